Background: an optimization exercise with open tools, aiming at a short achievable clock period and few clock cycles. Do not read the settings as production practice. Where RTL was checked, it was by simulation tests only, not by an equivalence proof against the original. The runs stand in the order in which they began. Some may have run side by side, so a run need not build on the results above it, and the first need not be the original design. Some runs may be left out. An edit can pass the tests and still lose a function that they never use. No functional check of the RTL was part of run 1. Power is estimated from default activity; no workload was simulated.

## flow/config.mk

```make
export PLATFORM = sky130hd
export DESIGN_NAME = acars_framer
export DESIGN_NICKNAME = acars_framer
export VERILOG_FILES = /design/flow/design.v
export SDC_FILE = /design/flow/constraint.sdc
export NUM_CORES = 4
export LEC_CHECK = 0
export CAP_MARGIN = 20
export CORE_MARGIN = 2
export CORE_UTILIZATION = 40
export PLACE_DENSITY = 0.6
export SLEW_MARGIN = 20
```

## flow/constraint.sdc

```tcl
create_clock -name core_clock -period 9.0 [get_ports {clk}]
set_input_delay 1.8000 -clock core_clock [delete_from_list [all_inputs] [get_ports {clk}]]
set_output_delay 1.8000 -clock core_clock [all_outputs]
set_load 0.01 [all_outputs]
```

## flow/design.v

```verilog
module acars_framer (
    input  wire       clk,
    input  wire       rst,
    input  wire       bit_valid,
    input  wire       bit_in,
    output wire       bit_ready,
    output wire       out_valid,
    input  wire       out_ready,
    output wire [7:0] out_data,
    output wire       out_last,
    output wire       out_corrected
);
    localparam [39:0] SYNC_CHECK = 40'h01_1616_2AAB;
    localparam [7:0]  ODD_SOH    = 8'h01;
    localparam [7:0]  ODD_ETX    = 8'h83;
    localparam [7:0]  ODD_ETB    = 8'h97;
    localparam integer PREKEY_MIN = 24;
    localparam integer SYNC_BITS  = 40;
    localparam integer SYNC_MAX   = 55;
    localparam integer SYNC_TOL   = 3;
    localparam integer MAXBLK     = 244;
    localparam integer RAW_CAP    = 247;
    localparam [2:0] S_HEADLOST  = 3'd0,
                     S_HEADFOUND = 3'd1,
                     S_SYNC      = 3'd2,
                     S_TEXT      = 3'd3,
                     S_CRC1      = 3'd4,
                     S_CRC2      = 3'd5,
                     S_END       = 3'd6;
    localparam [1:0] C_RUN   = 2'd0,    
                     C_SYNC  = 2'd1,    
                     C_CHECK = 2'd2,    
                     C_OUT   = 2'd3;    
    reg [1:0]  ctl;
    reg [2:0]  state;
    reg [7:0]  outbits;
    reg [3:0]  nbits;
    reg [4:0]  prekey_cnt;
    reg [39:0] sync_forming;
    reg [5:0]  sync_have;
    reg [7:0]  sync_byte;
    reg [2:0]  sync_j;
    reg [7:0]  raw [0:RAW_CAP-1];
    reg [7:0]  raw_len;
    reg        cand_flip;       
    reg [7:0]  cand_i;
    reg [2:0]  cand_j;
    reg [7:0]  rd_idx;
    reg [15:0] crc;
    reg        corrected;
    function [15:0] crc_byte;
        input [15:0] c;
        input [7:0]  b;
        integer k;
        reg [15:0] r;
        begin
            r = c ^ {8'h00, b};
            for (k = 0; k < 8; k = k + 1)
                r = r[0] ? ((r >> 1) ^ 16'h8408) : (r >> 1);
            crc_byte = r;
        end
    endfunction
    function [5:0] popcount40;
        input [39:0] v;
        integer k;
        reg [5:0] n;
        begin
            n = 6'd0;
            for (k = 0; k < 40; k = k + 1)
                n = n + {5'd0, v[k]};
            popcount40 = n;
        end
    endfunction
    wire [7:0]  new_outbits = {bit_in, outbits[7:1]};
    wire        take_bit    = (ctl == C_RUN) && bit_valid;
    wire        sbit        = sync_byte[sync_j];
    wire [39:0] sf_next     = {sbit, sync_forming[39:1]};
    wire [5:0]  have_next   = sync_have + 6'd1;
    wire        sync_match  = (have_next >= SYNC_BITS) &&
                              (popcount40(sf_next ^ SYNC_CHECK) <= SYNC_TOL);
    wire        sync_tmo    = (have_next >= SYNC_MAX);
    wire [7:0]  rd_byte     = raw[rd_idx];
    wire [7:0]  flip_mask   = (cand_flip && rd_idx == cand_i) ? (8'd1 << cand_j) : 8'd0;
    wire [15:0] crc_next    = crc_byte(crc, rd_byte ^ flip_mask);
    wire        scan_last   = (rd_idx == raw_len - 8'd1);
    assign bit_ready     = (ctl == C_RUN);
    assign out_valid     = (ctl == C_OUT);
    assign out_data      = rd_byte;
    assign out_last      = (ctl == C_OUT) && scan_last;
    assign out_corrected = (ctl == C_OUT) && corrected;
    always @(posedge clk) begin
        if (rst) begin
            ctl          <= C_RUN;
            state        <= S_HEADLOST;
            outbits      <= 8'd0;
            nbits        <= 4'd0;
            prekey_cnt   <= 5'd0;
            sync_forming <= 40'd0;
            sync_have    <= 6'd0;
            sync_byte    <= 8'd0;
            sync_j       <= 3'd0;
            raw_len      <= 8'd0;
            cand_flip    <= 1'b0;
            cand_i       <= 8'd0;
            cand_j       <= 3'd0;
            rd_idx       <= 8'd0;
            crc          <= 16'd0;
            corrected    <= 1'b0;
        end else begin
            case (ctl)
            C_RUN: if (take_bit) begin
                outbits <= new_outbits;
                if (nbits != 4'd7) begin
                    nbits <= nbits + 4'd1;
                end else begin
                    case (state)
                    S_HEADLOST: begin
                        nbits <= 4'd7;
                        if (new_outbits == 8'hFF) begin
                            prekey_cnt <= prekey_cnt + 5'd1;
                            if (prekey_cnt + 5'd1 > PREKEY_MIN)
                                state <= S_HEADFOUND;
                        end else begin
                            prekey_cnt <= 5'd0;
                            raw_len    <= 8'd0;
                        end
                    end
                    S_HEADFOUND: begin
                        if (new_outbits == 8'hFF) begin
                            nbits <= 4'd7;
                        end else begin
                            sync_forming <= 40'd0;
                            sync_have    <= 6'd0;
                            raw_len      <= 8'd0;
                            state        <= S_SYNC;
                            sync_byte    <= new_outbits;
                            sync_j       <= 3'd0;
                            ctl          <= C_SYNC;
                        end
                    end
                    S_SYNC: begin
                        sync_byte <= new_outbits;
                        sync_j    <= 3'd0;
                        ctl       <= C_SYNC;
                    end
                    S_TEXT: begin
                        nbits        <= 4'd0;
                        raw[raw_len] <= new_outbits;
                        raw_len      <= raw_len + 8'd1;
                        if (raw_len > MAXBLK) begin
                            state      <= S_HEADLOST;
                            prekey_cnt <= 5'd0;
                            raw_len    <= 8'd0;
                        end else if (new_outbits == ODD_ETX || new_outbits == ODD_ETB) begin
                            state <= S_CRC1;
                        end
                    end
                    S_CRC1: begin
                        nbits        <= 4'd0;
                        raw[raw_len] <= new_outbits;
                        raw_len      <= raw_len + 8'd1;
                        state        <= S_CRC2;
                    end
                    S_CRC2: begin
                        nbits        <= 4'd0;
                        raw[raw_len] <= new_outbits;
                        raw_len      <= raw_len + 8'd1;
                        state        <= S_END;
                    end
                    default: begin
                        nbits     <= 4'd0;
                        cand_flip <= 1'b0;
                        cand_i    <= 8'd0;
                        cand_j    <= 3'd0;
                        rd_idx    <= 8'd0;
                        crc       <= 16'd0;
                        ctl       <= C_CHECK;
                    end
                    endcase
                end
            end
            C_SYNC: begin
                sync_forming <= sf_next;
                sync_have    <= have_next;
                sync_j       <= sync_j + 3'd1;
                if (sync_match) begin
                    state   <= S_TEXT;
                    raw[0]  <= ODD_SOH;
                    raw_len <= 8'd1;
                    nbits   <= 4'd7 - {1'b0, sync_j};
                    ctl     <= C_RUN;
                end else if (sync_tmo) begin
                    state      <= S_HEADLOST;
                    prekey_cnt <= 5'd0;
                    raw_len    <= 8'd0;
                    nbits      <= 4'd7 - {1'b0, sync_j};
                    ctl        <= C_RUN;
                end else if (sync_j == 3'd7) begin
                    nbits <= 4'd0;
                    ctl   <= C_RUN;
                end
            end
            C_CHECK: begin
                if (!scan_last) begin
                    crc    <= crc_next;
                    rd_idx <= rd_idx + 8'd1;
                end else if (crc_next == 16'd0) begin
                    if (cand_flip)
                        raw[cand_i] <= raw[cand_i] ^ (8'd1 << cand_j);
                    corrected <= cand_flip;
                    rd_idx    <= 8'd0;
                    ctl       <= C_OUT;
                end else if (cand_flip && cand_i == raw_len - 8'd1 && cand_j == 3'd7) begin
                    state      <= S_HEADLOST;
                    prekey_cnt <= 5'd0;
                    raw_len    <= 8'd0;
                    ctl        <= C_RUN;
                end else begin
                    if (cand_flip) begin
                        cand_j <= cand_j + 3'd1;
                        if (cand_j == 3'd7)
                            cand_i <= cand_i + 8'd1;
                    end
                    cand_flip <= 1'b1;
                    crc       <= 16'd0;
                    rd_idx    <= 8'd0;
                end
            end
            default: begin  
                if (out_ready) begin
                    if (scan_last) begin
                        state      <= S_HEADLOST;
                        prekey_cnt <= 5'd0;
                        raw_len    <= 8'd0;
                        rd_idx     <= 8'd0;
                        corrected  <= 1'b0;
                        ctl        <= C_RUN;
                    end else begin
                        rd_idx <= rd_idx + 8'd1;
                    end
                end
            end
            endcase
        end
    end
endmodule
```

## flow/run.sh

```bash
#!/bin/bash
# synth_recipe.tcl (not shown) runs the flow's synth.tcl, then flattens the netlist and writes it again
# the make line also repeats each setting of config.mk as NAME=value (left out here)
make -C /OpenROAD-flow-scripts/flow DESIGN_CONFIG=/design/flow/config.mk WORK_HOME=/design/flow/orfs CLKGATE_MAP_FILE= SYNTH_SCRIPT=/design/flow/synth_recipe.tcl finish
```

==> results of run 1 <==
area by class of cell:
class                           instances  area (sq um)  share of cell area [%]
Sequential cell                      2114         62140                   52.94
Multi-Input combinational cell       3306         38560                   32.85
Clock buffer                          256          5607                   4.776
Timing Repair Buffer                  513          4707                   4.010
Tap cell                             3384          4234                   3.607
Clock inverter                        146          1790                   1.525
Inverter                               86         322.8                  0.2750
Antenna cell                           10         25.02                 0.02132
worst min path at each step:
stage | to | slack (ps)
5_1_grt | sync_forming[24] | 500
3_5_place_dp | sync_forming[13] | 460
2_1_floorplan | sync_forming[38] | 450
6_report | sync_forming[16] | 470
4_1_cts | sync_forming[24] | 470
3_3_place_gp | sync_forming[21] | 450
worst max-delay path, cell delays in order (launching register included):
cell       delay, ps
dfxtp_4         1110
inv_2            750
a2111oi_0        600
nor4_1           130
o311ai_1         970
o311ai_1         320
buf_4            270
nand4_1           90
buf_4            210
xnor2_1          200
or3_1            390
nor4bb_1         530
nor4_4           110
nor3_4           850
buf_4            410
a31oi_1          320
nor2_1           900
cells by family (layout without fill, tap and decap cells):
kind of cell / Yosys count / in the layout / synth area share (%)
buf+inv: 561 / 1001 / 2.599
fa+ha+maj: 64 / 64 / 1.005
mux: 1413 / 1413 / 25.75
other cells: 0 / 10 / 0
simple gates: 1047 / 1047 / 4.937
flops: 2114 / 2114 / 60.37
compound gates: 703 / 703 / 4.605
xor+xnor: 79 / 79 / 0.7371
sequential cells by signal, indices dropped and copies added, names as in the netlist, named ones only:
| name | flops |
|---|---|
| raw | 1976 |
| sync_have | 6 |
| rd_idx | 8 |
| cand_flip | 1 |
| crc | 16 |
| cand_j | 3 |
| raw_len | 8 |
| corrected | 1 |
| sync_byte | 8 |
| ctl | 2 |
| sync_forming | 39 |
| nbits | 4 |
| outbits | 7 |
| cand_i | 8 |
| prekey_cnt | 5 |
| state | 3 |
| sync_j | 3 |
stage by stage:
stage          cell area (sq um)  util [%]  std cells  setup slack [ps]
6_report                  117400     45.81       9815             375.6
4_1_cts                   117300     45.78       9805             575.9
3_3_place_gp              109800     42.84       9400             435.2
3_5_place_dp              109900     42.90       9403             635.9
5_1_grt                   117400     45.80       9807             202.7
2_1_floorplan             103000         -       5981             227.2
layout by cell type (no fill, tap or decap), types with 17 or more instances in the layout:
| cell type | count |
|---|---|
| edfxtp_1 | 1976 |
| mux4_2 | 983 |
| buf_4 | 432 |
| mux2i_1 | 394 |
| nand2_1 | 278 |
| nor2_1 | 266 |
| clkbuf_16 | 217 |
| a21oi_1 | 158 |
| a22oi_1 | 153 |
| nand3_1 | 140 |
| dfxtp_1 | 126 |
| nor3_1 | 88 |
| inv_1 | 80 |
| o21ai_0 | 78 |
| a31oi_1 | 70 |
| buf_12 | 64 |
| xnor2_1 | 47 |
| nand4_1 | 40 |
| nor2b_1 | 39 |
| clkinv_2 | 38 |
| clkbuf_1 | 36 |
| bufinv_16 | 34 |
| ha_1 | 32 |
| a211oi_1 | 31 |
| o211ai_1 | 31 |
| clkinv_1 | 31 |
| fa_1 | 31 |
| nor3_2 | 29 |
| mux2_2 | 27 |
| xor2_1 | 27 |
| o22ai_1 | 24 |
| and2_1 | 21 |
| or3_1 | 21 |
| clkinvlp_4 | 19 |
| a22o_1 | 18 |
| nor4_1 | 17 |
| or4_1 | 17 |
layer usage:
layer  up-vias  global-route usage, %  share of wire, %
met5         -                      0             0.019
met4        10                  12.33               5.3
met3       787                  6.853                12
met2      4710                  39.36                44
met1     34500                  37.43                38
li1      25440                      -                 -
==> results.cfg, run 1 <==
[sta]
timing.final.crit_share_pct = 95.83
finalClockSkew_ps = 56.76
setup_violations = 0
timing.slew.headroom_pct = 20.10
worst_pin_slew_ps = 1196
grt_setup_unrepaired = no
fmax_mhz = 116.0
maxSlewViolCount = 0
min_period_ps = 8624
whs_ps = 468.0
final-hold-violation-count = 0
setup_tns_ps = 0

[worst_setup_path]
ff2ff_path_depth = 16
path_class = reg -> reg
critPathLaunchType = register
endpoint = raw[40][3]
r2r_end = raw[40][3]
crit_path_end_kind = register
arrival_ps = 9140
r2r_slack_ps = 380
cp_max_fo = 39
required_ps = 9520

[synth]
ys_types = 94
syn_area_sq_um = 102900
yosys-top-cells-count = edfxtp_1 (1976), mux4_2 (983), mux2i_1 (401), nand2_1 (278), nor2_1 (270)
syn_inst = 5981
synth.top_cell.area_share_pct = 57.68
yosysWarnings = 1
synth_top_cells_by_area = edfxtp_1 (58%), mux4_2 (22%), mux2i_1 (3.9%), dfxtp_1 (2.7%), a22oi_1 (1.1%)
avgSynthCellArea_sq_um = 17.20
synth_top_cell_by_area = edfxtp_1
ys_ff_latch = 2114
ys.flop_type = edfxtp_1
seq_area_frac_synth_pct = 60.37
synthMostInstantiatedCell = edfxtp_1
synth_edf_count = 1976
syn-num-nets = 6050
async_flop_share_pct = 0

[clock_tree]
clk_path_buf_depth = 3
path_clk_slew_ps = 60
numCtsBuffers = 214
clock_sinks = 2114
insertion_delay_ps = 910
cts_tree = built
cts_hold_buffers = 0
cts_resized = 0
cts_root_buffer = clkbuf_16
h-tree-depth = 4
postCtsSetupRepairBufs = 0

[floorplanning]
core_sq_um = 256200
pin_count = 17
rows = 186
die_y_microns = 511.1
dieArea_sq_um = 261200
die_x_microns = 511.1
start_util_pct = 40.15

[run_status]
run_status = timing/DRC/antenna clean

[detailed_routing]
totalWireLength_mm = 356.7
drc = 0
initialDrtViolationCount = 11080
drtAntennaViolNets = 0
vias_per_cell = 6.668
wl_per_cell_microns = 36.34
drt-pass1-iter-count = 10
vias = 65450

[cells_and_area]
syn_to_final_growth_pct = 14.12
layout.nets = 6304
layout-drive-gt1-share_pct = 30.67
fill_cells = 21500

[min_path]
hold_class = reg -> reg
holdPathStages = 2
hp-start = sync_forming[16]

[place]
place_congestion = 0.9838
port_buffers = 16
dpl.hpwl_mm = 244.0

[grt]
grt_max_degree = 113
grt_pass1_vias = 63420
grt_use_total_pct = 26.79
grt_first_pass_wirelength_mm = 498.0
antenna_found_initial = 22
globalRouteOverflowTotal = 0

[run]
maxCapViolCount = 0
Power of run 1 is not shown: the default activity estimate is doubtful for this run.
==> inputs of run 2 (changes only) <==
==> flow/design.v (replaced) <==
module acars_framer (
    input  wire       clk,
    input  wire       rst,
    input  wire       bit_valid,
    input  wire       bit_in,
    output wire       bit_ready,
    output wire       out_valid,
    input  wire       out_ready,
    output wire [7:0] out_data,
    output wire       out_last,
    output wire       out_corrected
);
    localparam [39:0] SYNC_CHECK = 40'h01_1616_2AAB;
    localparam [7:0]  ODD_SOH    = 8'h01;
    localparam [7:0]  ODD_ETX    = 8'h83;
    localparam [7:0]  ODD_ETB    = 8'h97;
    localparam [2:0] S_HEADLOST  = 3'd0,
                     S_HEADFOUND = 3'd1,
                     S_SYNC      = 3'd2,
                     S_TEXT      = 3'd3,
                     S_CRC1      = 3'd4,
                     S_CRC2      = 3'd5,
                     S_END       = 3'd6;
    function [15:0] crc_byte;
        input [15:0] c;
        input [7:0]  b;
        integer k;
        reg [15:0] r;
        begin
            r = c ^ {8'h00, b};
            for (k = 0; k < 8; k = k + 1)
                r = r[0] ? ((r >> 1) ^ 16'h8408) : (r >> 1);
            crc_byte = r;
        end
    endfunction
    function [2:0] pop5;
        input [4:0] v;
        begin
            pop5 = {2'b00, v[0]} + {2'b00, v[1]} + {2'b00, v[2]} +
                   {2'b00, v[3]} + {2'b00, v[4]};
        end
    endfunction
    function [2:0] sat4;    
        input [2:0] a;
        input [2:0] b;
        reg [3:0] s;
        begin
            s = {1'b0, a} + {1'b0, b};
            sat4 = (s > 4'd4) ? 3'd4 : s[2:0];
        end
    endfunction
    function [6:0] klook;   
        input [15:0] v;
        begin
            case (v)
            16'h0001: klook = {1'b1, 6'd0};
            16'h8408: klook = {1'b1, 6'd1};
            16'h4204: klook = {1'b1, 6'd2};
            16'h2102: klook = {1'b1, 6'd3};
            16'h1081: klook = {1'b1, 6'd4};
            16'h8c48: klook = {1'b1, 6'd5};
            16'h4624: klook = {1'b1, 6'd6};
            16'h2312: klook = {1'b1, 6'd7};
            16'h1189: klook = {1'b1, 6'd8};
            16'h8ccc: klook = {1'b1, 6'd9};
            16'h4666: klook = {1'b1, 6'd10};
            16'h2333: klook = {1'b1, 6'd11};
            16'h9591: klook = {1'b1, 6'd12};
            16'hcec0: klook = {1'b1, 6'd13};
            16'h6760: klook = {1'b1, 6'd14};
            16'h33b0: klook = {1'b1, 6'd15};
            16'h19d8: klook = {1'b1, 6'd16};
            16'h0cec: klook = {1'b1, 6'd17};
            16'h0676: klook = {1'b1, 6'd18};
            16'h033b: klook = {1'b1, 6'd19};
            16'h8595: klook = {1'b1, 6'd20};
            16'hc6c2: klook = {1'b1, 6'd21};
            16'h6361: klook = {1'b1, 6'd22};
            16'hb5b8: klook = {1'b1, 6'd23};
            16'h5adc: klook = {1'b1, 6'd24};
            16'h2d6e: klook = {1'b1, 6'd25};
            16'h16b7: klook = {1'b1, 6'd26};
            16'h8f53: klook = {1'b1, 6'd27};
            16'hc3a1: klook = {1'b1, 6'd28};
            16'he5d8: klook = {1'b1, 6'd29};
            16'h72ec: klook = {1'b1, 6'd30};
            16'h3976: klook = {1'b1, 6'd31};
            16'h1cbb: klook = {1'b1, 6'd32};
            16'h8a55: klook = {1'b1, 6'd33};
            16'hc122: klook = {1'b1, 6'd34};
            16'h6091: klook = {1'b1, 6'd35};
            16'hb440: klook = {1'b1, 6'd36};
            16'h5a20: klook = {1'b1, 6'd37};
            16'h2d10: klook = {1'b1, 6'd38};
            16'h1688: klook = {1'b1, 6'd39};
            16'h0b44: klook = {1'b1, 6'd40};
            16'h05a2: klook = {1'b1, 6'd41};
            16'h02d1: klook = {1'b1, 6'd42};
            16'h8560: klook = {1'b1, 6'd43};
            16'h42b0: klook = {1'b1, 6'd44};
            16'h2158: klook = {1'b1, 6'd45};
            16'h10ac: klook = {1'b1, 6'd46};
            16'h0856: klook = {1'b1, 6'd47};
            16'h042b: klook = {1'b1, 6'd48};
            16'h861d: klook = {1'b1, 6'd49};
            16'hc706: klook = {1'b1, 6'd50};
            16'h6383: klook = {1'b1, 6'd51};
            16'hb5c9: klook = {1'b1, 6'd52};
            16'hdeec: klook = {1'b1, 6'd53};
            16'h6f76: klook = {1'b1, 6'd54};
            16'h37bb: klook = {1'b1, 6'd55};
            16'h9fd5: klook = {1'b1, 6'd56};
            16'hcbe2: klook = {1'b1, 6'd57};
            16'h65f1: klook = {1'b1, 6'd58};
            16'hb6f0: klook = {1'b1, 6'd59};
            16'h5b78: klook = {1'b1, 6'd60};
            16'h2dbc: klook = {1'b1, 6'd61};
            16'h16de: klook = {1'b1, 6'd62};
            16'h0b6f: klook = {1'b1, 6'd63};
            default: klook = 7'd0;
            endcase
        end
    endfunction
    reg        rdy;
    reg        tk;          
    reg        bi;          
    assign bit_ready = rdy;
    reg [39:0] h;
    reg [3:0]  fill;        
    reg        step;        
    reg [2:0]  ga [0:7];    
    reg [2:0]  gb [0:3];    
    reg [7:3]  fm;          
    wire [39:0] mm;
    genvar gm;
    generate
        for (gm = 0; gm < 40; gm = gm + 1) begin : g_mm
            assign mm[gm] = h[gm] ^ SYNC_CHECK[39 - gm];
        end
    endgenerate
    wire [4:0] gsum = {2'b00, gb[0]} + {2'b00, gb[1]} + {2'b00, gb[2]} + {2'b00, gb[3]};
    integer gi;
    always @(posedge clk) begin
        if (tk) begin
            h <= {h[38:0], bi};
            for (gi = 0; gi < 8; gi = gi + 1)
                ga[gi] <= pop5(mm[5*gi +: 5]);
            for (gi = 0; gi < 4; gi = gi + 1)
                gb[gi] <= sat4(ga[2*gi], ga[2*gi+1]);
            fm <= {fm[6:3], (gsum <= 5'd3)};
        end
    end
    wire [7:0] w = {h[0], h[1], h[2], h[3], h[4], h[5], h[6], h[7]};
    wire       w_ff  = &w;
    wire       w_end = (w == ODD_ETX) || (w == ODD_ETB);
    wire       run   = step && fill[3];
    reg [2:0]  state;
    reg [2:0]  skip;        
    reg [4:0]  prekey_cnt;
    reg [5:0]  sync_have;
    reg [7:0]  raw_len;
    reg [15:0] crc;
    wire [15:0] crc_next = crc_byte(crc, w);
    reg [7:0]  mem [0:255];
    reg [8:0]  fs9;         
    reg [8:0]  wp9;         
    reg [8:0]  rp9;         
    reg        we;
    reg [7:0]  wa;
    reg [7:0]  wd;
    reg [15:0] syn;
    reg [7:0]  slen;
    reg [7:0]  dq_start [0:3];
    reg [7:0]  dq_len   [0:3];
    reg [7:0]  dq_fi    [0:3];
    reg [2:0]  dq_fj    [0:3];
    reg [3:0]  dq_corr;
    reg [1:0]  dq_w, dq_r;
    reg [2:0]  dq_n;
    reg [15:0] vv [0:31];
    reg [6:0]  kl [0:31];
    reg        syn_zero;
    reg        d_found;
    reg [10:0] d_val;
    reg        f_ok;
    reg [7:0]  f_i;
    reg [2:0]  f_j;
    wire        accept = syn_zero || f_ok;
    wire        dpush  = run && (skip == 3'd0) && (state == S_END) && accept;
    always @(posedge clk) begin
        vv[0] <= {^(syn & 16'h8000), ^(syn & 16'h4000), ^(syn & 16'h2000), ^(syn & 16'h1000), ^(syn & 16'h0800), ^(syn & 16'h0400), ^(syn & 16'h0200), ^(syn & 16'h0100), ^(syn & 16'h0080), ^(syn & 16'h0040), ^(syn & 16'h0020), ^(syn & 16'h0010), ^(syn & 16'h0008), ^(syn & 16'h0004), ^(syn & 16'h0002), ^(syn & 16'h0001)};
        vv[1] <= {^(syn & 16'h6b53), ^(syn & 16'hb5a9), ^(syn & 16'hdad4), ^(syn & 16'h6d6a), ^(syn & 16'hb6b5), ^(syn & 16'h3009), ^(syn & 16'h9804), ^(syn & 16'hcc02), ^(syn & 16'he601), ^(syn & 16'hf300), ^(syn & 16'h7980), ^(syn & 16'hbcc0), ^(syn & 16'hb533), ^(syn & 16'h5a99), ^(syn & 16'had4c), ^(syn & 16'hd6a6)};
        vv[2] <= {^(syn & 16'hb9e4), ^(syn & 16'hdcf2), ^(syn & 16'h6e79), ^(syn & 16'hb73c), ^(syn & 16'hdb9e), ^(syn & 16'hd42b), ^(syn & 16'hea15), ^(syn & 16'hf50a), ^(syn & 16'h7a85), ^(syn & 16'h3d42), ^(syn & 16'h9ea1), ^(syn & 16'h4f50), ^(syn & 16'h9e4c), ^(syn & 16'hcf26), ^(syn & 16'he793), ^(syn & 16'h73c9)};
        vv[3] <= {^(syn & 16'h9042), ^(syn & 16'h4821), ^(syn & 16'h2410), ^(syn & 16'h9208), ^(syn & 16'h4904), ^(syn & 16'h34c0), ^(syn & 16'h1a60), ^(syn & 16'h8d30), ^(syn & 16'h4698), ^(syn & 16'ha34c), ^(syn & 16'h51a6), ^(syn & 16'h28d3), ^(syn & 16'h042b), ^(syn & 16'h8215), ^(syn & 16'h410a), ^(syn & 16'h2085)};
        vv[4] <= {^(syn & 16'h5875), ^(syn & 16'hac3a), ^(syn & 16'h561d), ^(syn & 16'h2b0e), ^(syn & 16'h9587), ^(syn & 16'h92b6), ^(syn & 16'hc95b), ^(syn & 16'he4ad), ^(syn & 16'hf256), ^(syn & 16'hf92b), ^(syn & 16'h7c95), ^(syn & 16'hbe4a), ^(syn & 16'h8750), ^(syn & 16'hc3a8), ^(syn & 16'h61d4), ^(syn & 16'hb0ea)};
        vv[5] <= {^(syn & 16'hd409), ^(syn & 16'hea04), ^(syn & 16'hf502), ^(syn & 16'h7a81), ^(syn & 16'h3d40), ^(syn & 16'h4aa9), ^(syn & 16'h2554), ^(syn & 16'h92aa), ^(syn & 16'h4955), ^(syn & 16'ha4aa), ^(syn & 16'h5255), ^(syn & 16'h292a), ^(syn & 16'h409c), ^(syn & 16'ha04e), ^(syn & 16'h5027), ^(syn & 16'ha813)};
        vv[6] <= {^(syn & 16'he00c), ^(syn & 16'h7006), ^(syn & 16'h3803), ^(syn & 16'h1c01), ^(syn & 16'h0e00), ^(syn & 16'h670c), ^(syn & 16'h3386), ^(syn & 16'h19c3), ^(syn & 16'h0ce1), ^(syn & 16'h0670), ^(syn & 16'h8338), ^(syn & 16'hc19c), ^(syn & 16'h00c2), ^(syn & 16'h0061), ^(syn & 16'h8030), ^(syn & 16'hc018)};
        vv[7] <= {^(syn & 16'heb84), ^(syn & 16'hf5c2), ^(syn & 16'h7ae1), ^(syn & 16'h3d70), ^(syn & 16'h1eb8), ^(syn & 16'he4d8), ^(syn & 16'hf26c), ^(syn & 16'h7936), ^(syn & 16'h3c9b), ^(syn & 16'h9e4d), ^(syn & 16'h4f26), ^(syn & 16'ha793), ^(syn & 16'hb84d), ^(syn & 16'h5c26), ^(syn & 16'hae13), ^(syn & 16'hd709)};
        vv[8] <= {^(syn & 16'h5a05), ^(syn & 16'h2d02), ^(syn & 16'h9681), ^(syn & 16'hcb40), ^(syn & 16'he5a0), ^(syn & 16'h28d5), ^(syn & 16'h946a), ^(syn & 16'h4a35), ^(syn & 16'ha51a), ^(syn & 16'hd28d), ^(syn & 16'he946), ^(syn & 16'hf4a3), ^(syn & 16'ha054), ^(syn & 16'hd02a), ^(syn & 16'h6815), ^(syn & 16'hb40a)};
        vv[9] <= {^(syn & 16'h7a4d), ^(syn & 16'h3d26), ^(syn & 16'h9e93), ^(syn & 16'hcf49), ^(syn & 16'h67a4), ^(syn & 16'h499f), ^(syn & 16'ha4cf), ^(syn & 16'hd267), ^(syn & 16'he933), ^(syn & 16'hf499), ^(syn & 16'h7a4c), ^(syn & 16'hbd26), ^(syn & 16'ha4de), ^(syn & 16'hd26f), ^(syn & 16'he937), ^(syn & 16'hf49b)};
        vv[10] <= {^(syn & 16'he6aa), ^(syn & 16'h7355), ^(syn & 16'h39aa), ^(syn & 16'h9cd5), ^(syn & 16'hce6a), ^(syn & 16'h019f), ^(syn & 16'h00cf), ^(syn & 16'h8067), ^(syn & 16'hc033), ^(syn & 16'h6019), ^(syn & 16'h300c), ^(syn & 16'h1806), ^(syn & 16'h6aa9), ^(syn & 16'h3554), ^(syn & 16'h9aaa), ^(syn & 16'hcd55)};
        vv[11] <= {^(syn & 16'h2bdd), ^(syn & 16'h95ee), ^(syn & 16'h4af7), ^(syn & 16'ha57b), ^(syn & 16'h52bd), ^(syn & 16'h0283), ^(syn & 16'h8141), ^(syn & 16'hc0a0), ^(syn & 16'h6050), ^(syn & 16'hb028), ^(syn & 16'h5814), ^(syn & 16'h2c0a), ^(syn & 16'hbdd8), ^(syn & 16'h5eec), ^(syn & 16'haf76), ^(syn & 16'h57bb)};
        vv[12] <= {^(syn & 16'ha8aa), ^(syn & 16'hd455), ^(syn & 16'h6a2a), ^(syn & 16'hb515), ^(syn & 16'h5a8a), ^(syn & 16'h05ef), ^(syn & 16'h82f7), ^(syn & 16'h417b), ^(syn & 16'h20bd), ^(syn & 16'h105e), ^(syn & 16'h882f), ^(syn & 16'h4417), ^(syn & 16'h8aa1), ^(syn & 16'h4550), ^(syn & 16'ha2a8), ^(syn & 16'h5154)};
        vv[13] <= {^(syn & 16'h80cc), ^(syn & 16'h4066), ^(syn & 16'h2033), ^(syn & 16'h1019), ^(syn & 16'h080c), ^(syn & 16'h04ca), ^(syn & 16'h0265), ^(syn & 16'h8132), ^(syn & 16'hc099), ^(syn & 16'h604c), ^(syn & 16'h3026), ^(syn & 16'h1813), ^(syn & 16'h0cc5), ^(syn & 16'h0662), ^(syn & 16'h0331), ^(syn & 16'h0198)};
        vv[14] <= {^(syn & 16'h91f8), ^(syn & 16'hc8fc), ^(syn & 16'h647e), ^(syn & 16'hb23f), ^(syn & 16'h591f), ^(syn & 16'h3d77), ^(syn & 16'h9ebb), ^(syn & 16'hcf5d), ^(syn & 16'he7ae), ^(syn & 16'h73d7), ^(syn & 16'h39eb), ^(syn & 16'h1cf5), ^(syn & 16'h1f82), ^(syn & 16'h8fc1), ^(syn & 16'h47e0), ^(syn & 16'h23f0)};
        vv[15] <= {^(syn & 16'haf49), ^(syn & 16'h57a4), ^(syn & 16'h2bd2), ^(syn & 16'h15e9), ^(syn & 16'h8af4), ^(syn & 16'hea33), ^(syn & 16'hf519), ^(syn & 16'h7a8c), ^(syn & 16'hbd46), ^(syn & 16'hdea3), ^(syn & 16'h6f51), ^(syn & 16'hb7a8), ^(syn & 16'hf49d), ^(syn & 16'h7a4e), ^(syn & 16'hbd27), ^(syn & 16'h5e93)};
        vv[16] <= {^(syn & 16'hf3a8), ^(syn & 16'h79d4), ^(syn & 16'h3cea), ^(syn & 16'h9e75), ^(syn & 16'hcf3a), ^(syn & 16'h9435), ^(syn & 16'h4a1a), ^(syn & 16'h250d), ^(syn & 16'h9286), ^(syn & 16'h4943), ^(syn & 16'h24a1), ^(syn & 16'h9250), ^(syn & 16'h3a80), ^(syn & 16'h9d40), ^(syn & 16'hcea0), ^(syn & 16'he750)};
        vv[17] <= {^(syn & 16'h17f0), ^(syn & 16'h8bf8), ^(syn & 16'h45fc), ^(syn & 16'ha2fe), ^(syn & 16'hd17f), ^(syn & 16'h7f4f), ^(syn & 16'h3fa7), ^(syn & 16'h1fd3), ^(syn & 16'h8fe9), ^(syn & 16'h47f4), ^(syn & 16'ha3fa), ^(syn & 16'hd1fd), ^(syn & 16'h7f0e), ^(syn & 16'hbf87), ^(syn & 16'h5fc3), ^(syn & 16'h2fe1)};
        vv[18] <= {^(syn & 16'hd924), ^(syn & 16'hec92), ^(syn & 16'h7649), ^(syn & 16'hbb24), ^(syn & 16'hdd92), ^(syn & 16'hb7ed), ^(syn & 16'hdbf6), ^(syn & 16'h6dfb), ^(syn & 16'hb6fd), ^(syn & 16'h5b7e), ^(syn & 16'h2dbf), ^(syn & 16'h96df), ^(syn & 16'h924b), ^(syn & 16'hc925), ^(syn & 16'h6492), ^(syn & 16'hb249)};
        vv[19] <= {^(syn & 16'hea3e), ^(syn & 16'h751f), ^(syn & 16'h3a8f), ^(syn & 16'h1d47), ^(syn & 16'h0ea3), ^(syn & 16'hed6f), ^(syn & 16'h76b7), ^(syn & 16'h3b5b), ^(syn & 16'h9dad), ^(syn & 16'h4ed6), ^(syn & 16'h276b), ^(syn & 16'h93b5), ^(syn & 16'ha3e4), ^(syn & 16'h51f2), ^(syn & 16'ha8f9), ^(syn & 16'hd47c)};
        vv[20] <= {^(syn & 16'had39), ^(syn & 16'hd69c), ^(syn & 16'heb4e), ^(syn & 16'hf5a7), ^(syn & 16'hfad3), ^(syn & 16'h5050), ^(syn & 16'ha828), ^(syn & 16'hd414), ^(syn & 16'hea0a), ^(syn & 16'hf505), ^(syn & 16'hfa82), ^(syn & 16'hfd41), ^(syn & 16'hd399), ^(syn & 16'h69cc), ^(syn & 16'hb4e6), ^(syn & 16'h5a73)};
        vv[21] <= {^(syn & 16'h5dec), ^(syn & 16'haef6), ^(syn & 16'h577b), ^(syn & 16'h2bbd), ^(syn & 16'h95de), ^(syn & 16'h9703), ^(syn & 16'hcb81), ^(syn & 16'h65c0), ^(syn & 16'h32e0), ^(syn & 16'h1970), ^(syn & 16'h0cb8), ^(syn & 16'h065c), ^(syn & 16'hdec2), ^(syn & 16'hef61), ^(syn & 16'h77b0), ^(syn & 16'hbbd8)};
        vv[22] <= {^(syn & 16'h1156), ^(syn & 16'h88ab), ^(syn & 16'h4455), ^(syn & 16'h222a), ^(syn & 16'h1115), ^(syn & 16'h19dc), ^(syn & 16'h0cee), ^(syn & 16'h8677), ^(syn & 16'h433b), ^(syn & 16'h219d), ^(syn & 16'h10ce), ^(syn & 16'h0867), ^(syn & 16'h1565), ^(syn & 16'h8ab2), ^(syn & 16'h4559), ^(syn & 16'h22ac)};
        vv[23] <= {^(syn & 16'h197d), ^(syn & 16'h8cbe), ^(syn & 16'h465f), ^(syn & 16'h232f), ^(syn & 16'h9197), ^(syn & 16'h51b6), ^(syn & 16'ha8db), ^(syn & 16'hd46d), ^(syn & 16'hea36), ^(syn & 16'h751b), ^(syn & 16'h3a8d), ^(syn & 16'h1d46), ^(syn & 16'h97de), ^(syn & 16'hcbef), ^(syn & 16'h65f7), ^(syn & 16'h32fb)};
        vv[24] <= {^(syn & 16'h1891), ^(syn & 16'h8c48), ^(syn & 16'hc624), ^(syn & 16'h6312), ^(syn & 16'hb189), ^(syn & 16'hc055), ^(syn & 16'h602a), ^(syn & 16'h3015), ^(syn & 16'h180a), ^(syn & 16'h8c05), ^(syn & 16'h4602), ^(syn & 16'h2301), ^(syn & 16'h8911), ^(syn & 16'hc488), ^(syn & 16'h6244), ^(syn & 16'h3122)};
        vv[25] <= {^(syn & 16'h57b8), ^(syn & 16'habdc), ^(syn & 16'h55ee), ^(syn & 16'h2af7), ^(syn & 16'h957b), ^(syn & 16'h1d05), ^(syn & 16'h0e82), ^(syn & 16'h8741), ^(syn & 16'hc3a0), ^(syn & 16'h61d0), ^(syn & 16'hb0e8), ^(syn & 16'h5874), ^(syn & 16'h7b82), ^(syn & 16'hbdc1), ^(syn & 16'h5ee0), ^(syn & 16'haf70)};
        vv[26] <= {^(syn & 16'h2abe), ^(syn & 16'h155f), ^(syn & 16'h0aaf), ^(syn & 16'h0557), ^(syn & 16'h02ab), ^(syn & 16'habeb), ^(syn & 16'h55f5), ^(syn & 16'h2afa), ^(syn & 16'h157d), ^(syn & 16'h0abe), ^(syn & 16'h055f), ^(syn & 16'h02af), ^(syn & 16'habe9), ^(syn & 16'h55f4), ^(syn & 16'haafa), ^(syn & 16'h557d)};
        vv[27] <= {^(syn & 16'h95c2), ^(syn & 16'h4ae1), ^(syn & 16'h2570), ^(syn & 16'h92b8), ^(syn & 16'hc95c), ^(syn & 16'hf16c), ^(syn & 16'h78b6), ^(syn & 16'h3c5b), ^(syn & 16'h9e2d), ^(syn & 16'h4f16), ^(syn & 16'h278b), ^(syn & 16'h93c5), ^(syn & 16'h5c20), ^(syn & 16'hae10), ^(syn & 16'h5708), ^(syn & 16'h2b84)};
        vv[28] <= {^(syn & 16'h427f), ^(syn & 16'h213f), ^(syn & 16'h109f), ^(syn & 16'h084f), ^(syn & 16'h0427), ^(syn & 16'hc06c), ^(syn & 16'h6036), ^(syn & 16'hb01b), ^(syn & 16'h580d), ^(syn & 16'h2c06), ^(syn & 16'h9603), ^(syn & 16'hcb01), ^(syn & 16'h27ff), ^(syn & 16'h13ff), ^(syn & 16'h09ff), ^(syn & 16'h84ff)};
        vv[29] <= {^(syn & 16'h8fad), ^(syn & 16'h47d6), ^(syn & 16'ha3eb), ^(syn & 16'hd1f5), ^(syn & 16'h68fa), ^(syn & 16'hbbd0), ^(syn & 16'h5de8), ^(syn & 16'haef4), ^(syn & 16'h577a), ^(syn & 16'habbd), ^(syn & 16'hd5de), ^(syn & 16'heaef), ^(syn & 16'hfada), ^(syn & 16'h7d6d), ^(syn & 16'h3eb6), ^(syn & 16'h1f5b)};
        vv[30] <= {^(syn & 16'h1f64), ^(syn & 16'h8fb2), ^(syn & 16'h47d9), ^(syn & 16'h23ec), ^(syn & 16'h11f6), ^(syn & 16'h979f), ^(syn & 16'h4bcf), ^(syn & 16'h25e7), ^(syn & 16'h92f3), ^(syn & 16'h4979), ^(syn & 16'ha4bc), ^(syn & 16'hd25e), ^(syn & 16'hf64b), ^(syn & 16'hfb25), ^(syn & 16'h7d92), ^(syn & 16'h3ec9)};
        vv[31] <= {^(syn & 16'h6fc9), ^(syn & 16'h37e4), ^(syn & 16'h1bf2), ^(syn & 16'h0df9), ^(syn & 16'h86fc), ^(syn & 16'hacb7), ^(syn & 16'hd65b), ^(syn & 16'h6b2d), ^(syn & 16'h3596), ^(syn & 16'h9acb), ^(syn & 16'h4d65), ^(syn & 16'h26b2), ^(syn & 16'hfc90), ^(syn & 16'h7e48), ^(syn & 16'hbf24), ^(syn & 16'hdf92)};
    end
    always @(posedge clk) begin
        syn_zero <= (syn == 16'd0);
        for (gi = 0; gi < 32; gi = gi + 1)
            kl[gi] <= klook(vv[gi]);
    end
    reg        df;
    reg [10:0] dv;
    wire [10:0] nbits_f = {slen, 3'b000};
    wire [10:0] q_val   = nbits_f - d_val;
    always @(*) begin
        df = 1'b0;
        dv = 11'd0;
        for (gi = 0; gi < 32; gi = gi + 1) begin
            df = df | kl[gi][6];
            dv = dv | ({11{kl[gi][6]}} & {gi[4:0], kl[gi][5:0]});
        end
    end
    always @(posedge clk) begin
        d_found <= df;
        d_val   <= dv;
        f_ok    <= d_found && (d_val != 11'd0) && (d_val <= nbits_f);
        f_i     <= q_val[10:3];
        f_j     <= q_val[2:0];
    end
    reg        ract;
    reg [7:0]  r_start, r_last, r_idx, r_fi;
    reg [8:0]  r_len;
    reg [2:0]  r_fj;
    reg        r_corr;
    reg [3:0]  cred;        
    reg        i_v, i_last, i_corr;
    reg [7:0]  i_a, i_mask;
    reg        m_v, m_last, m_corr;
    reg [3:0]  m_hi;
    reg [7:0]  m_mask;
    reg [7:0]  m_part [0:15];
    reg [7:0]  of_d [0:7];
    reg [7:0]  of_l, of_c;
    reg [2:0]  of_w, of_r;
    reg [3:0]  of_n;
    reg        ov, ol, oc;
    reg [7:0]  od;
    assign out_valid     = ov;
    assign out_data      = od;
    assign out_last      = ol;
    assign out_corrected = oc;
    wire dpop  = !ract && (dq_n != 3'd0);
    wire issue = ract && (cred != 4'd0);
    wire oload = !ov || out_ready;
    wire opop  = oload && (of_n != 4'd0);
    wire [8:0] occ = wp9 - rp9;
    always @(posedge clk) begin
        if (rst) begin
            rdy        <= 1'b0;
            tk         <= 1'b0;
            fill       <= 4'd0;
            step       <= 1'b0;
            state      <= S_HEADLOST;
            skip       <= 3'd0;
            prekey_cnt <= 5'd0;
            sync_have  <= 6'd0;
            raw_len    <= 8'd0;
            crc        <= 16'd0;
            fs9        <= 9'd0;
            wp9        <= 9'd0;
            rp9        <= 9'd0;
            we         <= 1'b0;
            syn        <= 16'd0;
            slen       <= 8'd0;
            dq_w       <= 2'd0;
            dq_r       <= 2'd0;
            dq_n       <= 3'd0;
            ract       <= 1'b0;
            cred       <= 4'd8;
            i_v        <= 1'b0;
            m_v        <= 1'b0;
            of_w       <= 3'd0;
            of_r       <= 3'd0;
            of_n       <= 4'd0;
            ov         <= 1'b0;
            ol         <= 1'b0;
            oc         <= 1'b0;
            od         <= 8'd0;
        end else begin
            rdy  <= (occ <= 9'd248) && (dq_n <= 3'd2);
            tk   <= bit_valid && rdy;
            bi   <= bit_in;
            step <= tk;
            if (tk && !fill[3])
                fill <= fill + 4'd1;
            we <= 1'b0;
            if (run) begin
                if (skip != 3'd0) begin
                    skip <= skip - 3'd1;
                end else begin
                    case (state)
                    S_HEADLOST: begin
                        if (w_ff) begin
                            prekey_cnt <= prekey_cnt + 5'd1;
                            if (prekey_cnt >= 5'd24)
                                state <= S_HEADFOUND;
                        end else begin
                            prekey_cnt <= 5'd0;
                        end
                    end
                    S_HEADFOUND: begin
                        if (!w_ff) begin
                            state     <= S_SYNC;
                            sync_have <= 6'd1;
                        end
                    end
                    S_SYNC: begin
                        if (sync_have >= 6'd39 && fm[7]) begin
                            state   <= S_TEXT;
                            raw_len <= 8'd1;
                            crc     <= crc_byte(16'd0, ODD_SOH);
                            we      <= 1'b1;
                            wa      <= wp9[7:0];
                            wd      <= ODD_SOH;
                            wp9     <= wp9 + 9'd1;
                        end else if (sync_have >= 6'd54) begin
                            state      <= S_HEADLOST;
                            prekey_cnt <= 5'd0;
                        end else begin
                            sync_have <= sync_have + 6'd1;
                        end
                    end
                    S_TEXT, S_CRC1, S_CRC2: begin
                        skip <= 3'd7;
                        if (state == S_TEXT && raw_len > 8'd244) begin
                            state      <= S_HEADLOST;
                            prekey_cnt <= 5'd0;
                            wp9        <= fs9;
                        end else begin
                            we      <= 1'b1;
                            wa      <= wp9[7:0];
                            wd      <= w;
                            wp9     <= wp9 + 9'd1;
                            raw_len <= raw_len + 8'd1;
                            crc     <= crc_next;
                            if (state == S_CRC2) begin
                                state <= S_END;
                                syn   <= crc_next;
                                slen  <= raw_len + 8'd1;
                            end else if (state == S_CRC1) begin
                                state <= S_CRC2;
                            end else if (w_end) begin
                                state <= S_CRC1;
                            end
                        end
                    end
                    default: begin  
                        skip       <= 3'd7;
                        state      <= S_HEADLOST;
                        prekey_cnt <= 5'd0;
                        if (accept)
                            fs9 <= wp9;
                        else
                            wp9 <= fs9;
                    end
                    endcase
                end
            end
            if (dpush) begin
                dq_start[dq_w] <= fs9[7:0];
                dq_len[dq_w]   <= raw_len;
                dq_fi[dq_w]    <= f_i;
                dq_fj[dq_w]    <= f_j;
                dq_corr[dq_w]  <= !syn_zero;
                dq_w           <= dq_w + 2'd1;
            end
            if (dpop)
                dq_r <= dq_r + 2'd1;
            dq_n <= dq_n + {2'b00, dpush} - {2'b00, dpop};
            if (dpop) begin
                ract    <= 1'b1;
                r_start <= dq_start[dq_r];
                r_last  <= dq_len[dq_r] - 8'd1;
                r_len   <= {1'b0, dq_len[dq_r]};
                r_idx   <= 8'd0;
                r_fi    <= dq_fi[dq_r];
                r_fj    <= dq_fj[dq_r];
                r_corr  <= dq_corr[dq_r];
            end
            i_v <= issue;
            if (issue) begin
                i_a    <= r_start + r_idx;
                i_last <= (r_idx == r_last);
                i_mask <= (r_corr && r_idx == r_fi) ? (8'd1 << r_fj) : 8'd0;
                i_corr <= r_corr;
                r_idx  <= r_idx + 8'd1;
                if (r_idx == r_last) begin
                    ract <= 1'b0;
                    rp9  <= rp9 + r_len;
                end
            end
            m_v <= i_v;
            if (m_v) begin
                of_d[of_w]  <= m_part[m_hi] ^ m_mask;
                of_l[of_w]  <= m_last;
                of_c[of_w]  <= m_corr;
                of_w        <= of_w + 3'd1;
            end
            if (opop)
                of_r <= of_r + 3'd1;
            of_n <= opop ? (of_n + {3'b000, m_v} - 4'd1) : (of_n + {3'b000, m_v});
            cred <= opop ? (cred - {3'b000, issue} + 4'd1) : (cred - {3'b000, issue});
            if (oload) begin
                ov <= (of_n != 4'd0);
                od <= of_d[of_r];
                ol <= of_l[of_r];
                oc <= of_c[of_r];
            end
        end
    end
    integer mi;
    always @(posedge clk) begin
        if (we)
            mem[wa] <= wd;
        m_hi   <= i_a[7:4];
        m_last <= i_last;
        m_mask <= i_mask;
        m_corr <= i_corr;
        for (mi = 0; mi < 16; mi = mi + 1)
            m_part[mi] <= mem[{mi[3:0], i_a[3:0]}];
    end
endmodule
==> flow/flow/run.sh (new file) <==
#!/bin/bash
set -euo pipefail
export BUFFER_PORTS_ARGS="-buffer_cell sky130_fd_sc_hd__buf_4"
export SETUP_SLACK_MARGIN=6.2
bash standard.sh > standard_flow.log 2>&1
==> flow/standard.sh (new file) <==
#!/bin/bash
# synth_recipe.tcl (not shown) runs the flow's synth.tcl, then flattens the netlist and writes it again
# the make line also repeats each setting of config.mk as NAME=value (left out here)
make -C /OpenROAD-flow-scripts/flow DESIGN_CONFIG=/design/flow/config.mk WORK_HOME=/design/flow/orfs CLKGATE_MAP_FILE= SYNTH_SCRIPT=/design/flow/synth_recipe.tcl "${@:-finish}"
--- a/flow/config.mk
+++ b/flow/config.mk
@@ -6,4 +6,5 @@
 export NUM_CORES = 4
 export LEC_CHECK = 0
+export ABC_CLOCK_PERIOD_IN_PS = 2500
 export CAP_MARGIN = 20
 export CORE_MARGIN = 2
removed: flow/run.sh
==> run 2 against run 1 <==
Still clean. Flip-flop and latch count grew 1326. Routed wire length grew 110%. Die area grew 74%. Non-clock buffer count shrank 69. Synthesized area grew 75%. Global-route usage grew 4.4 points. Clock-buffer cell count grew 221. Hold slack lost 130 ps. Worst setup slack gained 5400 ps. Via count grew 120%.
==> results.cfg, run 2 <==
[synth]
synth.top_cell.area_share_pct = 40.09
yosys-top-cells-count = edfxtp_1 (2400), nor2_1 (1106), dfxtp_1 (1040), clkbuf_1 (957), nor4_1 (883)
ys.flop_type = edfxtp_1
ys_types = 93
async_flop_share_pct = 0
ys_ff_latch = 3440
synthMostInstantiatedCell = edfxtp_1
yosysWarnings = 6
synth_edf_count = 2400
synth_top_cell_by_area = edfxtp_1
syn_area_sq_um = 179800
avgSynthCellArea_sq_um = 12.06
seq_area_frac_synth_pct = 51.67
syn-num-nets = 15040
synth_top_cells_by_area = edfxtp_1 (40%), dfxtp_1 (12%), mux4_2 (8.5%), xnor2_1 (3.6%), nor4_1 (3.1%)
syn_inst = 14910

[pwr]
power_frac_comb_pct = 11.7
swShare_pct = 25.23
power_frac_seq_pct = 47.5
power_leakage_nw = 64.70
pwr-share-clk_pct = 40.8
p_int_mw = 28.62
total_power_mw = 38.28
irDropWorstVdd_mv = 0.2449
p_sw_mw = 9.659
power_density_nw_per_um2 = 187.0

[detailed_routing]
drc = 0
vias = 143300
initialDrtViolationCount = 21130
drt-pass1-iter-count = 10
totalWireLength_mm = 733.0
wl_per_cell_microns = 35.01
drtAntennaViolNets = 0
vias_per_cell = 6.846

[place]
place_inst = 20080
dpl-instance-area_sq_um = 186800
dpl_worst_slack_ps = 5013
place_congestion = 1.056
port_buffers = 16
dpl.hpwl_mm = 520.1

[floorplanning]
start_util_pct = 40.12
die_x_microns = 674.4
dieArea_sq_um = 454800
pin_count = 17
die_y_microns = 674.4
rows = 246
core_sq_um = 448200

[cells_and_area]
final_common_cell = edfxtp_1
layout.nets = 14730
layout-drive-gt1-share_pct = 21.13
multiInputGateArea_sq_um = 86260
final_util_pct = 45.68
syn_to_final_growth_pct = 13.87
fin_cells = 20930
top_regs = mem: 2048 flops, vv: 512 flops, kl: 224 flops
largest_register_ff_count = 2048
top_register = mem
ff_latch_area_sq_um = 93490
design_area_sq_um = 204700
final_cell_mix = edfxtp_1 (2400), nor2_1 (866), nor4_1 (841), nand4_1 (700), mux4_2 (677)
fill_cells = 40440

[clock_tree]
numCtsBuffers = 364
cts_tree = built
clk_path_buf_depth = 4
h-tree-depth = 5
cts_root_buffer = clkbuf_16
path_clk_slew_ps = 60
cts_hold_buffers = 0
insertion_delay_ps = 1010
clock_sinks = 3440

[min_path]
hold_class = reg -> reg

[worst_setup_path]
critical-path-max-stage-delay_ps = 350
critical_path.top_delay_family = flip-flops
critPathLaunchType = register
crit_slowest_cell = dfxtp_4
path_buf_inv = 1
required_ps = 7200
path_class = reg -> out
crit_path_cell_trace = buf_6
arrival_ps = 1400
cp_max_fo = 2
crit_path_end_kind = primary output

[sta]
maxSlewViolCount = 0
setup_violations = 0
timing.final.crit_share_pct = 35.56
setup_tns_ps = 0
grt_setup_unrepaired = yes
fmax_mhz = 312.5
whs_ps = 337.2
min_period_ps = 3200
worst_pin_slew_ps = 1286
final-hold-violation-count = 0
finalWorstSetupSlack_ps = 5800
timing.slew.headroom_pct = 13.97
finalClockSkew_ps = 88.23

[grt]
grt_util_met3_pct = 6.709
grt_use_total_pct = 31.18
globalRouteOverflowTotal = 0
antenna_found_initial = 65
grt_max_degree = 217
grt_first_pass_wirelength_mm = 1033
grt_pass1_vias = 135900
met1_usage_pct = 40.19
globalRouteMet2Util_pct = 48.26
top_usage_layer = met2

[run_status]
run_status = timing/DRC/antenna clean

[run]
maxCapViolCount = 0
## run 2: cell types whose count changed in the layout (fill, tap and decap cells not counted), sizes merged, moves of 361 or more
cell	change
dfxtp	+902
edfxtp	+424
mux2i	-361
nand2	+387
nand4	+659
nand4b	+414
nor2	+837
nor4	+863
or4b	+375
xnor2	+695
## run 2: routing by layer
metal  up-vias  share of wire, %
li1      59480                 -
met1     71370                38
met2      9806                44
met3      2613               9.6
met4        32               7.8
met5         -             0.031
## run 2: path summary, 6_finish.rpt
path | from | to | slack [ps] | cells past startpoint
hold / removal | i_mask[3] | m_mask[3] | 340 | 0
setup / recovery | rdy | bit_ready | 5800 | 1
hold reg to reg | i_mask[3] | m_mask[3] | 340 | 0
setup reg to reg | kl[28][6] | d_val[0] | 5960 | 3
## run 2: what timing repair did
action | 4_1_cts | 5_1_grt
setup endpoints to repair | 2540 | 1929
cloned | 5 | 5
setup buffers | 39 | 54
gates resized for setup | 642 | 495
pin swaps | 15 | 18
hold endpoints to repair | 0 | 0
## run 2: final cells by class
type	count	share of cell area [%]
Antenna cell	76	0.09290
Clock buffer	477	4.881
Clock inverter	197	1.158
Inverter	172	0.3209
Multi-Input combinational cell	10180	42.14
Sequential cell	3440	45.67
Tap cell	5952	3.638
Timing Repair Buffer	444	2.103
## run 2: logic make-up after synthesis
group | Yosys count | synth area share, %
xor gates and xnor gates | 1066 | 5.231
buffers and inverters | 1291 | 2.738
DFF | 3440 | 51.67
adders and majority gates | 126 | 0.9980
AOI/OAI and AO/OA | 1012 | 4.073
muxes | 739 | 8.840
and+or+nand+nor | 7233 | 26.45
## run 2: power groups by stage
stage / Clock [mW] / Sequential [mW] / Combinational [mW]
2_1_floorplan: 0 / 17.9 / 3.15
3_3_place_gp: 0 / 18.6 / 4.14
3_5_place_dp: 0 / 18.5 / 4.18
4_1_cts: 15.8 / 18.2 / 4.44
5_1_grt: 16.5 / 18.2 / 4.75
6_report: 15.6 / 18.2 / 4.47
Testbench counts for the RTL of run 2, summed over its fixed seeds: cycles 42,714.
==> inputs of run 3 (changes only) <==
--- a/flow/design.v
+++ b/flow/design.v
@@ -169,4 +169,7 @@
     reg [7:0]  wa;
     reg [7:0]  wd;
+    reg [15:0] wb_en;       
+    reg [3:0]  wb_lo [0:15];
+    reg [7:0]  wb_d  [0:15];
     reg [15:0] syn;
     reg [7:0]  slen;
@@ -178,4 +181,5 @@
     reg [1:0]  dq_w, dq_r;
     reg [2:0]  dq_n;
+    reg [15:0] uu [0:3];
     reg [15:0] vv [0:31];
     reg [6:0]  kl [0:31];
@@ -189,36 +193,40 @@
     wire        dpush  = run && (skip == 3'd0) && (state == S_END) && accept;
     always @(posedge clk) begin
-        vv[0] <= {^(syn & 16'h8000), ^(syn & 16'h4000), ^(syn & 16'h2000), ^(syn & 16'h1000), ^(syn & 16'h0800), ^(syn & 16'h0400), ^(syn & 16'h0200), ^(syn & 16'h0100), ^(syn & 16'h0080), ^(syn & 16'h0040), ^(syn & 16'h0020), ^(syn & 16'h0010), ^(syn & 16'h0008), ^(syn & 16'h0004), ^(syn & 16'h0002), ^(syn & 16'h0001)};
-        vv[1] <= {^(syn & 16'h6b53), ^(syn & 16'hb5a9), ^(syn & 16'hdad4), ^(syn & 16'h6d6a), ^(syn & 16'hb6b5), ^(syn & 16'h3009), ^(syn & 16'h9804), ^(syn & 16'hcc02), ^(syn & 16'he601), ^(syn & 16'hf300), ^(syn & 16'h7980), ^(syn & 16'hbcc0), ^(syn & 16'hb533), ^(syn & 16'h5a99), ^(syn & 16'had4c), ^(syn & 16'hd6a6)};
-        vv[2] <= {^(syn & 16'hb9e4), ^(syn & 16'hdcf2), ^(syn & 16'h6e79), ^(syn & 16'hb73c), ^(syn & 16'hdb9e), ^(syn & 16'hd42b), ^(syn & 16'hea15), ^(syn & 16'hf50a), ^(syn & 16'h7a85), ^(syn & 16'h3d42), ^(syn & 16'h9ea1), ^(syn & 16'h4f50), ^(syn & 16'h9e4c), ^(syn & 16'hcf26), ^(syn & 16'he793), ^(syn & 16'h73c9)};
-        vv[3] <= {^(syn & 16'h9042), ^(syn & 16'h4821), ^(syn & 16'h2410), ^(syn & 16'h9208), ^(syn & 16'h4904), ^(syn & 16'h34c0), ^(syn & 16'h1a60), ^(syn & 16'h8d30), ^(syn & 16'h4698), ^(syn & 16'ha34c), ^(syn & 16'h51a6), ^(syn & 16'h28d3), ^(syn & 16'h042b), ^(syn & 16'h8215), ^(syn & 16'h410a), ^(syn & 16'h2085)};
-        vv[4] <= {^(syn & 16'h5875), ^(syn & 16'hac3a), ^(syn & 16'h561d), ^(syn & 16'h2b0e), ^(syn & 16'h9587), ^(syn & 16'h92b6), ^(syn & 16'hc95b), ^(syn & 16'he4ad), ^(syn & 16'hf256), ^(syn & 16'hf92b), ^(syn & 16'h7c95), ^(syn & 16'hbe4a), ^(syn & 16'h8750), ^(syn & 16'hc3a8), ^(syn & 16'h61d4), ^(syn & 16'hb0ea)};
-        vv[5] <= {^(syn & 16'hd409), ^(syn & 16'hea04), ^(syn & 16'hf502), ^(syn & 16'h7a81), ^(syn & 16'h3d40), ^(syn & 16'h4aa9), ^(syn & 16'h2554), ^(syn & 16'h92aa), ^(syn & 16'h4955), ^(syn & 16'ha4aa), ^(syn & 16'h5255), ^(syn & 16'h292a), ^(syn & 16'h409c), ^(syn & 16'ha04e), ^(syn & 16'h5027), ^(syn & 16'ha813)};
-        vv[6] <= {^(syn & 16'he00c), ^(syn & 16'h7006), ^(syn & 16'h3803), ^(syn & 16'h1c01), ^(syn & 16'h0e00), ^(syn & 16'h670c), ^(syn & 16'h3386), ^(syn & 16'h19c3), ^(syn & 16'h0ce1), ^(syn & 16'h0670), ^(syn & 16'h8338), ^(syn & 16'hc19c), ^(syn & 16'h00c2), ^(syn & 16'h0061), ^(syn & 16'h8030), ^(syn & 16'hc018)};
-        vv[7] <= {^(syn & 16'heb84), ^(syn & 16'hf5c2), ^(syn & 16'h7ae1), ^(syn & 16'h3d70), ^(syn & 16'h1eb8), ^(syn & 16'he4d8), ^(syn & 16'hf26c), ^(syn & 16'h7936), ^(syn & 16'h3c9b), ^(syn & 16'h9e4d), ^(syn & 16'h4f26), ^(syn & 16'ha793), ^(syn & 16'hb84d), ^(syn & 16'h5c26), ^(syn & 16'hae13), ^(syn & 16'hd709)};
-        vv[8] <= {^(syn & 16'h5a05), ^(syn & 16'h2d02), ^(syn & 16'h9681), ^(syn & 16'hcb40), ^(syn & 16'he5a0), ^(syn & 16'h28d5), ^(syn & 16'h946a), ^(syn & 16'h4a35), ^(syn & 16'ha51a), ^(syn & 16'hd28d), ^(syn & 16'he946), ^(syn & 16'hf4a3), ^(syn & 16'ha054), ^(syn & 16'hd02a), ^(syn & 16'h6815), ^(syn & 16'hb40a)};
-        vv[9] <= {^(syn & 16'h7a4d), ^(syn & 16'h3d26), ^(syn & 16'h9e93), ^(syn & 16'hcf49), ^(syn & 16'h67a4), ^(syn & 16'h499f), ^(syn & 16'ha4cf), ^(syn & 16'hd267), ^(syn & 16'he933), ^(syn & 16'hf499), ^(syn & 16'h7a4c), ^(syn & 16'hbd26), ^(syn & 16'ha4de), ^(syn & 16'hd26f), ^(syn & 16'he937), ^(syn & 16'hf49b)};
-        vv[10] <= {^(syn & 16'he6aa), ^(syn & 16'h7355), ^(syn & 16'h39aa), ^(syn & 16'h9cd5), ^(syn & 16'hce6a), ^(syn & 16'h019f), ^(syn & 16'h00cf), ^(syn & 16'h8067), ^(syn & 16'hc033), ^(syn & 16'h6019), ^(syn & 16'h300c), ^(syn & 16'h1806), ^(syn & 16'h6aa9), ^(syn & 16'h3554), ^(syn & 16'h9aaa), ^(syn & 16'hcd55)};
-        vv[11] <= {^(syn & 16'h2bdd), ^(syn & 16'h95ee), ^(syn & 16'h4af7), ^(syn & 16'ha57b), ^(syn & 16'h52bd), ^(syn & 16'h0283), ^(syn & 16'h8141), ^(syn & 16'hc0a0), ^(syn & 16'h6050), ^(syn & 16'hb028), ^(syn & 16'h5814), ^(syn & 16'h2c0a), ^(syn & 16'hbdd8), ^(syn & 16'h5eec), ^(syn & 16'haf76), ^(syn & 16'h57bb)};
-        vv[12] <= {^(syn & 16'ha8aa), ^(syn & 16'hd455), ^(syn & 16'h6a2a), ^(syn & 16'hb515), ^(syn & 16'h5a8a), ^(syn & 16'h05ef), ^(syn & 16'h82f7), ^(syn & 16'h417b), ^(syn & 16'h20bd), ^(syn & 16'h105e), ^(syn & 16'h882f), ^(syn & 16'h4417), ^(syn & 16'h8aa1), ^(syn & 16'h4550), ^(syn & 16'ha2a8), ^(syn & 16'h5154)};
-        vv[13] <= {^(syn & 16'h80cc), ^(syn & 16'h4066), ^(syn & 16'h2033), ^(syn & 16'h1019), ^(syn & 16'h080c), ^(syn & 16'h04ca), ^(syn & 16'h0265), ^(syn & 16'h8132), ^(syn & 16'hc099), ^(syn & 16'h604c), ^(syn & 16'h3026), ^(syn & 16'h1813), ^(syn & 16'h0cc5), ^(syn & 16'h0662), ^(syn & 16'h0331), ^(syn & 16'h0198)};
-        vv[14] <= {^(syn & 16'h91f8), ^(syn & 16'hc8fc), ^(syn & 16'h647e), ^(syn & 16'hb23f), ^(syn & 16'h591f), ^(syn & 16'h3d77), ^(syn & 16'h9ebb), ^(syn & 16'hcf5d), ^(syn & 16'he7ae), ^(syn & 16'h73d7), ^(syn & 16'h39eb), ^(syn & 16'h1cf5), ^(syn & 16'h1f82), ^(syn & 16'h8fc1), ^(syn & 16'h47e0), ^(syn & 16'h23f0)};
-        vv[15] <= {^(syn & 16'haf49), ^(syn & 16'h57a4), ^(syn & 16'h2bd2), ^(syn & 16'h15e9), ^(syn & 16'h8af4), ^(syn & 16'hea33), ^(syn & 16'hf519), ^(syn & 16'h7a8c), ^(syn & 16'hbd46), ^(syn & 16'hdea3), ^(syn & 16'h6f51), ^(syn & 16'hb7a8), ^(syn & 16'hf49d), ^(syn & 16'h7a4e), ^(syn & 16'hbd27), ^(syn & 16'h5e93)};
-        vv[16] <= {^(syn & 16'hf3a8), ^(syn & 16'h79d4), ^(syn & 16'h3cea), ^(syn & 16'h9e75), ^(syn & 16'hcf3a), ^(syn & 16'h9435), ^(syn & 16'h4a1a), ^(syn & 16'h250d), ^(syn & 16'h9286), ^(syn & 16'h4943), ^(syn & 16'h24a1), ^(syn & 16'h9250), ^(syn & 16'h3a80), ^(syn & 16'h9d40), ^(syn & 16'hcea0), ^(syn & 16'he750)};
-        vv[17] <= {^(syn & 16'h17f0), ^(syn & 16'h8bf8), ^(syn & 16'h45fc), ^(syn & 16'ha2fe), ^(syn & 16'hd17f), ^(syn & 16'h7f4f), ^(syn & 16'h3fa7), ^(syn & 16'h1fd3), ^(syn & 16'h8fe9), ^(syn & 16'h47f4), ^(syn & 16'ha3fa), ^(syn & 16'hd1fd), ^(syn & 16'h7f0e), ^(syn & 16'hbf87), ^(syn & 16'h5fc3), ^(syn & 16'h2fe1)};
-        vv[18] <= {^(syn & 16'hd924), ^(syn & 16'hec92), ^(syn & 16'h7649), ^(syn & 16'hbb24), ^(syn & 16'hdd92), ^(syn & 16'hb7ed), ^(syn & 16'hdbf6), ^(syn & 16'h6dfb), ^(syn & 16'hb6fd), ^(syn & 16'h5b7e), ^(syn & 16'h2dbf), ^(syn & 16'h96df), ^(syn & 16'h924b), ^(syn & 16'hc925), ^(syn & 16'h6492), ^(syn & 16'hb249)};
-        vv[19] <= {^(syn & 16'hea3e), ^(syn & 16'h751f), ^(syn & 16'h3a8f), ^(syn & 16'h1d47), ^(syn & 16'h0ea3), ^(syn & 16'hed6f), ^(syn & 16'h76b7), ^(syn & 16'h3b5b), ^(syn & 16'h9dad), ^(syn & 16'h4ed6), ^(syn & 16'h276b), ^(syn & 16'h93b5), ^(syn & 16'ha3e4), ^(syn & 16'h51f2), ^(syn & 16'ha8f9), ^(syn & 16'hd47c)};
-        vv[20] <= {^(syn & 16'had39), ^(syn & 16'hd69c), ^(syn & 16'heb4e), ^(syn & 16'hf5a7), ^(syn & 16'hfad3), ^(syn & 16'h5050), ^(syn & 16'ha828), ^(syn & 16'hd414), ^(syn & 16'hea0a), ^(syn & 16'hf505), ^(syn & 16'hfa82), ^(syn & 16'hfd41), ^(syn & 16'hd399), ^(syn & 16'h69cc), ^(syn & 16'hb4e6), ^(syn & 16'h5a73)};
-        vv[21] <= {^(syn & 16'h5dec), ^(syn & 16'haef6), ^(syn & 16'h577b), ^(syn & 16'h2bbd), ^(syn & 16'h95de), ^(syn & 16'h9703), ^(syn & 16'hcb81), ^(syn & 16'h65c0), ^(syn & 16'h32e0), ^(syn & 16'h1970), ^(syn & 16'h0cb8), ^(syn & 16'h065c), ^(syn & 16'hdec2), ^(syn & 16'hef61), ^(syn & 16'h77b0), ^(syn & 16'hbbd8)};
-        vv[22] <= {^(syn & 16'h1156), ^(syn & 16'h88ab), ^(syn & 16'h4455), ^(syn & 16'h222a), ^(syn & 16'h1115), ^(syn & 16'h19dc), ^(syn & 16'h0cee), ^(syn & 16'h8677), ^(syn & 16'h433b), ^(syn & 16'h219d), ^(syn & 16'h10ce), ^(syn & 16'h0867), ^(syn & 16'h1565), ^(syn & 16'h8ab2), ^(syn & 16'h4559), ^(syn & 16'h22ac)};
-        vv[23] <= {^(syn & 16'h197d), ^(syn & 16'h8cbe), ^(syn & 16'h465f), ^(syn & 16'h232f), ^(syn & 16'h9197), ^(syn & 16'h51b6), ^(syn & 16'ha8db), ^(syn & 16'hd46d), ^(syn & 16'hea36), ^(syn & 16'h751b), ^(syn & 16'h3a8d), ^(syn & 16'h1d46), ^(syn & 16'h97de), ^(syn & 16'hcbef), ^(syn & 16'h65f7), ^(syn & 16'h32fb)};
-        vv[24] <= {^(syn & 16'h1891), ^(syn & 16'h8c48), ^(syn & 16'hc624), ^(syn & 16'h6312), ^(syn & 16'hb189), ^(syn & 16'hc055), ^(syn & 16'h602a), ^(syn & 16'h3015), ^(syn & 16'h180a), ^(syn & 16'h8c05), ^(syn & 16'h4602), ^(syn & 16'h2301), ^(syn & 16'h8911), ^(syn & 16'hc488), ^(syn & 16'h6244), ^(syn & 16'h3122)};
-        vv[25] <= {^(syn & 16'h57b8), ^(syn & 16'habdc), ^(syn & 16'h55ee), ^(syn & 16'h2af7), ^(syn & 16'h957b), ^(syn & 16'h1d05), ^(syn & 16'h0e82), ^(syn & 16'h8741), ^(syn & 16'hc3a0), ^(syn & 16'h61d0), ^(syn & 16'hb0e8), ^(syn & 16'h5874), ^(syn & 16'h7b82), ^(syn & 16'hbdc1), ^(syn & 16'h5ee0), ^(syn & 16'haf70)};
-        vv[26] <= {^(syn & 16'h2abe), ^(syn & 16'h155f), ^(syn & 16'h0aaf), ^(syn & 16'h0557), ^(syn & 16'h02ab), ^(syn & 16'habeb), ^(syn & 16'h55f5), ^(syn & 16'h2afa), ^(syn & 16'h157d), ^(syn & 16'h0abe), ^(syn & 16'h055f), ^(syn & 16'h02af), ^(syn & 16'habe9), ^(syn & 16'h55f4), ^(syn & 16'haafa), ^(syn & 16'h557d)};
-        vv[27] <= {^(syn & 16'h95c2), ^(syn & 16'h4ae1), ^(syn & 16'h2570), ^(syn & 16'h92b8), ^(syn & 16'hc95c), ^(syn & 16'hf16c), ^(syn & 16'h78b6), ^(syn & 16'h3c5b), ^(syn & 16'h9e2d), ^(syn & 16'h4f16), ^(syn & 16'h278b), ^(syn & 16'h93c5), ^(syn & 16'h5c20), ^(syn & 16'hae10), ^(syn & 16'h5708), ^(syn & 16'h2b84)};
-        vv[28] <= {^(syn & 16'h427f), ^(syn & 16'h213f), ^(syn & 16'h109f), ^(syn & 16'h084f), ^(syn & 16'h0427), ^(syn & 16'hc06c), ^(syn & 16'h6036), ^(syn & 16'hb01b), ^(syn & 16'h580d), ^(syn & 16'h2c06), ^(syn & 16'h9603), ^(syn & 16'hcb01), ^(syn & 16'h27ff), ^(syn & 16'h13ff), ^(syn & 16'h09ff), ^(syn & 16'h84ff)};
-        vv[29] <= {^(syn & 16'h8fad), ^(syn & 16'h47d6), ^(syn & 16'ha3eb), ^(syn & 16'hd1f5), ^(syn & 16'h68fa), ^(syn & 16'hbbd0), ^(syn & 16'h5de8), ^(syn & 16'haef4), ^(syn & 16'h577a), ^(syn & 16'habbd), ^(syn & 16'hd5de), ^(syn & 16'heaef), ^(syn & 16'hfada), ^(syn & 16'h7d6d), ^(syn & 16'h3eb6), ^(syn & 16'h1f5b)};
-        vv[30] <= {^(syn & 16'h1f64), ^(syn & 16'h8fb2), ^(syn & 16'h47d9), ^(syn & 16'h23ec), ^(syn & 16'h11f6), ^(syn & 16'h979f), ^(syn & 16'h4bcf), ^(syn & 16'h25e7), ^(syn & 16'h92f3), ^(syn & 16'h4979), ^(syn & 16'ha4bc), ^(syn & 16'hd25e), ^(syn & 16'hf64b), ^(syn & 16'hfb25), ^(syn & 16'h7d92), ^(syn & 16'h3ec9)};
-        vv[31] <= {^(syn & 16'h6fc9), ^(syn & 16'h37e4), ^(syn & 16'h1bf2), ^(syn & 16'h0df9), ^(syn & 16'h86fc), ^(syn & 16'hacb7), ^(syn & 16'hd65b), ^(syn & 16'h6b2d), ^(syn & 16'h3596), ^(syn & 16'h9acb), ^(syn & 16'h4d65), ^(syn & 16'h26b2), ^(syn & 16'hfc90), ^(syn & 16'h7e48), ^(syn & 16'hbf24), ^(syn & 16'hdf92)};
+        uu[0] <= {^(syn & 16'h8000), ^(syn & 16'h4000), ^(syn & 16'h2000), ^(syn & 16'h1000), ^(syn & 16'h0800), ^(syn & 16'h0400), ^(syn & 16'h0200), ^(syn & 16'h0100), ^(syn & 16'h0080), ^(syn & 16'h0040), ^(syn & 16'h0020), ^(syn & 16'h0010), ^(syn & 16'h0008), ^(syn & 16'h0004), ^(syn & 16'h0002), ^(syn & 16'h0001)};
+        uu[1] <= {^(syn & 16'h5a05), ^(syn & 16'h2d02), ^(syn & 16'h9681), ^(syn & 16'hcb40), ^(syn & 16'he5a0), ^(syn & 16'h28d5), ^(syn & 16'h946a), ^(syn & 16'h4a35), ^(syn & 16'ha51a), ^(syn & 16'hd28d), ^(syn & 16'he946), ^(syn & 16'hf4a3), ^(syn & 16'ha054), ^(syn & 16'hd02a), ^(syn & 16'h6815), ^(syn & 16'hb40a)};
+        uu[2] <= {^(syn & 16'hf3a8), ^(syn & 16'h79d4), ^(syn & 16'h3cea), ^(syn & 16'h9e75), ^(syn & 16'hcf3a), ^(syn & 16'h9435), ^(syn & 16'h4a1a), ^(syn & 16'h250d), ^(syn & 16'h9286), ^(syn & 16'h4943), ^(syn & 16'h24a1), ^(syn & 16'h9250), ^(syn & 16'h3a80), ^(syn & 16'h9d40), ^(syn & 16'hcea0), ^(syn & 16'he750)};
+        uu[3] <= {^(syn & 16'h1891), ^(syn & 16'h8c48), ^(syn & 16'hc624), ^(syn & 16'h6312), ^(syn & 16'hb189), ^(syn & 16'hc055), ^(syn & 16'h602a), ^(syn & 16'h3015), ^(syn & 16'h180a), ^(syn & 16'h8c05), ^(syn & 16'h4602), ^(syn & 16'h2301), ^(syn & 16'h8911), ^(syn & 16'hc488), ^(syn & 16'h6244), ^(syn & 16'h3122)};
+        vv[0] <= {^(uu[0] & 16'h8000), ^(uu[0] & 16'h4000), ^(uu[0] & 16'h2000), ^(uu[0] & 16'h1000), ^(uu[0] & 16'h0800), ^(uu[0] & 16'h0400), ^(uu[0] & 16'h0200), ^(uu[0] & 16'h0100), ^(uu[0] & 16'h0080), ^(uu[0] & 16'h0040), ^(uu[0] & 16'h0020), ^(uu[0] & 16'h0010), ^(uu[0] & 16'h0008), ^(uu[0] & 16'h0004), ^(uu[0] & 16'h0002), ^(uu[0] & 16'h0001)};
+        vv[1] <= {^(uu[0] & 16'h6b53), ^(uu[0] & 16'hb5a9), ^(uu[0] & 16'hdad4), ^(uu[0] & 16'h6d6a), ^(uu[0] & 16'hb6b5), ^(uu[0] & 16'h3009), ^(uu[0] & 16'h9804), ^(uu[0] & 16'hcc02), ^(uu[0] & 16'he601), ^(uu[0] & 16'hf300), ^(uu[0] & 16'h7980), ^(uu[0] & 16'hbcc0), ^(uu[0] & 16'hb533), ^(uu[0] & 16'h5a99), ^(uu[0] & 16'had4c), ^(uu[0] & 16'hd6a6)};
+        vv[2] <= {^(uu[0] & 16'hb9e4), ^(uu[0] & 16'hdcf2), ^(uu[0] & 16'h6e79), ^(uu[0] & 16'hb73c), ^(uu[0] & 16'hdb9e), ^(uu[0] & 16'hd42b), ^(uu[0] & 16'hea15), ^(uu[0] & 16'hf50a), ^(uu[0] & 16'h7a85), ^(uu[0] & 16'h3d42), ^(uu[0] & 16'h9ea1), ^(uu[0] & 16'h4f50), ^(uu[0] & 16'h9e4c), ^(uu[0] & 16'hcf26), ^(uu[0] & 16'he793), ^(uu[0] & 16'h73c9)};
+        vv[3] <= {^(uu[0] & 16'h9042), ^(uu[0] & 16'h4821), ^(uu[0] & 16'h2410), ^(uu[0] & 16'h9208), ^(uu[0] & 16'h4904), ^(uu[0] & 16'h34c0), ^(uu[0] & 16'h1a60), ^(uu[0] & 16'h8d30), ^(uu[0] & 16'h4698), ^(uu[0] & 16'ha34c), ^(uu[0] & 16'h51a6), ^(uu[0] & 16'h28d3), ^(uu[0] & 16'h042b), ^(uu[0] & 16'h8215), ^(uu[0] & 16'h410a), ^(uu[0] & 16'h2085)};
+        vv[4] <= {^(uu[0] & 16'h5875), ^(uu[0] & 16'hac3a), ^(uu[0] & 16'h561d), ^(uu[0] & 16'h2b0e), ^(uu[0] & 16'h9587), ^(uu[0] & 16'h92b6), ^(uu[0] & 16'hc95b), ^(uu[0] & 16'he4ad), ^(uu[0] & 16'hf256), ^(uu[0] & 16'hf92b), ^(uu[0] & 16'h7c95), ^(uu[0] & 16'hbe4a), ^(uu[0] & 16'h8750), ^(uu[0] & 16'hc3a8), ^(uu[0] & 16'h61d4), ^(uu[0] & 16'hb0ea)};
+        vv[5] <= {^(uu[0] & 16'hd409), ^(uu[0] & 16'hea04), ^(uu[0] & 16'hf502), ^(uu[0] & 16'h7a81), ^(uu[0] & 16'h3d40), ^(uu[0] & 16'h4aa9), ^(uu[0] & 16'h2554), ^(uu[0] & 16'h92aa), ^(uu[0] & 16'h4955), ^(uu[0] & 16'ha4aa), ^(uu[0] & 16'h5255), ^(uu[0] & 16'h292a), ^(uu[0] & 16'h409c), ^(uu[0] & 16'ha04e), ^(uu[0] & 16'h5027), ^(uu[0] & 16'ha813)};
+        vv[6] <= {^(uu[0] & 16'he00c), ^(uu[0] & 16'h7006), ^(uu[0] & 16'h3803), ^(uu[0] & 16'h1c01), ^(uu[0] & 16'h0e00), ^(uu[0] & 16'h670c), ^(uu[0] & 16'h3386), ^(uu[0] & 16'h19c3), ^(uu[0] & 16'h0ce1), ^(uu[0] & 16'h0670), ^(uu[0] & 16'h8338), ^(uu[0] & 16'hc19c), ^(uu[0] & 16'h00c2), ^(uu[0] & 16'h0061), ^(uu[0] & 16'h8030), ^(uu[0] & 16'hc018)};
+        vv[7] <= {^(uu[0] & 16'heb84), ^(uu[0] & 16'hf5c2), ^(uu[0] & 16'h7ae1), ^(uu[0] & 16'h3d70), ^(uu[0] & 16'h1eb8), ^(uu[0] & 16'he4d8), ^(uu[0] & 16'hf26c), ^(uu[0] & 16'h7936), ^(uu[0] & 16'h3c9b), ^(uu[0] & 16'h9e4d), ^(uu[0] & 16'h4f26), ^(uu[0] & 16'ha793), ^(uu[0] & 16'hb84d), ^(uu[0] & 16'h5c26), ^(uu[0] & 16'hae13), ^(uu[0] & 16'hd709)};
+        vv[8] <= {^(uu[1] & 16'h8000), ^(uu[1] & 16'h4000), ^(uu[1] & 16'h2000), ^(uu[1] & 16'h1000), ^(uu[1] & 16'h0800), ^(uu[1] & 16'h0400), ^(uu[1] & 16'h0200), ^(uu[1] & 16'h0100), ^(uu[1] & 16'h0080), ^(uu[1] & 16'h0040), ^(uu[1] & 16'h0020), ^(uu[1] & 16'h0010), ^(uu[1] & 16'h0008), ^(uu[1] & 16'h0004), ^(uu[1] & 16'h0002), ^(uu[1] & 16'h0001)};
+        vv[9] <= {^(uu[1] & 16'h6b53), ^(uu[1] & 16'hb5a9), ^(uu[1] & 16'hdad4), ^(uu[1] & 16'h6d6a), ^(uu[1] & 16'hb6b5), ^(uu[1] & 16'h3009), ^(uu[1] & 16'h9804), ^(uu[1] & 16'hcc02), ^(uu[1] & 16'he601), ^(uu[1] & 16'hf300), ^(uu[1] & 16'h7980), ^(uu[1] & 16'hbcc0), ^(uu[1] & 16'hb533), ^(uu[1] & 16'h5a99), ^(uu[1] & 16'had4c), ^(uu[1] & 16'hd6a6)};
+        vv[10] <= {^(uu[1] & 16'hb9e4), ^(uu[1] & 16'hdcf2), ^(uu[1] & 16'h6e79), ^(uu[1] & 16'hb73c), ^(uu[1] & 16'hdb9e), ^(uu[1] & 16'hd42b), ^(uu[1] & 16'hea15), ^(uu[1] & 16'hf50a), ^(uu[1] & 16'h7a85), ^(uu[1] & 16'h3d42), ^(uu[1] & 16'h9ea1), ^(uu[1] & 16'h4f50), ^(uu[1] & 16'h9e4c), ^(uu[1] & 16'hcf26), ^(uu[1] & 16'he793), ^(uu[1] & 16'h73c9)};
+        vv[11] <= {^(uu[1] & 16'h9042), ^(uu[1] & 16'h4821), ^(uu[1] & 16'h2410), ^(uu[1] & 16'h9208), ^(uu[1] & 16'h4904), ^(uu[1] & 16'h34c0), ^(uu[1] & 16'h1a60), ^(uu[1] & 16'h8d30), ^(uu[1] & 16'h4698), ^(uu[1] & 16'ha34c), ^(uu[1] & 16'h51a6), ^(uu[1] & 16'h28d3), ^(uu[1] & 16'h042b), ^(uu[1] & 16'h8215), ^(uu[1] & 16'h410a), ^(uu[1] & 16'h2085)};
+        vv[12] <= {^(uu[1] & 16'h5875), ^(uu[1] & 16'hac3a), ^(uu[1] & 16'h561d), ^(uu[1] & 16'h2b0e), ^(uu[1] & 16'h9587), ^(uu[1] & 16'h92b6), ^(uu[1] & 16'hc95b), ^(uu[1] & 16'he4ad), ^(uu[1] & 16'hf256), ^(uu[1] & 16'hf92b), ^(uu[1] & 16'h7c95), ^(uu[1] & 16'hbe4a), ^(uu[1] & 16'h8750), ^(uu[1] & 16'hc3a8), ^(uu[1] & 16'h61d4), ^(uu[1] & 16'hb0ea)};
+        vv[13] <= {^(uu[1] & 16'hd409), ^(uu[1] & 16'hea04), ^(uu[1] & 16'hf502), ^(uu[1] & 16'h7a81), ^(uu[1] & 16'h3d40), ^(uu[1] & 16'h4aa9), ^(uu[1] & 16'h2554), ^(uu[1] & 16'h92aa), ^(uu[1] & 16'h4955), ^(uu[1] & 16'ha4aa), ^(uu[1] & 16'h5255), ^(uu[1] & 16'h292a), ^(uu[1] & 16'h409c), ^(uu[1] & 16'ha04e), ^(uu[1] & 16'h5027), ^(uu[1] & 16'ha813)};
+        vv[14] <= {^(uu[1] & 16'he00c), ^(uu[1] & 16'h7006), ^(uu[1] & 16'h3803), ^(uu[1] & 16'h1c01), ^(uu[1] & 16'h0e00), ^(uu[1] & 16'h670c), ^(uu[1] & 16'h3386), ^(uu[1] & 16'h19c3), ^(uu[1] & 16'h0ce1), ^(uu[1] & 16'h0670), ^(uu[1] & 16'h8338), ^(uu[1] & 16'hc19c), ^(uu[1] & 16'h00c2), ^(uu[1] & 16'h0061), ^(uu[1] & 16'h8030), ^(uu[1] & 16'hc018)};
+        vv[15] <= {^(uu[1] & 16'heb84), ^(uu[1] & 16'hf5c2), ^(uu[1] & 16'h7ae1), ^(uu[1] & 16'h3d70), ^(uu[1] & 16'h1eb8), ^(uu[1] & 16'he4d8), ^(uu[1] & 16'hf26c), ^(uu[1] & 16'h7936), ^(uu[1] & 16'h3c9b), ^(uu[1] & 16'h9e4d), ^(uu[1] & 16'h4f26), ^(uu[1] & 16'ha793), ^(uu[1] & 16'hb84d), ^(uu[1] & 16'h5c26), ^(uu[1] & 16'hae13), ^(uu[1] & 16'hd709)};
+        vv[16] <= {^(uu[2] & 16'h8000), ^(uu[2] & 16'h4000), ^(uu[2] & 16'h2000), ^(uu[2] & 16'h1000), ^(uu[2] & 16'h0800), ^(uu[2] & 16'h0400), ^(uu[2] & 16'h0200), ^(uu[2] & 16'h0100), ^(uu[2] & 16'h0080), ^(uu[2] & 16'h0040), ^(uu[2] & 16'h0020), ^(uu[2] & 16'h0010), ^(uu[2] & 16'h0008), ^(uu[2] & 16'h0004), ^(uu[2] & 16'h0002), ^(uu[2] & 16'h0001)};
+        vv[17] <= {^(uu[2] & 16'h6b53), ^(uu[2] & 16'hb5a9), ^(uu[2] & 16'hdad4), ^(uu[2] & 16'h6d6a), ^(uu[2] & 16'hb6b5), ^(uu[2] & 16'h3009), ^(uu[2] & 16'h9804), ^(uu[2] & 16'hcc02), ^(uu[2] & 16'he601), ^(uu[2] & 16'hf300), ^(uu[2] & 16'h7980), ^(uu[2] & 16'hbcc0), ^(uu[2] & 16'hb533), ^(uu[2] & 16'h5a99), ^(uu[2] & 16'had4c), ^(uu[2] & 16'hd6a6)};
+        vv[18] <= {^(uu[2] & 16'hb9e4), ^(uu[2] & 16'hdcf2), ^(uu[2] & 16'h6e79), ^(uu[2] & 16'hb73c), ^(uu[2] & 16'hdb9e), ^(uu[2] & 16'hd42b), ^(uu[2] & 16'hea15), ^(uu[2] & 16'hf50a), ^(uu[2] & 16'h7a85), ^(uu[2] & 16'h3d42), ^(uu[2] & 16'h9ea1), ^(uu[2] & 16'h4f50), ^(uu[2] & 16'h9e4c), ^(uu[2] & 16'hcf26), ^(uu[2] & 16'he793), ^(uu[2] & 16'h73c9)};
+        vv[19] <= {^(uu[2] & 16'h9042), ^(uu[2] & 16'h4821), ^(uu[2] & 16'h2410), ^(uu[2] & 16'h9208), ^(uu[2] & 16'h4904), ^(uu[2] & 16'h34c0), ^(uu[2] & 16'h1a60), ^(uu[2] & 16'h8d30), ^(uu[2] & 16'h4698), ^(uu[2] & 16'ha34c), ^(uu[2] & 16'h51a6), ^(uu[2] & 16'h28d3), ^(uu[2] & 16'h042b), ^(uu[2] & 16'h8215), ^(uu[2] & 16'h410a), ^(uu[2] & 16'h2085)};
+        vv[20] <= {^(uu[2] & 16'h5875), ^(uu[2] & 16'hac3a), ^(uu[2] & 16'h561d), ^(uu[2] & 16'h2b0e), ^(uu[2] & 16'h9587), ^(uu[2] & 16'h92b6), ^(uu[2] & 16'hc95b), ^(uu[2] & 16'he4ad), ^(uu[2] & 16'hf256), ^(uu[2] & 16'hf92b), ^(uu[2] & 16'h7c95), ^(uu[2] & 16'hbe4a), ^(uu[2] & 16'h8750), ^(uu[2] & 16'hc3a8), ^(uu[2] & 16'h61d4), ^(uu[2] & 16'hb0ea)};
+        vv[21] <= {^(uu[2] & 16'hd409), ^(uu[2] & 16'hea04), ^(uu[2] & 16'hf502), ^(uu[2] & 16'h7a81), ^(uu[2] & 16'h3d40), ^(uu[2] & 16'h4aa9), ^(uu[2] & 16'h2554), ^(uu[2] & 16'h92aa), ^(uu[2] & 16'h4955), ^(uu[2] & 16'ha4aa), ^(uu[2] & 16'h5255), ^(uu[2] & 16'h292a), ^(uu[2] & 16'h409c), ^(uu[2] & 16'ha04e), ^(uu[2] & 16'h5027), ^(uu[2] & 16'ha813)};
+        vv[22] <= {^(uu[2] & 16'he00c), ^(uu[2] & 16'h7006), ^(uu[2] & 16'h3803), ^(uu[2] & 16'h1c01), ^(uu[2] & 16'h0e00), ^(uu[2] & 16'h670c), ^(uu[2] & 16'h3386), ^(uu[2] & 16'h19c3), ^(uu[2] & 16'h0ce1), ^(uu[2] & 16'h0670), ^(uu[2] & 16'h8338), ^(uu[2] & 16'hc19c), ^(uu[2] & 16'h00c2), ^(uu[2] & 16'h0061), ^(uu[2] & 16'h8030), ^(uu[2] & 16'hc018)};
+        vv[23] <= {^(uu[2] & 16'heb84), ^(uu[2] & 16'hf5c2), ^(uu[2] & 16'h7ae1), ^(uu[2] & 16'h3d70), ^(uu[2] & 16'h1eb8), ^(uu[2] & 16'he4d8), ^(uu[2] & 16'hf26c), ^(uu[2] & 16'h7936), ^(uu[2] & 16'h3c9b), ^(uu[2] & 16'h9e4d), ^(uu[2] & 16'h4f26), ^(uu[2] & 16'ha793), ^(uu[2] & 16'hb84d), ^(uu[2] & 16'h5c26), ^(uu[2] & 16'hae13), ^(uu[2] & 16'hd709)};
+        vv[24] <= {^(uu[3] & 16'h8000), ^(uu[3] & 16'h4000), ^(uu[3] & 16'h2000), ^(uu[3] & 16'h1000), ^(uu[3] & 16'h0800), ^(uu[3] & 16'h0400), ^(uu[3] & 16'h0200), ^(uu[3] & 16'h0100), ^(uu[3] & 16'h0080), ^(uu[3] & 16'h0040), ^(uu[3] & 16'h0020), ^(uu[3] & 16'h0010), ^(uu[3] & 16'h0008), ^(uu[3] & 16'h0004), ^(uu[3] & 16'h0002), ^(uu[3] & 16'h0001)};
+        vv[25] <= {^(uu[3] & 16'h6b53), ^(uu[3] & 16'hb5a9), ^(uu[3] & 16'hdad4), ^(uu[3] & 16'h6d6a), ^(uu[3] & 16'hb6b5), ^(uu[3] & 16'h3009), ^(uu[3] & 16'h9804), ^(uu[3] & 16'hcc02), ^(uu[3] & 16'he601), ^(uu[3] & 16'hf300), ^(uu[3] & 16'h7980), ^(uu[3] & 16'hbcc0), ^(uu[3] & 16'hb533), ^(uu[3] & 16'h5a99), ^(uu[3] & 16'had4c), ^(uu[3] & 16'hd6a6)};
+        vv[26] <= {^(uu[3] & 16'hb9e4), ^(uu[3] & 16'hdcf2), ^(uu[3] & 16'h6e79), ^(uu[3] & 16'hb73c), ^(uu[3] & 16'hdb9e), ^(uu[3] & 16'hd42b), ^(uu[3] & 16'hea15), ^(uu[3] & 16'hf50a), ^(uu[3] & 16'h7a85), ^(uu[3] & 16'h3d42), ^(uu[3] & 16'h9ea1), ^(uu[3] & 16'h4f50), ^(uu[3] & 16'h9e4c), ^(uu[3] & 16'hcf26), ^(uu[3] & 16'he793), ^(uu[3] & 16'h73c9)};
+        vv[27] <= {^(uu[3] & 16'h9042), ^(uu[3] & 16'h4821), ^(uu[3] & 16'h2410), ^(uu[3] & 16'h9208), ^(uu[3] & 16'h4904), ^(uu[3] & 16'h34c0), ^(uu[3] & 16'h1a60), ^(uu[3] & 16'h8d30), ^(uu[3] & 16'h4698), ^(uu[3] & 16'ha34c), ^(uu[3] & 16'h51a6), ^(uu[3] & 16'h28d3), ^(uu[3] & 16'h042b), ^(uu[3] & 16'h8215), ^(uu[3] & 16'h410a), ^(uu[3] & 16'h2085)};
+        vv[28] <= {^(uu[3] & 16'h5875), ^(uu[3] & 16'hac3a), ^(uu[3] & 16'h561d), ^(uu[3] & 16'h2b0e), ^(uu[3] & 16'h9587), ^(uu[3] & 16'h92b6), ^(uu[3] & 16'hc95b), ^(uu[3] & 16'he4ad), ^(uu[3] & 16'hf256), ^(uu[3] & 16'hf92b), ^(uu[3] & 16'h7c95), ^(uu[3] & 16'hbe4a), ^(uu[3] & 16'h8750), ^(uu[3] & 16'hc3a8), ^(uu[3] & 16'h61d4), ^(uu[3] & 16'hb0ea)};
+        vv[29] <= {^(uu[3] & 16'hd409), ^(uu[3] & 16'hea04), ^(uu[3] & 16'hf502), ^(uu[3] & 16'h7a81), ^(uu[3] & 16'h3d40), ^(uu[3] & 16'h4aa9), ^(uu[3] & 16'h2554), ^(uu[3] & 16'h92aa), ^(uu[3] & 16'h4955), ^(uu[3] & 16'ha4aa), ^(uu[3] & 16'h5255), ^(uu[3] & 16'h292a), ^(uu[3] & 16'h409c), ^(uu[3] & 16'ha04e), ^(uu[3] & 16'h5027), ^(uu[3] & 16'ha813)};
+        vv[30] <= {^(uu[3] & 16'he00c), ^(uu[3] & 16'h7006), ^(uu[3] & 16'h3803), ^(uu[3] & 16'h1c01), ^(uu[3] & 16'h0e00), ^(uu[3] & 16'h670c), ^(uu[3] & 16'h3386), ^(uu[3] & 16'h19c3), ^(uu[3] & 16'h0ce1), ^(uu[3] & 16'h0670), ^(uu[3] & 16'h8338), ^(uu[3] & 16'hc19c), ^(uu[3] & 16'h00c2), ^(uu[3] & 16'h0061), ^(uu[3] & 16'h8030), ^(uu[3] & 16'hc018)};
+        vv[31] <= {^(uu[3] & 16'heb84), ^(uu[3] & 16'hf5c2), ^(uu[3] & 16'h7ae1), ^(uu[3] & 16'h3d70), ^(uu[3] & 16'h1eb8), ^(uu[3] & 16'he4d8), ^(uu[3] & 16'hf26c), ^(uu[3] & 16'h7936), ^(uu[3] & 16'h3c9b), ^(uu[3] & 16'h9e4d), ^(uu[3] & 16'h4f26), ^(uu[3] & 16'ha793), ^(uu[3] & 16'hb84d), ^(uu[3] & 16'h5c26), ^(uu[3] & 16'hae13), ^(uu[3] & 16'hd709)};
     end
     always @(posedge clk) begin
@@ -258,4 +266,5 @@
     reg [7:0]  m_mask;
     reg [7:0]  m_part [0:15];
+    reg [3:0]  ib_lo  [0:15];   
     reg [7:0]  of_d [0:7];
     reg [7:0]  of_l, of_c;
@@ -268,4 +277,5 @@
     assign out_last      = ol;
     assign out_corrected = oc;
+    wire [7:0] r_addr = r_start + r_idx;
     wire dpop  = !ract && (dq_n != 3'd0);
     wire issue = ract && (cred != 4'd0);
@@ -408,5 +418,5 @@
             i_v <= issue;
             if (issue) begin
-                i_a    <= r_start + r_idx;
+                i_a    <= r_addr;
                 i_last <= (r_idx == r_last);
                 i_mask <= (r_corr && r_idx == r_fi) ? (8'd1 << r_fj) : 8'd0;
@@ -437,8 +447,24 @@
         end
     end
-    integer mi;
+    integer mi, mj;
     always @(posedge clk) begin
-        if (we)
-            mem[wa] <= wd;
+        if (rst) begin
+            wb_en <= 16'd0;
+        end else begin
+            for (mi = 0; mi < 16; mi = mi + 1)
+                wb_en[mi] <= we && (wa[7:4] == mi[3:0]);
+        end
+        for (mi = 0; mi < 16; mi = mi + 1) begin
+            if (we && wa[7:4] == mi[3:0]) begin
+                wb_lo[mi] <= wa[3:0];
+                wb_d[mi]  <= wd;
+            end
+            if (issue && r_addr[7:4] == mi[3:0])
+                ib_lo[mi] <= r_addr[3:0];
+        end
+        for (mi = 0; mi < 16; mi = mi + 1)
+            for (mj = 0; mj < 16; mj = mj + 1)
+                if (wb_en[mi] && wb_lo[mi] == mj[3:0])
+                    mem[16*mi + mj] <= wb_d[mi];
         m_hi   <= i_a[7:4];
         m_last <= i_last;
@@ -446,5 +472,5 @@
         m_corr <= i_corr;
         for (mi = 0; mi < 16; mi = mi + 1)
-            m_part[mi] <= mem[{mi[3:0], i_a[3:0]}];
+            m_part[mi] <= mem[{mi[3:0], ib_lo[mi]}];
     end
 endmodule
==> flow/flow/run.sh (replaced) <==
#!/bin/bash
set -euo pipefail
export BUFFER_PORTS_ARGS="-buffer_cell sky130_fd_sc_hd__buf_4"
export SETUP_SLACK_MARGIN=6.2
export PRE_RESIZE_TCL="$PWD/flow/pre_resize.tcl"
bash standard.sh > standard_flow.log 2>&1
==> flow/flow/pre_resize.tcl (new file) <==
# Keep every net's fanout small, so that no signal net spans much of the die.
set_max_fanout 24 [current_design]
--- a/flow/config.mk
+++ b/flow/config.mk
@@ -9,5 +9,7 @@
 export CAP_MARGIN = 20
 export CORE_MARGIN = 2
-export CORE_UTILIZATION = 40
-export PLACE_DENSITY = 0.6
+export CORE_UTILIZATION = 55
+export CTS_CLUSTER_DIAMETER = 80
+export CTS_CLUSTER_SIZE = 30
+export PLACE_DENSITY = 0.7
 export SLEW_MARGIN = 20
==> run 3 against run 2 <==
The layout now fails its checks (antenna violations). Register-to-register slack better by 60 ps. Combinational power is 1% lower. Global-route usage rose by 5.7 points. Routed wire length fell by 4.9%. Non-clock buffer count rose by 160. Design area is 3.4% higher. First-iteration DRC count is 27% higher. Hold slack gained 11 ps. Die area down 21%. Worst setup slack worse by 190 ps. Largest power group unchanged. Highest routed layer unchanged.
==> results.cfg, run 3 <==
[clock_tree]
cts_tree = built
cts_root_buffer = clkbuf_16
cts_hold_buffers = 0
numCtsBuffers = 189
clk_path_buf_depth = 4
clock_sinks = 3772
h-tree-depth = 4
insertion_delay_ps = 1000
path_clk_slew_ps = 110

[synth]
syn_inst = 17710
avgSynthCellArea_sq_um = 11.07
yosys-top-cells-count = edfxtp_1 (2652), nor2_1 (1265), clkbuf_1 (1132), dfxtp_1 (1120), nand4_1 (939)
ys_ff_latch = 3772
synth_top_cells_by_area = edfxtp_1 (41%), dfxtp_1 (11%), xnor2_1 (4.1%), nand4_1 (3.0%), nor4_1 (2.7%)
ys_types = 102
yosysWarnings = 11
syn_area_sq_um = 196200
async_flop_share_pct = 0
synth_top_cell_by_area = edfxtp_1
synthMostInstantiatedCell = edfxtp_1
synth.top_cell.area_share_pct = 40.60
ys.flop_type = edfxtp_1
synth_edf_count = 2652
seq_area_frac_synth_pct = 52.03
syn-num-nets = 17840

[cells_and_area]
top_register = mem
fin_cells = 22170
syn_to_final_growth_pct = 7.904
largest_register_ff_count = 2048
final_cell_mix = edfxtp_1 (2652), nor2_1 (1221), nand4_1 (939), xnor2_1 (902), nand2_1 (872)
layout.nets = 17350
final_common_cell = edfxtp_1
layout-drive-gt1-share_pct = 13.08
top_regs = mem: 2048 flops, vv: 512 flops, kl: 224 flops
final_util_pct = 59.56

[sta]
worst_pin_slew_ps = 1287
finalClockSkew_ps = 115.4
setup_tns_ps = 0
whs_ps = 347.8
fmax_mhz = 294.6
setup_violations = 0
maxSlewViolCount = 0
min_period_ps = 3395
grt_setup_unrepaired = yes
timing.slew.headroom_pct = 14.17
final-hold-violation-count = 0
timing.final.crit_share_pct = 37.72

[pwr]
pwr-share-clk_pct = 30.8
power_density_nw_per_um2 = 162.8
power_leakage_nw = 68.47
p_sw_mw = 9.394
irDropWorstVdd_mv = 0.2035
power_frac_seq_pct = 56.4
p_int_mw = 25.07
swShare_pct = 27.26
power_frac_comb_pct = 12.8

[detailed_routing]
totalWireLength_mm = 696.8
wl_per_cell_microns = 31.43
drc = 0
initialDrtViolationCount = 26770
vias = 162000
vias_per_cell = 7.306
drt-pass1-iter-count = 11
drtAntennaViolNets = 1

[worst_setup_path]
critical-path-max-stage-delay_ps = 470
arrival_ps = 1590
crit_path_cell_trace = buf_6
r2r_end = kl[28][6]
crit_path_end_kind = primary output
critPathLaunchType = register
path_class = reg -> out
crit_slowest_cell = dfxtp_4
path_buf_inv = 1
r2r_slack_ps = 6020
required_ps = 7200
ff2ff_path_depth = 7
cp_max_fo = 2
critical_path.top_delay_family = flip-flops
r2r_start = vv[28][7]

[place]
port_buffers = 16
place_congestion = 1.047
dpl.hpwl_mm = 497.1
place_inst = 21690

[floorplanning]
rows = 219
die_x_microns = 601.2
die_y_microns = 601.2
core_sq_um = 355400
pin_count = 17
dieArea_sq_um = 361400
start_util_pct = 55.19

[min_path]
hold_end = m_mask[3]
hold_class = reg -> reg
hp-start = i_mask[3]
holdPathStages = 0

[grt]
grt_pass1_vias = 150600
antenna_found_initial = 33
grt_max_degree = 32
globalRouteOverflowTotal = 0
grt_use_total_pct = 36.85
grt_first_pass_wirelength_mm = 1014

[run_status]
run_status = failed layout checks
violations = antenna violations

[run]
maxCapViolCount = 0
-- run 3: cell types whose count changed after synthesis, sizes merged, moves of 172 or more --
| cell | previous run | this run |
|---|---|---|
| mux4 | 677 | 86 |
| edfxtp | 2400 | 2652 |
| a21oi | 195 | 441 |
| nand4 | 700 | 939 |
| o21ai | 80 | 301 |
| nand2 | 665 | 872 |
| mux2i | 42 | 235 |
| clkbuf | 960 | 1133 |
| xnor2 | 746 | 918 |
-- run 3: layer usage --
layer  up-vias  GRT usage [%]  share of wire [%]
met1     77900          47.69                 37
li1      68990              -                  -
met2     12180          57.59                 45
met4        28          23.59                7.9
met3      2868          6.176                 10
met5         -        0.01321              0.029
-- run 3: how the worst max path moves through the flow --
| stage | start | endpoint | slack (ps) | cells after the start |
|---|---|---|---|---|
| 5_1_grt | rdy | bit_ready | 5580 | 1 |
| 4_1_cts | rdy | bit_ready | 5560 | 1 |
| 2_1_floorplan | rst | r_idx[0] | 5320 | 4 |
| 3_5_place_dp | rst | crc[12] | 1870 | 7 |
| 6_report | rdy | bit_ready | 5610 | 1 |
| 3_3_place_gp | rst | rp9[7] | 4770 | 6 |
-- run 3: cells by family (layout without fill, tap and decap cells) --
group	Yosys count	after routing	synth area share [%]
and+or+nand+nor	8260	8260	27.10
xor gates and xnor gates	1327	1327	5.947
muxes	479	479	3.094
other	0	37	0
AOI/OAI and AO/OA	2209	2209	7.953
buffers and inverters	1541	1208	2.967
adders and majority gates	125	125	0.9083
DFF	3772	3772	52.03
-- run 3: cell type report --
| class | instances | area [sq um] |
|---|---|---|
| antenna | 37 | 92.59 |
| clock buffer | 268 | 5154 |
| tap | 4751 | 5944 |
| fill | 28650 | 143700 |
| clock inverter | 80 | 1498 |
| inverter | 256 | 1023 |
| timing repair buffer | 604 | 4738 |
| multi-input combinational | 12400 | 90590 |
| sequential | 3772 | 102600 |
-- run 3: power by group through the flow --
stage	clock network [mW]	logic (mW)	registers [mW]
global route	11.3	4.68	19.4
finish	10.6	4.41	19.4
global placement	0	3.77	19.9
CTS	10.7	4.19	19.4
floorplan	0	2.66	19.5
detailed placement	0	4.06	19.8
-- run 3: timing repair --
| item | in CTS | in global routing |
|---|---|---|
| endpoints found under the setup margin | 789 | 473 |
| setup buffers | 45 | 41 |
| endpoints found under the hold margin | 0 | 0 |
| gates resized for setup | 738 | 532 |
| pin swaps | 10 | 18 |
-- run 3: through the flow --
| step | worst slack, ps | power, mW | cell area, sq um |
|---|---|---|---|
| 6_report | 5605 | 34.46 | 211700 |
| 5_1_grt | 5576 | 35.39 | 211600 |
| 4_1_cts | 5564 | 34.30 | 210100 |
| 3_5_place_dp | 1872 | 23.90 | 202400 |
| 3_3_place_gp | 4766 | 23.63 | 200900 |
| 2_1_floorplan | 5319 | 22.17 | 196400 |
Testbench counts for the RTL of run 3, summed over its fixed seeds: cycles 42,714.
==> inputs of run 4 (changes only) <==
--- a/flow/config.mk
+++ b/flow/config.mk
@@ -9,7 +9,6 @@
 export CAP_MARGIN = 20
 export CORE_MARGIN = 2
-export CORE_UTILIZATION = 55
-export CTS_CLUSTER_DIAMETER = 80
-export CTS_CLUSTER_SIZE = 30
-export PLACE_DENSITY = 0.7
+export CORE_UTILIZATION = 40
+export GPL_TIMING_DRIVEN = 1
+export PLACE_DENSITY = 0.6
 export SLEW_MARGIN = 20
==> run 4 against run 3 <==
Now clean on timing, DRC and antenna. Power rose by 18%. Clock power increased by 57%. Sequential power hardly changed. Worst setup slack improved by 53 ps. Clock skew rose by 1.4 ps. First-iteration DRC count fell by 21%. Die area rose by 37%. Hold slack got worse by 34 ps. Sequential share of layout area fell by 2.0 points. Critical endpoint unchanged. Highest routed layer unchanged.
==> results.cfg, run 4 <==
[synth]
syn_area_sq_um = 196200
avgSynthCellArea_sq_um = 11.07
yosysWarnings = 11
ys.flop_type = edfxtp_1
synth_edf_count = 2652
syn_inst = 17710
ys_types = 102
synth.top_cell.area_share_pct = 40.60
syn-num-nets = 17840
synth_top_cell_by_area = edfxtp_1
synthMostInstantiatedCell = edfxtp_1
yosys-top-cells-count = edfxtp_1 (2652), nor2_1 (1265), clkbuf_1 (1132), dfxtp_1 (1120), nand4_1 (939)
seq_area_frac_synth_pct = 52.03
synth_top_cells_by_area = edfxtp_1 (41%), dfxtp_1 (11%), xnor2_1 (4.1%), nand4_1 (3.0%), nor4_1 (2.7%)
ys_ff_latch = 3772
async_flop_share_pct = 0

[clock_tree]
h-tree-depth = 5
cts_root_buffer = clkbuf_16
clock_sinks = 3772
numCtsBuffers = 394
path_clk_slew_ps = 60
insertion_delay_ps = 1030
cts_hold_buffers = 0
cts_tree = built
clk_path_buf_depth = 4

[grt]
grt_first_pass_wirelength_mm = 1057
grt_max_degree = 25
grt_use_total_pct = 27.99
grt_pass1_vias = 150900
globalRouteOverflowTotal = 0
antenna_found_initial = 44

[detailed_routing]
vias_per_cell = 6.564
vias = 159700
initialDrtViolationCount = 21120
wl_per_cell_microns = 29.98
totalWireLength_mm = 729.4
drt-pass1-iter-count = 7
drtAntennaViolNets = 0
drc = 0

[cells_and_area]
final_common_cell = edfxtp_1
syn_to_final_growth_pct = 12.57
final_cell_mix = edfxtp_1 (2652), nor2_1 (1223), nand4_1 (939), xnor2_1 (901), nand2_1 (872)
top_register = mem
layout-drive-gt1-share_pct = 14.89
layout.nets = 17610
largest_register_ff_count = 2048
multiInputGateArea_sq_um = 90720
top_regs = mem: 2048 flops, vv: 512 flops, kl: 224 flops
fill_cells = 45060
ff_latch_area_sq_um = 102600

[min_path]
hold_class = reg -> reg

[pwr]
power_density_nw_per_um2 = 183.8
irDropWorstVdd_mv = 0.1742
total_power_mw = 40.59
power_leakage_nw = 72.07

[sta]
worst_pin_slew_ps = 1240
finalClockSkew_ps = 116.8
timing.slew.headroom_pct = 16.16
maxSlewViolCount = 0
min_period_ps = 3342
grt_setup_unrepaired = yes
setup_tns_ps = 0
timing.final.crit_share_pct = 37.14
final-hold-violation-count = 0
setup_violations = 0
fmax_mhz = 299.2

[floorplanning]
die_y_microns = 704.3
core_sq_um = 489100
dieArea_sq_um = 496000
die_x_microns = 704.3
start_util_pct = 40.11
rows = 257
pin_count = 17

[run]
maxCapViolCount = 0

[worst_setup_path]
path_buf_inv = 1
path_class = reg -> out
critical_path.top_delay_family = flip-flops
cp_max_fo = 2
critical-path-max-stage-delay_ps = 400
required_ps = 7200
crit_path_cell_trace = buf_6
crit_slowest_cell = dfxtp_4
critPathLaunchType = register
arrival_ps = 1540
crit_path_end_kind = primary output

[place]
dpl.hpwl_mm = 521.8
port_buffers = 16
place_congestion = 0.9943

[run_status]
run_status = timing/DRC/antenna clean
## run 4: cell counts after synthesis
Identical to the previous run, type by type.
## run 4: power breakdown
group	internal (mW)	switching (mW)	total (mW)	leakage [nW]
clock	9.45	7.16	16.6	6.47
combinational	1.71	2.88	4.60	32.4
sequential	19.0	0.411	19.4	33.2
total	30.1	10.5	40.6	72.1
## run 4: what timing repair did
| action | in CTS | in global routing |
|---|---|---|
| setup buffers | 54 | 51 |
| endpoints found under the setup margin | 730 | 451 |
| cloned | 0 | 0 |
| gates resized for setup | 765 | 450 |
| pin swaps | 13 | 19 |
| endpoints found under the hold margin | 0 | 0 |
## run 4: routing by layer
layer	routed length, microns	global-route usage, %
met4	45350	14.77
met2	334600	44.87
met3	60310	4.118
met5	136	0
met1	289000	36.73
## run 4: worst paths after layout
kind / start / cells past startpoint / end / slack [ps]
min: i_mask[5] / 0 / m_mask[5] / 310
min reg2reg: i_mask[5] / 0 / m_mask[5] / 310
max reg2reg: vv[28][4] / 6 / kl[28][6] / 6000
max: rdy / 1 / bit_ready / 5660
## run 4: kinds of logic after synthesis
group	synth area share, %
AOI/OAI and AO/OA	7.953
xor gates and xnor gates	5.947
adders and majority gates	0.9083
buffers and inverters	2.967
DFF	52.03
muxes	3.094
and+or+nand+nor	27.10
## run 4: layout make-up
cell class / count / area share (%)
Tap cell: 6475 / 3.669
Clock buffer: 499 / 4.875
Multi-Input combinational cell: 12400 / 41.08
Timing Repair Buffer: 658 / 2.329
Sequential cell: 3772 / 46.45
Inverter: 256 / 0.4646
Clock inverter: 239 / 1.097
Antenna cell: 31 / 0.03513
## run 4: stage by stage
step / cells / setup slack [ps] / hold slack [ps] / util, % / instance area [sq um]
3_5_place_dp: 23450 / 2927 / 326.9 / 41.89 / 204900
4_1_cts: 24240 / 5573 / 306.6 / 44.83 / 219300
6_report: 24330 / 5658 / 314.2 / 45.15 / 220800
5_1_grt: 24310 / 5628 / 329.5 / 45.14 / 220800
3_3_place_gp: 23310 / 4949 / 324.8 / 41.58 / 203400
2_1_floorplan: 17710 / 5319 / 323.3 / - / 196400

-- what the ideal ports hide --
The flow's constraints put no driver on any port. The routed layouts listed below were extracted and timed again, unchanged, in two steps. Step 1 assumes that a clkbuf_16 drives the clock port and a buf_2 every other input. Step 2 moves the port delays by t, midway between the first and last clock arrival at a register: inputs arrive t later, outputs are due t later. That takes back most of the time a late clock gives input paths. Slacks: ideal / step 1 / step 2; pairs: ideal / step 1.
| run | t, ns | setup WS [ns] | pins driven straight from the clock port |
|---|---|---|---|
| run 1 | 0.974 | 0.376 / 0.376 / 0.376 | 1 |
| run 2 | 1.080 | 5.800 / 5.679 / 5.372 | 1 |
| run 3 | 1.039 | 5.605 / 5.502 / 5.176 | 1 |
| run 4 | 1.088 | 5.658 / 5.540 / 5.249 | 1 |
For run 3, which loses most, drivers alone change the setup slack by -0.103 ns; drivers and shift together by -0.429 ns.
